This design comes from an exercise in tuning for small area on the open sky130 flow, not from production work. In this exercise RTL edits were held to simulation tests only and were not proved equivalent to the original. Order is by start time. A run may have started before the one above it ended, and the first run may already hold edits. Not every run is shown, and edits may drop behaviour that the tests do not exercise. The clock port is modelled as an ideal driver; clocking choices that lean on that would not hold on a real chip. Power and IR drop assume default switching activity.

--- flow/run.sh ---
#!/bin/bash
# synth_recipe.tcl (not shown) runs the flow's synth.tcl, then flattens the netlist and writes it again
# the make line also repeats each setting of config.mk as NAME=value (left out here)
make -C /OpenROAD-flow-scripts/flow DESIGN_CONFIG=/design/flow/config.mk WORK_HOME=/design/flow/orfs CLKGATE_MAP_FILE= SYNTH_SCRIPT=/design/flow/synth_recipe.tcl finish
--- flow/config.mk ---
export PLATFORM = sky130hd
export DESIGN_NAME = ntsc_lsb
export DESIGN_NICKNAME = ntsc_lsb
export VERILOG_FILES = /design/flow/design.v
export SDC_FILE = /design/flow/constraint.sdc
export NUM_CORES = 4
export LEC_CHECK = 0
export CAP_MARGIN = 20
export CORE_MARGIN = 2
export CORE_UTILIZATION = 40
export SLEW_MARGIN = 20
--- flow/constraint.sdc ---
create_clock -name core_clock -period 10.0 [get_ports {clk}]
set_input_delay 2.0000 -clock core_clock [delete_from_list [all_inputs] [get_ports {clk}]]
set_output_delay 2.0000 -clock core_clock [all_outputs]
set_load 0.01 [all_outputs]
--- flow/design.v ---
module ntsc_lsb (
    input  wire        clk,
    input  wire        rst_n,
    input  wire        run,
    input  wire        mode_il,       
    input  wire        mode_den,      
    input  wire        mode_burst,    
    input  wire        mode_pic,      
    input  wire [31:0] frame_init,    
    input  wire [7:0]  lvl_tip,
    input  wire [7:0]  lvl_porch,
    input  wire [7:0]  lvl_black,
    input  wire [7:0]  burst_000,
    input  wire [7:0]  burst_060,
    input  wire [7:0]  burst_090,
    input  wire [7:0]  burst_120,
    input  wire [7:0]  burst_180,
    input  wire [7:0]  burst_240,
    input  wire [7:0]  burst_270,
    input  wire [7:0]  burst_300,
    output wire        ps_req,
    output wire [31:0] ps_frame,
    output wire [8:0]  ps_row,
    output wire [10:0] ps_col,
    input  wire [7:0]  ps_data,
    input  wire        ps_ack,
    output reg         dac_valid,
    output reg  [7:0]  dac_out,
    output reg         sol,
    output reg         vblank,
    output reg         field
);
    reg        running;
    reg        il, den, burst, pic;
    reg [9:0]  line;
    reg [10:0] pos;
    reg [31:0] frame;
    reg [2:0]  bph;           
    wire [10:0] t_len      = den ? 11'd1368 : 11'd912;
    wire [10:0] t_half     = den ? 11'd684  : 11'd456;
    wire [10:0] t_hsync    = den ? 11'd103  : 11'd68;
    wire [10:0] t_bp_end   = den ? 11'd205  : 11'd136;
    wire [10:0] t_fp_start = den ? 11'd1341 : 11'd894;
    wire [10:0] t_eqw      = den ? 11'd54   : 11'd36;
    wire [10:0] t_vsw      = den ? 11'd588  : 11'd392;
    wire [10:0] t_burst    = den ? 11'd114  : 11'd76;
    wire [10:0] t_burst_n  = den ? 11'd54   : 11'd36;
    wire [10:0] t_act_off  = den ? 11'd246  : 11'd164;
    wire [10:0] t_act_n    = den ? 11'd1056 : 11'd704;
    wire [2:0]  t_spc      = den ? 3'd6     : 3'd4;
    wire [9:0]  t_lines    = il  ? 10'd525  : 10'd262;
    wire        first_half = pos < t_half;
    wire [10:0] hpos       = first_half ? pos : pos - t_half;
    wire [7:0] eq_val = (hpos < t_eqw) ? lvl_tip : lvl_porch;
    wire [7:0] vs_val = (hpos < t_vsw) ? lvl_tip : lvl_porch;
    reg [7:0] blank_val;
    always @(*) begin
        if (pos < t_hsync)
            blank_val = lvl_tip;
        else if (pos < t_bp_end || pos >= t_fp_start)
            blank_val = lvl_porch;
        else
            blank_val = lvl_black;
    end
    reg [7:0] burst_val;
    always @(*) begin
        if (den) begin
            case (bph)
                3'd0:    burst_val = burst_000;
                3'd1:    burst_val = burst_060;
                3'd2:    burst_val = burst_120;
                3'd3:    burst_val = burst_180;
                3'd4:    burst_val = burst_240;
                default: burst_val = burst_300;
            endcase
        end else begin
            case (bph[1:0])
                2'd0:    burst_val = burst_000;
                2'd1:    burst_val = burst_090;
                2'd2:    burst_val = burst_180;
                default: burst_val = burst_270;
            endcase
        end
    end
    wire       in_burst = (pos >= t_burst) && (pos < t_burst + t_burst_n);
    wire [7:0] bt_val   = (burst && in_burst) ? burst_val : blank_val;
    reg        row_ok;
    reg [9:0]  row;
    always @(*) begin
        row_ok = 1'b0;
        row    = 10'd0;
        if (!il) begin
            if (line >= 10'd22 && line < 10'd262) begin
                row_ok = 1'b1;
                row    = line - 10'd22;
            end
        end else if (line >= 10'd22 && line < 10'd262) begin
            row_ok = 1'b1;
            row    = (line - 10'd22) << 1;
        end else if (line >= 10'd285) begin
            row_ok = 1'b1;
            row    = ((line - 10'd285) << 1) + 10'd1;
        end
    end
    wire in_window = (pos >= t_act_off) && (pos < t_act_off + t_act_n);
    assign ps_req   = running && pic && row_ok && in_window;
    assign ps_frame = frame;
    assign ps_row   = row[8:0];
    assign ps_col   = pos - t_act_off;
    wire [7:0] act_val = (ps_req && ps_ack) ? ps_data : bt_val;
    reg [7:0] sample;
    always @(*) begin
        if (line < 10'd3 || (line >= 10'd6 && line < 10'd9))
            sample = eq_val;                                   
        else if (line < 10'd6)
            sample = vs_val;                                   
        else if (line < 10'd22)
            sample = bt_val;                                   
        else if (!il || line < 10'd263) begin
            sample = act_val;                                  
            if (il && line == 10'd262 && !first_half)
                sample = eq_val;                               
        end else if (line < 10'd265 || line == 10'd269 || line == 10'd270)
            sample = eq_val;                                   
        else if (line == 10'd265)
            sample = first_half ? eq_val : vs_val;             
        else if (line < 10'd268)
            sample = vs_val;                                   
        else if (line == 10'd268)
            sample = first_half ? vs_val : eq_val;             
        else if (line == 10'd271)
            sample = first_half ? eq_val : lvl_porch;          
        else if (line < 10'd282)
            sample = bt_val;                                   
        else begin
            sample = act_val;                                  
            if (line == 10'd282 && pos >= t_bp_end && first_half)
                sample = lvl_porch;                            
        end
    end
    always @(posedge clk) begin
        if (!rst_n) begin
            running   <= 1'b0;
            dac_valid <= 1'b0;
        end else if (!running) begin
            dac_valid <= 1'b0;
            if (run) begin
                running <= 1'b1;
                il      <= mode_il;
                den     <= mode_den;
                burst   <= mode_burst;
                pic     <= mode_pic;
                line    <= 10'd0;
                pos     <= 11'd0;
                frame   <= frame_init;
                bph     <= 3'd0;
            end
        end else begin
            dac_valid <= 1'b1;
            dac_out   <= sample;
            sol       <= (pos == 11'd0);
            vblank    <= (line < 10'd22);
            field     <= il && (line >= 10'd263);
            if (pos == t_burst - 11'd1 || bph == t_spc - 3'd1)
                bph <= 3'd0;
            else
                bph <= bph + 3'd1;
            if (pos == t_len - 11'd1) begin
                pos <= 11'd0;
                if (line == t_lines - 10'd1) begin
                    line  <= 10'd0;
                    frame <= frame + 32'd1;
                end else begin
                    line <= line + 10'd1;
                end
            end else begin
                pos <= pos + 11'd1;
            end
            if (!run)
                running <= 1'b0;
        end
    end
endmodule
==> flow_summary.json, run 1 <==
{
  "groute.usage.overall": 0.2625,
  "rows": 53,
  "worst_pin_slew_ns": 1.089,
  "overflow": 0,
  "min_path_cells": 1,
  "dp_hpwl_um": 22800,
  "crit_path_start_kind": "register",
  "fill_cells": 2032,
  "final_common_cell": "clkdlybuf4s50_1",
  "status": "complete, no violations",
  "worstHoldPathType": "reg -> reg",
  "area_growth_pct": 27.64,
  "end_kind": "register",
  "dp_cells": 1487,
  "fmax_ghz": 0.1656,
  "drt-pass1-iter-count": 6,
  "via_per_inst": 6.037,
  "synth_fp_nets": 1255,
  "die_w_um": 150.4,
  "fin_skew_ns": 0.01297,
  "final.setup.tns_ns": 0,
  "p_per_area_nw_per_um2": 102.8,
  "syn_avg_cell_area_sq_um": 7.960,
  "grt_pass1_vias": 8516,
  "critPathKind": "reg -> reg",
  "maxCapViolCount": 0,
  "crit_fanout": 30,
  "synth_edf_count": 71,
  "wl_per_cell_um": 20.18,
  "crit_required_ns": 10.09,
  "ant_nets": 0,
  "port_buffers": 200,
  "synth_cell_types": 95,
  "grt_pass1_wl_um": 46690,
  "io_pins": 201,
  "numCtsBuffers": 9,
  "antenna_found_initial": 0,
  "fp.dieH_um": 150.4,
  "dr_wl_met2_um": 13720,
  "cts.repair.resized": 0,
  "vdd_ir_drop_max_uv": 83.00,
  "relSlewSlack": 0.2682,
  "path_clk_slew_ns": 0.07,
  "yosysSeqAreaShare": 0.2534,
  "gp_congestion": 0.9395,
  "wl_met1_um": 13000,
  "finalNonFillerCells": 1504,
  "top_layer": "met4",
  "cellLeakagePower_uw": 0.003916,
  "period_needed_ns": 6.039,
  "postCtsSetupBuffers": 0,
  "drtIter0Drc": 768,
  "r2r_cells": 18,
  "synthCells": 1077,
  "clk_path_buf_depth": 2,
  "fin_total_pwr_uw": 1125,
  "ys_ff_latch": 73,
  "syn_area_sq_um": 8573,
  "yosys_warnings": 1,
  "dieArea_sq_um": 22620,
  "cts.sinks": 73,
  "crit_arrival_ns": 6.13,
  "met3WireLength_um": 2934,
  "grt_start_max_net_pins": 71,
  "drive_gt1_frac": 0.06759,
  "finalNetCount": 1401,
  "synthArstFlopShare": 0,
  "synthFlopType": "edfxtp_1",
  "core_sq_um": 21020,
  "via_count": 9080,
  "fin_util": 0.5206,
  "cts_hold_buf": 0,
  "final_cell_mix": "clkdlybuf4s50_1, nor2_1, a21oi_1",
  "rsz0062_at_grt": "false",
  "cts_max_level": 3,
  "clk_latency_ns": 0.35,
  "root_buffer": "clkbuf_16",
  "finalWirelength_um": 30360,
  "start_util": 0.4078,
  "slew_violations": 0,
  "fin_crit_sh": 0.6039,
  "tritoncts": "done",
  "drc": 0,
  "hold_violations": 0,
  "setup_violations": 0
}
## synthesized netlist by cell type, types with 12 or more instances
| master | number | area, sq um |
|---|---|---|
| nor2_1 | 130 | 488.0 |
| a21oi_1 | 92 | 460.4 |
| nand2_1 | 89 | 334.1 |
| edfxtp_1 | 71 | 2132 |
| o21ai_0 | 66 | 330.3 |
| clkbuf_1 | 43 | 161.4 |
| ha_1 | 42 | 525.5 |
| inv_1 | 41 | 153.9 |
| nand3_1 | 35 | 175.2 |
| xnor2_1 | 34 | 297.8 |
| xor2_1 | 31 | 271.5 |
| mux2i_1 | 28 | 280.3 |
| mux2_2 | 21 | 236.5 |
| and3_1 | 18 | 112.6 |
| nand4_1 | 18 | 112.6 |
| nor3_1 | 17 | 85.08 |
| a211oi_1 | 16 | 120.1 |
| a221oi_1 | 16 | 140.1 |
| nor2b_1 | 16 | 100.1 |
| buf_2 | 14 | 70.07 |
| nand2b_1 | 14 | 87.58 |
| a21o_1 | 12 | 90.09 |
| or3_1 | 12 | 75.07 |
## where the power goes
group / internal (uW) / switching [uW] / leakage, uW
Clock: 177 / 146 / 0.000137
Sequential: 358 / 30.6 / 0.000686
Combinational: 195 / 217 / 0.00309
## area by class of cell
| type | count | area (sq um) | share of cell area |
|---|---|---|---|
| multi-input combinational | 889 | 5929 | 0.5418 |
| sequential | 73 | 2173 | 0.1986 |
| timing repair buffer | 206 | 2047 | 0.1871 |
| tap | 275 | 344.1 | 0.03144 |
| clock buffer | 11 | 242.7 | 0.02218 |
| inverter | 44 | 165.2 | 0.01509 |
| clock inverter | 5 | 38.79 | 0.003544 |
| antenna | 1 | 2.502 | 0.0002287 |
## stage by stage
step	instance area, sq um	setup WS, ns	hold WS, ns
CTS	10930	3.841	0.6664
finish	10940	3.961	0.6661
global route	10940	3.525	0.6899
global placement	10650	4.040	0.6388
detailed placement	10650	3.885	0.6532
floorplan	8573	5.268	0.6073
## worst paths after layout
path / from / end / slack (ns)
setup reg to reg: den / dac_out[5] / 3.96
hold reg to reg: frame[0] / frame[0] / 0.67
hold / removal: frame[0] / frame[0] / 0.67
setup / recovery: den / dac_out[5] / 3.96
## critical path, stage by stage, from the launching register on
cell,delay [ns]
edfxtp_1,0.36
buf_4,0.25
inv_1,0.54
ha_1,0.49
a211oi_1,0.37
a21oi_1,0.15
a21oi_1,0.77
nor2_1,0.11
xor2_1,0.18
ha_1,0.31
o21ai_0,0.08
a21boi_0,0.14
nand2b_1,0.20
o22a_2,0.31
nor3_4,0.65
o22ai_1,0.24
a221o_1,0.40
a31oi_1,0.13
o21ai_0,0.10
## flip-flops by register name (all words and copies together) (netlist names)
signal     count
den            1
dac_out        8
dac_valid      1
il             1
burst          1
line          10
vblank         1
pic            1
pos           11
bph            3
field          1
sol            1
frame         32
running        1
## routing by layer
layer,vias up,GRT usage
li1,4307,-
met3,62,0.06091
met1,4253,0.3426
met2,458,0.4325
met5,-,0
met4,0,0.07689
## kinds of logic after synthesis
family	after synthesis	synth area share
flops	73	0.2534
buf+inv	115	0.05677
xor+xnor	65	0.06640
compound gates	334	0.2739
fa+ha+maj	42	0.06130
mux	49	0.06027
simple gates	399	0.2280
==> run 2, diff against run 1 <==
==> flow/design.v (replaced) <==
module ntsc_lsb (
    input  wire        clk,
    input  wire        rst_n,
    input  wire        run,
    input  wire        mode_il,       
    input  wire        mode_den,      
    input  wire        mode_burst,    
    input  wire        mode_pic,      
    input  wire [31:0] frame_init,    
    input  wire [7:0]  lvl_tip,
    input  wire [7:0]  lvl_porch,
    input  wire [7:0]  lvl_black,
    input  wire [7:0]  burst_000,
    input  wire [7:0]  burst_060,
    input  wire [7:0]  burst_090,
    input  wire [7:0]  burst_120,
    input  wire [7:0]  burst_180,
    input  wire [7:0]  burst_240,
    input  wire [7:0]  burst_270,
    input  wire [7:0]  burst_300,
    output wire        ps_req,
    output wire [31:0] ps_frame,
    output wire [8:0]  ps_row,
    output wire [10:0] ps_col,
    input  wire [7:0]  ps_data,
    input  wire        ps_ack,
    output reg         dac_valid,
    output reg  [7:0]  dac_out,
    output reg         sol,
    output wire        vblank,
    output wire        field
);
    wire il  = mode_il;
    wire den = mode_den;
    reg        running;
    reg [10:0] q;             
    reg        f;             
    reg [8:0]  r;             
    reg [1:0]  m3;            
    reg [31:0] frame;
    wire [10:0] q_first = den ? 11'd1802 : 11'd1884;
    wire        q_last  = den ? (q == 11'd1121) : (q == 11'd747);
    wire pre   = &q[10:8];
    wire fh    = pre | (den ? (q < 11'd438) : (q < 11'd292));       
    wire eq_tip = fh ? (pre & (den ? (q < 11'd1856) : (q < 11'd1920)))
                     : (den ? (q < 11'd492) : (q < 11'd328));
    wire vs_tip = fh ? (pre | (den ? (q < 11'd342) : (q < 11'd228)))
                     : (den ? (q < 11'd1026) : (q < 11'd684));
    wire bl_tip   = pre & (den ? (q < 11'd1905) : (q < 11'd1952));    
    wire bl_porch = pre ? (den ? (q < 11'd2007) : (q < 11'd2020))     
                        : (den ? (q >= 11'd1095) : (q >= 11'd730));   
    wire in_burst = pre & (den ? (q >= 11'd1916 && q < 11'd1970)
                               : (q >= 11'd1960 && q < 11'd1996));
    wire window   = den ? (q < 11'd1056) : (q < 11'd704);
    wire ph_000 = den ? (~q[0] & (m3 == 2'd0)) : (q[1:0] == 2'd0);
    wire ph_060 = den &  q[0] & (m3 == 2'd1);
    wire ph_090 = ~den & (q[1:0] == 2'd1);
    wire ph_120 = den & ~q[0] & (m3 == 2'd2);
    wire ph_180 = den ? ( q[0] & (m3 == 2'd0)) : (q[1:0] == 2'd2);
    wire ph_240 = den & ~q[0] & (m3 == 2'd1);
    wire ph_270 = ~den & (q[1:0] == 2'd3);
    wire ph_300 = den &  q[0] & (m3 == 2'd2);
    wire       vb = r[8];             
    wire [4:0] s  = r[4:0];           
    wire       r_240 = ~r[8] & (&r[7:4]);
    wire       sync  = vb & (s >= 5'd10) & (s <= 5'd18);    
    wire       f2    = f & ~fh;       
    wire half_vs = f2 ? (s >= 5'd12 && s <= 5'd14) : (s >= 5'd13 && s <= 5'd15);
    wire half_pr = f2 & (s == 5'd18);
    wire l262b   = il & ~f & r_240 & ~fh;                   
    wire l282    = f & vb & (s == 5'd29);
    wire fill    = mode_pic & ~vb & ~r_240;
    assign ps_req   = fill & window;
    assign ps_frame = frame;
    assign ps_row   = il ? {r[7:0], f} : r;
    assign ps_col   = q;
    wire use_ps = ps_req & ps_ack;
    wire sy       = sync | l262b;
    wire sy_tip   = ~half_pr & (half_vs ? vs_tip : eq_tip);
    wire bt       = ~sy & ~use_ps;
    wire sel_tip  = sy ? sy_tip : (~use_ps & bl_tip);
    wire sel_ps   = ~sy & use_ps;
    wire sel_bu   = bt & ~bl_tip & mode_burst & in_burst;
    wire sel_blk  = bt & ~bl_tip & ~(mode_burst & in_burst) & ~bl_porch & ~(l282 & fh);
    wire sel_por  = ~sel_tip & ~sel_ps & ~sel_bu & ~sel_blk;
    always @(*)
        dac_out = ({8{sel_tip}} & lvl_tip)
                | ({8{sel_por}} & lvl_porch)
                | ({8{sel_blk}} & lvl_black)
                | ({8{sel_ps}}  & ps_data)
                | ({8{sel_bu & ph_000}} & burst_000)
                | ({8{sel_bu & ph_060}} & burst_060)
                | ({8{sel_bu & ph_090}} & burst_090)
                | ({8{sel_bu & ph_120}} & burst_120)
                | ({8{sel_bu & ph_180}} & burst_180)
                | ({8{sel_bu & ph_240}} & burst_240)
                | ({8{sel_bu & ph_270}} & burst_270)
                | ({8{sel_bu & ph_300}} & burst_300);
    assign vblank = ~f & vb;
    assign field  = f;
    wire eofield = (il & ~f) ? r_240 : (r == 9'd239);
    always @(posedge clk) begin
        running   <= rst_n & run;
        dac_valid <= rst_n & run & running;
        sol       <= ~dac_valid | q_last;
        if (!dac_valid) begin
            q     <= q_first;
            r     <= 9'd490;
            f     <= 1'b0;
            m3    <= 2'd0;
            frame <= frame_init;
        end else begin
            frame <= frame + {31'd0, q_last & eofield & (f | ~il)};
            m3    <= (m3 == 2'd2) ? 2'd0 : m3 + 2'd1;
            q     <= q_last ? q_first : q + 11'd1;
            if (q_last & eofield) begin
                r <= 9'd490;
                f <= il & ~f;
            end else begin
                r <= r + {8'd0, q_last};
            end
        end
    end
endmodule
==> run 2 against run 1 <==
Net effect: sequential cell count decreased by 15; clock-buffer cell count decreased by 1; via count decreased by 47%; non-clock buffer count decreased by 3; highest routed layer unchanged; hold slack got worse by 0.21 ns; sequential share of layout area decreased by 2.4 points; cell count decreased by 41%; clock power decreased by 18%; largest power group is now clock.
==> flow_summary.json, run 2 <==
{
  "fin_crit_sh": 0.7689,
  "dieArea_sq_um": 11860,
  "tritoncts": "done",
  "finalWirelength_um": 14850,
  "pre_cts_ws_ns": 2.363,
  "synth_edf_count": 0,
  "synth_simple_gate_area_frac": 0.2502,
  "period_needed_ns": 7.689,
  "drive_gt1_frac": 0.06748,
  "drt-pass1-iter-count": 5,
  "drc": 0,
  "io_pins": 201,
  "synthAdderAreaFrac": 0.03128,
  "gp_congestion": 0.9036,
  "synth_area_leaders": "dfxtp_1, xnor2_1, a21oi_1",
  "yosysSeqAreaShare": 0.2639,
  "crit_start": "mode_den",
  "status": "complete, no violations",
  "synthXorXnorAreaFrac": 0.09156,
  "setup_violations": 0,
  "wl_per_cell_um": 16.86,
  "synthTopCellsByCount": "nor2_1, dfxtp_1, a21oi_1",
  "cts.repair.resized": 0,
  "hold_start": "m3[0]",
  "hold_violations": 0,
  "worst_pin_slew_ns": 0.9266,
  "cellLeakagePower_uw": 0.002433,
  "r2r_cells": 14,
  "final_common_cell": "clkdlybuf4s50_1",
  "ys_ff_latch": 58,
  "critPathKind": "in -> out",
  "drtIter0Drc": 455,
  "finalNetCount": 883,
  "antennaDiodeCount": 0,
  "cts_max_level": 3,
  "largest_reg_flops": 32,
  "synthFlopType": "dfxtp_1",
  "layout_setup_ws_ns": 2.311,
  "worstHoldPathType": "reg -> reg",
  "crit_required_ns": 8.00,
  "grt_start_max_net_pins": 70,
  "crit_arrival_ns": 5.69,
  "synth_cell_types": 69,
  "crit_path_start_kind": "primary input",
  "yosys_warnings": 1,
  "fmax_ghz": 0.1301,
  "crit_fanout": 25,
  "antenna_found_initial": 0,
  "clk_latency_ns": 0.34,
  "reg2reg_from": "q[6]",
  "synth.area.mux_share": 0.06597,
  "syn_avg_cell_area_sq_um": 7.830,
  "cts_hold_buf": 0,
  "final_cell_mix": "clkdlybuf4s50_1, nor2_1, dfxtp_1",
  "postCtsSetupBuffers": 0,
  "syn_area_sq_um": 4400,
  "root_buffer": "clkbuf_8",
  "grt_pass1_wl_um": 22800,
  "fill_cells": 958,
  "path_clk_slew_ns": 0.08,
  "rsz0062_at_grt": "false",
  "core_sq_um": 10790,
  "yosys.area.top_type": "dfxtp_1",
  "die_w_um": 108.9,
  "overflow": 0,
  "numCtsBuffers": 9,
  "synth_comb_area_leader": "simple AND/OR/NAND/NOR gates",
  "clk_path_buf_depth": 2,
  "groute.usage.overall": 0.2421,
  "synth_top_area_frac": 0.2639,
  "p_per_area_nw_per_um2": 100.8,
  "synthCells": 562,
  "synthArstFlopShare": 0,
  "maxCapViolCount": 0,
  "start_util": 0.4077,
  "rows": 38,
  "max_flop_register": "frame",
  "top_regs": "frame (32), q (11), r (9)",
  "area_growth_pct": 51.07,
  "via_count": 4848,
  "fp.dieH_um": 108.9,
  "grt_pass1_vias": 4568,
  "dp_hpwl_um": 11440,
  "relSlewSlack": 0.3803,
  "yosysMostFrequentCell": "nor2_1",
  "port_buffers": 200,
  "synth_fp_nets": 709,
  "cts.sinks": 58,
  "min_path_cells": 1,
  "fin_skew_ns": 0.01207,
  "vdd_ir_drop_max_uv": 94.26,
  "synth-compound-area-share": 0.2280,
  "ant_nets": 0,
  "via_per_inst": 5.503,
  "end_kind": "output pin",
  "slew_violations": 0,
  "final.setup.tns_ns": 0
}
==> run 2: per-stage QoR <==
step	total power (uW)	std cells	hold slack [ns]	utilization	cell area (sq um)
after floorplan	314.6	562	0.4274	-	4400
after global placement	408.7	865	0.4418	0.5936	6406
after detailed placement	409.8	865	0.4469	0.5936	6406
after CTS	676.5	881	0.4577	0.6159	6648
after global routing	697.7	881	0.4794	0.6159	6648
final	669.8	881	0.4523	0.6159	6648
==> run 2: cell families (layout without fill, tap and decap cells) <==
| kind of cell | Yosys count | after routing |
|---|---|---|
| AOI/OAI and AO/OA | 133 | 133 |
| xor gates and xnor gates | 46 | 46 |
| adders and majority gates | 11 | 11 |
| buffers and inverters | 69 | 248 |
| DFF | 58 | 58 |
| muxes | 27 | 27 |
| and+or+nand+nor | 218 | 218 |
==> run 2: report_power, final <==
part	internal (uW)	switching (uW)	total [uW]
Sequential	242	16.8	259
Clock	166	98.0	265
Combinational	93.8	52.7	147
Total	502	167	670
==> run 2: final cells by class <==
cell class,count,area [sq um],share of cell area
Multi-Input combinational cell,435,2935,0.4416
Tap cell,140,175.2,0.02635
Timing Repair Buffer,203,2024,0.3045
Clock inverter,6,113.9,0.01713
Clock buffer,10,127.6,0.01920
Sequential cell,58,1162,0.1749
Inverter,29,108.9,0.01637
==> run 2: critical path, cell delays in order <==
cell,delay (ns)
clkdlybuf4s50_1,1.08
inv_1,0.35
or3_1,0.44
o211a_1,0.13
a211oi_1,0.50
and2_1,0.39
a221oi_2,0.11
o221ai_1,0.11
clkdlybuf4s50_1,0.58
==> run 2: metal layers <==
metal  global-route usage  up-vias  wire length [um]
met3              0.06635       25              1280
met4              0.07692        0               284
li1                     -     2395                 -
met5                    0        -                 0
met1               0.2982     2232              6203
met2               0.4086      196              7083
==> run 2: path summary, 6_finish.rpt <==
kind	endpoint	slack, ns
setup / recovery	dac_out[0]	2.31
hold / removal	m3[0]	0.45
setup reg to reg	frame[31]	6.11
hold reg to reg	m3[0]	0.45
==> run 3, diff against run 2 <==
==> flow/flow/run.sh (new file) <==
#!/bin/bash
set -euo pipefail
echo 'export BUFFER_PORTS_ARGS = -buffer_cell sky130_fd_sc_hd__buf_1' >> config.mk
bash standard.sh > flow_standard.log 2>&1
==> flow/standard.sh (new file) <==
#!/bin/bash
# synth_recipe.tcl (not shown) runs the flow's synth.tcl, then flattens the netlist and writes it again
# the make line also repeats each setting of config.mk as NAME=value (left out here)
make -C /OpenROAD-flow-scripts/flow DESIGN_CONFIG=/design/flow/config.mk WORK_HOME=/design/flow/orfs CLKGATE_MAP_FILE= SYNTH_SCRIPT=/design/flow/synth_recipe.tcl "${@:-finish}"
--- a/flow/config.mk
+++ b/flow/config.mk
@@ -10,2 +10,3 @@
 export CORE_UTILIZATION = 40
 export SLEW_MARGIN = 20
+export BUFFER_PORTS_ARGS = -buffer_cell sky130_fd_sc_hd__buf_1
removed: flow/run.sh
==> run 3 against run 2 <==
Net effect: critical path depth did not move; critical path type unchanged; cell count did not move; die area did not move; sequential share of layout area rose by 4.2 points; utilization fell by 12 points; clock skew rose by 0.00066 ns; maximum frequency rose by 19%; highest routed layer unchanged; area after synthesis did not move; worst setup slack improved by 1.2 ns; critical endpoint is now dac_out[5].
==> flow_summary.json, run 3 <==
{
  "status": "complete, no violations",
  "tritoncts": "done",
  "holdPathEnd": "m3[0]",
  "overflow": 0,
  "worstHoldPathType": "reg -> reg",
  "syn_area_sq_um": 4400,
  "wl_per_cell_um": 15.60,
  "drt-pass1-iter-count": 5,
  "die_w_um": 108.9,
  "finalNetCount": 883,
  "r2r_cells": 14,
  "io_pins": 201,
  "dp_hpwl_um": 10420,
  "fin_area_sq_um": 5359,
  "fin_total_pwr_uw": 574.1,
  "crit_required_ns": 8.00,
  "cts.sinks": 58,
  "end_kind": "output pin",
  "reg2reg_from": "q[6]",
  "ant_nets": 0,
  "drive_gt1_frac": 0.06883,
  "grt_pass1_wl_um": 21440,
  "fmax_ghz": 0.1546,
  "critPathKind": "in -> out",
  "rows": 38,
  "final.setup.tns_ns": 0,
  "regArea_sq_um": 1162,
  "via_count": 4933,
  "fin_skew_ns": 0.01273,
  "via_per_inst": 5.599,
  "p_per_area_nw_per_um2": 107.1,
  "cts_hold_buf": 0,
  "relSlewSlack": 0.5165,
  "max_flop_register": "frame",
  "cts_max_level": 3,
  "postCtsSetupBuffers": 0,
  "area_growth_pct": 21.78,
  "reg2reg_to": "frame[31]",
  "period_needed_ns": 6.467,
  "slew_violations": 0,
  "synth_top_area_frac": 0.2639,
  "fp.dieH_um": 108.9,
  "crit_path_start_kind": "primary input",
  "yosys_warnings": 1,
  "cts.repair.resized": 0,
  "pre_cts_ws_ns": 3.585,
  "clk_path_buf_depth": 2,
  "synthTopCellsByCount": "nor2_1, dfxtp_1, a21oi_1",
  "synth_edf_count": 0,
  "ys_ff_latch": 58,
  "groute.usage.overall": 0.2270,
  "port_buffers": 200,
  "syn_avg_cell_area_sq_um": 7.830,
  "multi_input_area_sq_um": 2935,
  "gp_congestion": 0.9309,
  "hold_violations": 0,
  "yosysMostFrequentCell": "nor2_1",
  "antenna_found_initial": 0,
  "largest_reg_flops": 32,
  "path_clk_slew_ns": 0.07,
  "numCtsBuffers": 9,
  "synthCells": 562,
  "worst_pin_slew_ns": 0.7237,
  "finalWirelength_um": 13750,
  "rsz0062_at_grt": "false",
  "core_sq_um": 10790,
  "cellLeakagePower_uw": 0.001866,
  "final_common_cell": "buf_1",
  "vdd_ir_drop_max_uv": 133.6,
  "maxCapViolCount": 0,
  "drc": 0,
  "layout_setup_ws_ns": 3.533,
  "crit_arrival_ns": 4.47,
  "root_buffer": "clkbuf_8",
  "r2r_slack_ns": 5.95,
  "dieArea_sq_um": 11860,
  "synth_fp_nets": 709,
  "crit_fanout": 11,
  "start_util": 0.4077,
  "antennaDiodeCount": 0,
  "synthArstFlopShare": 0,
  "final_cell_mix": "buf_1, nor2_1, dfxtp_1",
  "setup_violations": 0,
  "clk_latency_ns": 0.34,
  "synthFlopType": "dfxtp_1",
  "yosys.area.top_type": "dfxtp_1",
  "grt_start_max_net_pins": 71,
  "hold_start": "m3[0]",
  "synth_cell_types": 69,
  "fin_crit_sh": 0.6467,
  "min_path_cells": 1,
  "dpl_cell_area_sq_um": 5155,
  "drtIter0Drc": 395,
  "yosysSeqAreaShare": 0.2639,
  "synth_area_leaders": "dfxtp_1, xnor2_1, a21oi_1",
  "fill_cells": 1098,
  "worst_hold_slack_ns": 0.4671,
  "grt_pass1_vias": 4495,
  "top_regs": "frame (32), q (11), r (9)"
}
==> run 3: where the power goes <==
group,internal [uW],switching (uW)
Sequential,242,16.5
Combinational,42.7,52.6
Clock,122,98.6
Total,406,168
==> run 3: how the worst max path moves through the flow <==
stage | start | end | slack [ns] | cells after the start
2_1_floorplan | mode_den | dac_out[0] | 4.34 | 8
3_3_place_gp | mode_den | dac_out[0] | 3.70 | 10
3_5_place_dp | mode_den | dac_out[1] | 3.59 | 10
4_1_cts | mode_den | dac_out[5] | 3.58 | 10
5_1_grt | mode_den | dac_out[5] | 3.34 | 10
6_report | mode_il | dac_out[5] | 3.53 | 9
==> run 3: cells by family after synthesis <==
kind of cell    Yosys count  synth area share
fa+ha+maj                11           0.03128
flops                    58            0.2639
mux                      27           0.06596
compound gates          133            0.2280
buf+inv                  69           0.06909
simple gates            218            0.2502
xor+xnor                 46           0.09156
==> run 3: worst max-delay path: stages <==
cell and delay, ns:
buf_1 0.38, nor2b_1 0.35, nor3b_1 0.35, nand4_1 0.17, and3_1 0.25, and3_1 0.30
a221oi_2 0.33, o221ai_1 0.16, buf_1 0.16
==> run 3: area by class of cell <==
type / count / area share
inverter: 29 / 0.02031
multi-input combinational: 435 / 0.5477
timing repair buffer: 203 / 0.1443
tap: 140 / 0.03269
sequential: 58 / 0.2169
clock inverter: 6 / 0.01237
clock buffer: 10 / 0.02568
==> run 3: through the flow <==
step / util / std cells
floorplan: - / 562
global placement: 0.4776 / 865
detailed placement: 0.4776 / 865
CTS: 0.4965 / 881
global route: 0.4965 / 881
finish: 0.4965 / 881
==> run 3: per-layer routing <==
metal / global-route usage / vias to the layer above / wire length [um]
met2: 0.3851 / 263 / 6520
met4: 0.08425 / 0 / 376
met1: 0.2720 / 2228 / 5551
met3: 0.06396 / 42 / 1298
li1: - / 2400 / -
met5: 0 / - / 0
==> run 4, diff against run 3 <==
==> flow/flow/run.sh (replaced) <==
#!/bin/bash
# Layout flow: the standard synthesis, then an area re-mapping of its
# combinational logic (registers untouched), then the standard layout
# with the port buffers made of the smallest buffer cell.
set -euo pipefail
W=$(pwd)
R=$W/orfs/results/$FLOW_PLATFORM/ntsc_lsb/base
LIB=$FLOW_HOME/platforms/$FLOW_PLATFORM/lib/sky130_fd_sc_hd__tt_025C_1v80.lib
YOSYS=$FLOW_HOME/../tools/install/yosys/bin/yosys
[[ -x $YOSYS ]] || YOSYS=yosys

echo 'export BUFFER_PORTS_ARGS = -buffer_cell sky130_fd_sc_hd__buf_1' >> config.mk

# 1. standard synthesis
bash standard.sh synth > log_1_standard_synth.txt 2>&1
cp "$R/1_2_yosys.v" "$W/synth_standard.v"

# 2. area re-mapping of the combinational logic
DU=$(sed -n '/DONT_USE_CELLS/,/^#/p' "$FLOW_HOME/platforms/$FLOW_PLATFORM/config.mk" \
     | grep -o 'sky130_fd_sc_hd__[a-z0-9_]*' | sed 's/^/-dont_use /' | tr '\n' ' ')
sed -e "s#@LIB@#$LIB#g" -e "s#@IN@#$W/synth_standard.v#" -e "s#@OUT@#$W/synth_resynth.v#" \
    -e "s#@DONTUSE@#$DU#" flow/resynth.ys.in > resynth.ys
"$YOSYS" -l log_2_resynth.txt resynth.ys > /dev/null 2>&1
cp "$W/synth_resynth.v" "$R/1_2_yosys.v"
rm -f "$R/1_synth.odb" "$R/1_synth.sdc"

# 3. standard layout from the re-mapped netlist
bash standard.sh > log_3_layout.txt 2>&1
==> flow/flow/resynth.ys.in (new file) <==
# Area re-mapping of the standard synthesis's combinational logic.
# The registers are kept as they are (same cells, same instance names).
read_liberty -ignore_miss_func @LIB@
blackbox sky130_fd_sc_hd__*df* sky130_fd_sc_hd__*dl*
read_verilog @IN@
hierarchy -top ntsc_lsb
flatten
rename -hide w:* x:* %d
opt_clean -purge
abc -liberty @LIB@ @DONTUSE@ -script "+strash;dch,-f;amap;strash;dch,-f;amap"
opt_clean -purge
hilomap -singleton -hicell sky130_fd_sc_hd__conb_1 HI -locell sky130_fd_sc_hd__conb_1 LO
splitnets
opt_clean -purge
select ntsc_lsb
stat -liberty @LIB@
write_verilog -noattr -nohex -nodec -selected @OUT@
==> run 4 against run 3 <==
Net effect: clock power rose by 32%; routed wire length fell by 0.40%; still clean; area after synthesis fell by 16%; global-route usage rose by 4.5 points; utilization rose by 4.1 points; worst setup slack got worse by 1.8 ns; cell count rose by 1.2%; clock-buffer cell count rose by 1; highest routed layer unchanged; hold slack improved by 0.015 ns; first-iteration DRC count fell by 39%; combinational power rose by 2%.
==> flow_summary.json, run 4 <==
{
  "status": "complete, no violations",
  "relSlewSlack": 0.4410,
  "max_flop_register": "frame",
  "overflow": 0,
  "grt_pass1_wl_um": 21510,
  "cts_hold_buf": 0,
  "gp_congestion": 0.9874,
  "dieArea_sq_um": 10060,
  "cts.repair.resized": 0,
  "groute.usage.overall": 0.2718,
  "rsz0062_at_grt": "false",
  "drive_gt1_frac": 0.02436,
  "r2r_cells": 18,
  "crit_arrival_ns": 6.25,
  "fp.dieH_um": 100.3,
  "crit_slowest_cell": "nor4_2",
  "cellLeakagePower_uw": 0.001674,
  "via_per_inst": 5.608,
  "drtIter0Drc": 240,
  "path_clk_slew_ns": 0.07,
  "cts.sinks": 58,
  "final.setup.tns_ns": 0,
  "path_cells": "buf_1 > clkinv_1 > o211ai_1 > o32ai_1 > nor2_1 > clkinv_1 > nor2_1 > nor2_1 > a221oi_1 > o311a_1 > nor4_1 > buf_4 > nor4_2 > a222oi_1 > nand2_1 > buf_1",
  "p_switching_uw": 162.0,
  "die_w_um": 100.3,
  "io_pins": 201,
  "dpl_cell_area_sq_um": 4623,
  "reg2reg_to": "frame[31]",
  "root_buffer": "clkbuf_8",
  "crit_family": "buffers and inverters",
  "r2r_slack_ns": 4.77,
  "fill_cells": 945,
  "holdPathEnd": "dac_valid",
  "drt-pass1-iter-count": 5,
  "fmax_ghz": 0.1213,
  "p_per_area_nw_per_um2": 130.9,
  "crit_fanout": 18,
  "core_sq_um": 9109,
  "max_stage_delay_ns": 0.70,
  "critPathKind": "in -> out",
  "worst_hold_slack_ns": 0.4820,
  "worst-path-buf-inv": 5,
  "syn_avg_cell_area_sq_um": 6.615,
  "finalNetCount": 911,
  "syn_area_sq_um": 3711,
  "worstHoldPathType": "reg -> reg",
  "clk_path_buf_depth": 2,
  "antenna_found_initial": 2,
  "grt_start_max_net_pins": 51,
  "crit_required_ns": 8.00,
  "setup_violations": 0,
  "power.clock.fraction": 0.453,
  "crit_top_cell": "nor2_1",
  "finalWirelength_um": 13690,
  "clk_latency_ns": 0.34,
  "final_common_cell": "buf_1",
  "cts_max_level": 3,
  "start_util": 0.4074,
  "hold_start": "running",
  "ant_nets": 0,
  "numCtsBuffers": 9,
  "p_comb_frac": 0.152,
  "fin_area_sq_um": 4898,
  "top_regs": "frame (32), q (11), r (9)",
  "switching_share": 0.2528,
  "postCtsSetupBuffers": 0,
  "slew_violations": 0,
  "synthCells": 561,
  "finalNonFillerCells": 892,
  "internal_power_uw": 479.0,
  "end_kind": "output pin",
  "reg2reg_from": "q[0]",
  "fin_crit_sh": 0.8247,
  "dp_hpwl_um": 10470,
  "rows": 35,
  "port_buffers": 200,
  "area_growth_pct": 32.00,
  "drc": 0,
  "yosys_warnings": 1,
  "via_count": 5002,
  "crit_path_start_kind": "primary input",
  "min_path_cells": 1,
  "p_seq_frac": 0.396,
  "worst_pin_slew_ns": 0.8173,
  "final_cell_mix": "buf_1, nor2_1, nand2_1",
  "fin_skew_ns": 0.008968,
  "dp_cells": 875,
  "synth_fp_nets": 697,
  "wl_per_cell_um": 15.35,
  "largest_reg_flops": 32,
  "maxCapViolCount": 0,
  "period_needed_ns": 8.247,
  "vdd_ir_drop_max_uv": 108.8,
  "grt_pass1_vias": 4426,
  "tritoncts": "done",
  "hold_violations": 0
}
run 4: layout make-up:
cell class | count | area, sq um | area share
antenna | 1 | 2.502 | 0.0005109
clock buffer | 11 | 141.4 | 0.02886
clock inverter | 5 | 125.1 | 0.02554
inverter | 63 | 236.5 | 0.04828
multi-input combinational | 440 | 2320 | 0.4736
sequential | 58 | 1161 | 0.2370
tap | 111 | 138.9 | 0.02835
timing repair buffer | 203 | 773.2 | 0.1579
run 4: through the flow:
stage | setup slack (ns) | total power, uW | util
2_1_floorplan | 3.045 | 306.0 | -
3_3_place_gp | 1.945 | 352.4 | 0.5076
3_5_place_dp | 1.588 | 353.7 | 0.5076
4_1_cts | 1.584 | 645.4 | 0.5368
5_1_grt | 1.455 | 671.7 | 0.5378
6_report | 1.753 | 641.1 | 0.5378
run 4: power groups by stage:
| stage | logic (uW) | registers (uW) | clock network (uW) |
|---|---|---|---|
| after global routing | 109 | 255 | 308 |
| after CTS | 95.8 | 253 | 296 |
| final | 97.3 | 254 | 290 |
| after global placement | 94.3 | 258 | 0 |
| after detailed placement | 95.2 | 258 | 0 |
| after floorplan | 44.2 | 262 | 0 |
run 4: how the worst max path moves through the flow:
stage	startpoint	end	slack, ns	depth (start not counted)
finish	mode_den	dac_out[3]	1.75	16
global route	mode_den	dac_out[1]	1.45	16
CTS	mode_den	dac_out[3]	1.58	16
detailed placement	mode_den	dac_out[3]	1.59	16
global placement	mode_den	dac_out[3]	1.95	16
floorplan	mode_den	dac_out[3]	3.04	13
run 4: layer usage:
metal | part of all wire | track usage | vias up
met5 | 0 | 0 | -
met4 | 0.054 | 0.1570 | 0
met3 | 0.085 | 0.07591 | 45
met2 | 0.47 | 0.4430 | 256
met1 | 0.39 | 0.3197 | 2208
li1 | - | - | 2493
run 4: worst register-to-register path, stage by stage, from the launching register on:
cell      delay, ns
dfxtp_1        0.67
clkinv_1       0.81
nor3_1         0.33
o21ai_0        0.22
clkinv_1       0.12
nand3_1        0.12
nor2_1         0.24
and3_1         0.30
nand2_1        0.12
nor2_1         0.16
nand3_1        0.19
nor4_1         0.56
clkinv_1       0.21
or3_1          0.41
nor3_1         0.21
nand3_1        0.14
nand2_1        0.08
o21ai_0        0.07
o22a_1         0.16
==> run 5, diff against run 4 <==
--- a/flow/config.mk
+++ b/flow/config.mk
@@ -8,5 +8,8 @@
 export CAP_MARGIN = 20
 export CORE_MARGIN = 2
-export CORE_UTILIZATION = 40
+export CORE_UTILIZATION = 65
+export CTS_BUF_LIST = sky130_fd_sc_hd__clkbuf_4
+export CTS_CLUSTER_SIZE = 30
+export PLACE_DENSITY = 0.8
 export SLEW_MARGIN = 20
 export BUFFER_PORTS_ARGS = -buffer_cell sky130_fd_sc_hd__buf_1
==> run 5 against run 4 <==
Net effect: via count increased by 8.1%; clock skew increased by 0.0067 ns; cell count decreased by 4.6%; non-clock buffer count decreased by 1; register-to-register slack got worse by 0.33 ns; first-iteration DRC count increased to 3.4 times the previous value; critical endpoint unchanged; largest power group is now registers; highest routed layer unchanged.
==> flow_summary.json, run 5 <==
{
  "status": "complete, no violations",
  "drive_gt1_frac": 0.02567,
  "dieArea_sq_um": 6330,
  "r2r_slack_ns": 4.44,
  "syn_area_sq_um": 3711,
  "top_usage_layer": "met2",
  "cts_max_level": 3,
  "clk_path_buf_depth": 2,
  "critPathKind": "in -> out",
  "fin_crit_sh": 0.8105,
  "reg2reg_from": "q[0]",
  "max_flop_register": "frame",
  "clk_latency_ns": 0.42,
  "postCtsSetupBuffers": 0,
  "hold_violations": 0,
  "area_growth_pct": 28.39,
  "synth_fp_nets": 697,
  "grt_pass1_wl_um": 21960,
  "cellLeakagePower_uw": 0.001626,
  "crit_arrival_ns": 6.11,
  "grt_pass1_vias": 4825,
  "via_per_inst": 6.355,
  "maxCapViolCount": 0,
  "crit_slowest_cell": "nor4_2",
  "tritoncts": "done",
  "fin_total_pwr_uw": 573.4,
  "final_cell_mix": "buf_1, nor2_1, nand2_1",
  "reg2reg_to": "frame[30]",
  "path_clk_slew_ns": 0.10,
  "worst-path-buf-inv": 4,
  "synthCells": 561,
  "largest_reg_flops": 32,
  "p_per_area_nw_per_um2": 120.3,
  "use_met2": 0.7471,
  "grt_start_max_net_pins": 50,
  "crit_top_cell": "nor2_1",
  "cts_hold_buf": 0,
  "min_path_cells": 1,
  "top_regs": "frame (32), q (11), r (9)",
  "fin_skew_ns": 0.01566,
  "antenna_found_initial": 0,
  "rsz0062_at_grt": "false",
  "setup_violations": 0,
  "gp_congestion": 1.016,
  "finalWirelength_um": 14130,
  "crit_fanout": 18,
  "io_pins": 201,
  "core_sq_um": 5507,
  "via_count": 5408,
  "port_buffers": 200,
  "numCtsBuffers": 9,
  "worst_pin_slew_ns": 0.8590,
  "final.setup.tns_ns": 0,
  "cts.sinks": 58,
  "drc": 0,
  "period_needed_ns": 8.105,
  "slew_violations": 0,
  "vdd_ir_drop_max_uv": 146.8,
  "start_util": 0.6739,
  "path_cells": "buf_1 > clkinv_1 > o211ai_1 > o32ai_1 > nor2_1 > clkinv_1 > nor2_1 > nor2_1 > a221oi_1 > nor3_1 > nor4_2 > nor4_2 > a222oi_1 > nand2_1 > buf_1",
  "rows": 27,
  "drtIter0Drc": 815,
  "crit_path_start_kind": "primary input",
  "r2r_cells": 17,
  "crit_family": "simple AND/OR/NAND/NOR gates",
  "die_w_um": 79.56,
  "hold_start": "running",
  "use_met1": 0.4798,
  "relSlewSlack": 0.4226,
  "root_buffer": "clkbuf_4",
  "max_stage_delay_ns": 0.73,
  "cts.repair.resized": 0,
  "dp_hpwl_um": 10070,
  "groute.usage.overall": 0.4371,
  "syn_avg_cell_area_sq_um": 6.615,
  "end_kind": "output pin",
  "holdPathEnd": "dac_valid",
  "overflow": 0,
  "worstHoldPathType": "reg -> reg",
  "final_common_cell": "buf_1",
  "grtUsageMet3": 0.1075,
  "fp.dieH_um": 79.56,
  "drt-pass1-iter-count": 10,
  "finalNetCount": 910,
  "ant_nets": 0,
  "fmax_ghz": 0.1234,
  "antennaDiodeCount": 0,
  "yosys_warnings": 1,
  "crit_required_ns": 8.00,
  "wl_per_cell_um": 16.61
}
==> run 5: changes by cell type in the layout (fill, tap and decap cells not counted) <==
cell / change
nor4_2: +1
clkbuf_1: -1
clkbuf_8: -10
nor4_1: -1
clkinvlp_4: +3
buf_4: -1
bufinv_16: -1
diode_2: -1
clkbuf_4: +9
==> run 5: worst max path at each step <==
stage	startpoint	to	slack (ns)	cells after the start
finish	mode_den	dac_out[3]	1.89	15
global placement	mode_den	dac_out[3]	1.77	15
global route	mode_den	dac_out[3]	1.54	15
detailed placement	mode_den	dac_out[3]	1.48	15
floorplan	mode_den	dac_out[3]	3.04	13
CTS	mode_den	dac_out[3]	1.48	15
==> run 5: layer usage <==
metal | wire (um) | part of all wire | up-vias
li1 | - | - | 2487
met3 | 1456 | 0.10 | 85
met5 | 0 | 0 | -
met2 | 6811 | 0.48 | 414
met1 | 5002 | 0.35 | 2422
met4 | 863 | 0.061 | 0
==> run 5: per-stage QoR <==
stage / std cells / setup slack (ns) / cell area (sq um) / util / hold slack [ns]
after global routing: 851 / 1.544 / 4765 / 0.8653 / 0.5117
final: 851 / 1.895 / 4765 / 0.8653 / 0.4930
after floorplan: 561 / 3.045 / 3711 / - / 0.4436
after detailed placement: 835 / 1.477 / 4567 / 0.8294 / 0.4661
after global placement: 835 / 1.766 / 4567 / 0.8294 / 0.4515
after CTS: 851 / 1.483 / 4752 / 0.8630 / 0.4896
==> run 5: worst register-to-register path, delay by kind of cell, from the launching register on <==
kind                   cells  cell delay (ns)
buffers and inverters      3             1.17
AOI/OAI and AO/OA          3             0.56
and+or+nand+nor           11             3.00
DFF                        1             0.72
==> run 5: area by class of cell <==
cell class | instances | area (sq um)
Multi-Input combinational cell | 440 | 2326
Fill cell | 317 | 742.0
Timing Repair Buffer | 202 | 765.7
Tap cell | 72 | 90.09
Inverter | 63 | 236.5
Clock buffer | 9 | 67.56
Clock inverter | 7 | 117.6
Sequential cell | 58 | 1161
==> run 5: power breakdown <==
group / leakage [uW] / internal (uW) / switching (uW) / total, uW
clock network: 0.0000882 / 126 / 94.5 / 220
logic: 0.00106 / 39.5 / 58.6 / 98.1
registers: 0.000482 / 242 / 13.0 / 255
==> run 6, diff against run 5 <==
--- a/flow/flow/run.sh
+++ b/flow/flow/run.sh
@@ -10,5 +10,8 @@
 [[ -x $YOSYS ]] || YOSYS=yosys
 
-echo 'export BUFFER_PORTS_ARGS = -buffer_cell sky130_fd_sc_hd__buf_1' >> config.mk
+cat >> config.mk <<EOC
+export BUFFER_PORTS_ARGS = -buffer_cell sky130_fd_sc_hd__buf_1
+export CTS_ARGS = -sink_clustering_enable -repair_clock_nets -dont_use_dummy_load -buf_list sky130_fd_sc_hd__clkbuf_4 -root_buf sky130_fd_sc_hd__clkbuf_4 -sink_clustering_size 20
+EOC
 
 # 1. standard synthesis
--- a/flow/config.mk
+++ b/flow/config.mk
@@ -8,8 +8,7 @@
 export CAP_MARGIN = 20
 export CORE_MARGIN = 2
-export CORE_UTILIZATION = 65
-export CTS_BUF_LIST = sky130_fd_sc_hd__clkbuf_4
-export CTS_CLUSTER_SIZE = 30
-export PLACE_DENSITY = 0.8
+export CORE_UTILIZATION = 55
+export PLACE_DENSITY = 0.7
 export SLEW_MARGIN = 20
 export BUFFER_PORTS_ARGS = -buffer_cell sky130_fd_sc_hd__buf_1
+export CTS_ARGS = -sink_clustering_enable -repair_clock_nets -dont_use_dummy_load -buf_list sky130_fd_sc_hd__clkbuf_4 -root_buf sky130_fd_sc_hd__clkbuf_4 -sink_clustering_size 20
==> run 6 against run 5 <==
Net effect: sequential power is essentially flat; power shrank 20%; utilization shrank 14 points; still clean on timing, DRC and antenna.
==> flow_summary.json, run 6 <==
{
  "crit_arrival_ns": 6.14,
  "drive_gt1_frac": 0.01556,
  "crit_slowest_cell": "nor4_2",
  "grt_pass1_wl_um": 20090,
  "groute.usage.overall": 0.3308,
  "p_seq_frac": 0.551,
  "p_comb_frac": 0.205,
  "p_switching_uw": 137.7,
  "crit_path_start_kind": "primary input",
  "rows": 29,
  "drt-pass1-iter-count": 5,
  "area_growth_pct": 25.19,
  "crit_fanout": 18,
  "synthCells": 561,
  "clk_path_buf_depth": 2,
  "postCtsSetupBuffers": 0,
  "cts.repair.resized": 0,
  "clk_latency_ns": 0.39,
  "final_common_cell": "buf_1",
  "root_buffer": "clkbuf_4",
  "cellLeakagePower_uw": 0.001573,
  "yosys_warnings": 1,
  "fin_crit_sh": 0.8145,
  "fill_cells": 556,
  "crit_required_ns": 8.00,
  "internal_power_uw": 323.0,
  "grt_start_max_net_pins": 50,
  "finalWirelength_um": 12650,
  "syn_area_sq_um": 3711,
  "power.clock.fraction": 0.244,
  "worst_pin_slew_ns": 0.8812,
  "finalNetCount": 909,
  "path_cells": "buf_1 > clkinv_1 > o211ai_1 > o32ai_1 > nor2_1 > clkinv_1 > nor2_1 > nor2_1 > a221oi_1 > nor3_1 > nor4_2 > nor4_2 > a222oi_1 > nand2_1 > buf_1",
  "grt_pass1_vias": 4655,
  "drtIter0Drc": 447,
  "numCtsBuffers": 9,
  "hold_violations": 0,
  "syn_avg_cell_area_sq_um": 6.615,
  "via_per_inst": 6.045,
  "via_count": 5126,
  "fp.dieH_um": 86.14,
  "gp_congestion": 0.9398,
  "fin_skew_ns": 0.03331,
  "drc": 0,
  "pre_cts_ws_ns": 1.804,
  "slew_violations": 0,
  "synth_fp_nets": 697,
  "max_flop_register": "frame",
  "fmax_ghz": 0.1228,
  "antennaDiodeCount": 0,
  "vdd_ir_drop_max_uv": 98.87,
  "end_kind": "output pin",
  "rsz0062_at_grt": "false",
  "start_util": 0.5778,
  "cts.sinks": 58,
  "overflow": 0,
  "path_clk_slew_ns": 0.10,
  "cts_hold_buf": 0,
  "dieArea_sq_um": 7420,
  "layout_setup_ws_ns": 1.855,
  "period_needed_ns": 8.145,
  "maxCapViolCount": 0,
  "core_sq_um": 6422,
  "dp_hpwl_um": 9893,
  "io_pins": 201,
  "final.setup.tns_ns": 0,
  "status": "complete, no violations",
  "wl_per_cell_um": 14.91,
  "critPathKind": "in -> out",
  "ant_nets": 0,
  "top_regs": "frame (32), q (11), r (9)",
  "tritoncts": "done",
  "crit_top_cell": "nor2_1",
  "worstHoldPathType": "reg -> reg",
  "port_buffers": 200,
  "cts_max_level": 3,
  "final_cell_mix": "buf_1, nor2_1, nand2_1",
  "switching_share": 0.2989,
  "antenna_found_initial": 0,
  "largest_reg_flops": 32,
  "p_per_area_nw_per_um2": 99.16,
  "setup_violations": 0,
  "max_stage_delay_ns": 0.75,
  "relSlewSlack": 0.4077,
  "die_w_um": 86.14
}
==> run 6: critical path, delay by kind of cell <==
family / cells / cell delay [ns]
AOI/OAI and AO/OA: 4 / 1.10
and+or+nand+nor: 7 / 1.61
buffers and inverters: 4 / 1.42
==> run 6: layout make-up <==
cell class	instances	area, sq um	share of cell area
clock buffer	9	67.56	0.01454
inverter	63	236.5	0.05090
multi-input combinational	440	2326	0.5007
sequential	58	1161	0.2499
tap	77	96.34	0.02074
timing repair buffer	201	758.2	0.1632
==> run 6: worst paths after layout <==
kind	from	endpoint	slack [ns]	cells past startpoint
worst max register to register	q[0]	frame[30]	4.76	17
worst min register to register	running	dac_valid	0.49	1
worst max-delay path	mode_den	dac_out[3]	1.86	15
worst min-delay path	running	dac_valid	0.49	1
==> run 6: metrics by stage <==
| step | cell area [sq um] | util | hold WS [ns] | instances | total power [uW] |
|---|---|---|---|---|---|
| finish | 4646 | 0.7234 | 0.4922 | 848 | 460.7 |
| global route | 4646 | 0.7234 | 0.5264 | 848 | 487.1 |
| CTS | 4639 | 0.7224 | 0.4972 | 848 | 463.8 |
| detailed placement | 4572 | 0.7119 | 0.4727 | 839 | 351.1 |
| global placement | 4566 | 0.7109 | 0.4476 | 839 | 348.5 |
| floorplan | 3711 | - | 0.4436 | 561 | 306.0 |
==> run 6: power by group through the flow <==
stage	clock, uW	combinational, uW	sequential [uW]
finish	112	94.3	254
detailed placement	0	92.4	259
CTS	117	93.0	254
global placement	0	90.1	258
global route	128	104	255
floorplan	0	44.2	262
==> run 6: routing by layer <==
layer	global-route usage	up-vias	wire length [um]
li1	-	2474	-
met1	0.3812	2305	4956
met2	0.5842	294	6100
met3	0.06833	53	1069
met4	0.1515	0	521
met5	0	-	0
==> run 7, diff against run 6 <==
--- a/flow/design.v
+++ b/flow/design.v
@@ -27,5 +27,5 @@
     output reg         dac_valid,
     output reg  [7:0]  dac_out,
-    output reg         sol,
+    output wire        sol,
     output wire        vblank,
     output wire        field
@@ -99,9 +99,9 @@
     assign vblank = ~f & vb;
     assign field  = f;
+    assign sol    = (q == q_first);
     wire eofield = (il & ~f) ? r_240 : (r == 9'd239);
     always @(posedge clk) begin
         running   <= rst_n & run;
         dac_valid <= rst_n & run & running;
-        sol       <= ~dac_valid | q_last;
         if (!dac_valid) begin
             q     <= q_first;
==> run 7 against run 6 <==
Net effect: clock power barely moved; hold slack worse by 0.047 ns; maximum frequency is 11% higher; synthesized cell count fell by 8.7%; register-to-register slack gained 0.33 ns; sequential share of layout area decreased by 0.11 points; largest power group unchanged.
==> flow_summary.json, run 7 <==
{
  "setup_violations": 0,
  "overflow": 0,
  "crit_fanout": 23,
  "ant_nets": 0,
  "groute.usage.overall": 0.3340,
  "vdd_ir_drop_max_uv": 121.8,
  "cts.repair.resized": 0,
  "crit_path_start_kind": "primary input",
  "status": "complete, no violations",
  "synth_fp_nets": 648,
  "wl_per_cell_um": 15.21,
  "via_per_inst": 5.923,
  "numCtsBuffers": 9,
  "die_w_um": 85.21,
  "dieArea_sq_um": 7261,
  "crit_required_ns": 8.00,
  "fin_crit_sh": 0.7308,
  "max_stage_delay_ns": 0.53,
  "via_count": 4756,
  "path_clk_slew_ns": 0.08,
  "dp_hpwl_um": 9656,
  "core_sq_um": 6350,
  "io_pins": 201,
  "rows": 29,
  "tritoncts": "done",
  "grt_pass1_wl_um": 19670,
  "root_buffer": "clkbuf_4",
  "critPathKind": "in -> out",
  "end_kind": "output pin",
  "yosys_warnings": 1,
  "syn_area_sq_um": 3627,
  "largest_reg_flops": 32,
  "synthCells": 512,
  "crit_arrival_ns": 5.31,
  "fin_util": 0.7222,
  "grt_pass1_vias": 4393,
  "finalNetCount": 864,
  "antennaDiodeCount": 0,
  "cts_hold_buf": 0,
  "worst_pin_slew_ns": 0.7861,
  "syn_avg_cell_area_sq_um": 7.084,
  "period_needed_ns": 7.308,
  "path_cells": "buf_1 > buf_4 > clkinv_1 > nand3_1 > o21bai_1 > o221ai_1 > clkinv_1 > nand2_1 > a311o_1 > nor4_1 > o41ai_1 > buf_4 > nor4_2 > a221o_1 > buf_1",
  "clk_latency_ns": 0.38,
  "drtIter0Drc": 436,
  "fin_skew_ns": 0.02147,
  "max_flop_register": "frame",
  "finalWirelength_um": 12210,
  "fp.dieH_um": 85.21,
  "drive_gt1_frac": 0.02066,
  "cts_max_level": 3,
  "postCtsSetupBuffers": 0,
  "grt_start_max_net_pins": 38,
  "cts.sinks": 57,
  "port_buffers": 200,
  "cellLeakagePower_uw": 0.001548,
  "antenna_found_initial": 0,
  "relSlewSlack": 0.4704,
  "hold_violations": 0,
  "final.setup.tns_ns": 0,
  "start_util": 0.5712,
  "top_regs": "frame (32), q (11), r (9)",
  "gp_congestion": 0.9287,
  "final_cell_mix": "buf_1, nor2_1, clkinv_1",
  "maxCapViolCount": 0,
  "drt-pass1-iter-count": 5,
  "clk_path_buf_depth": 2,
  "final_common_cell": "buf_1",
  "rsz0062_at_grt": "false",
  "fmax_ghz": 0.1368,
  "p_per_area_nw_per_um2": 97.56,
  "worstHoldPathType": "reg -> reg",
  "fill_cells": 544,
  "drc": 0,
  "crit_slowest_cell": "nor4_2",
  "area_growth_pct": 26.42,
  "slew_violations": 0
}
-- run 7: worst max-delay path, delay by kind of cell --
| kind | cells | cell delay, ns |
|---|---|---|
| buf+inv | 6 | 1.14 |
| compound gates | 5 | 1.09 |
| simple gates | 4 | 1.06 |
-- run 7: final timing paths --
kind                              endpoint      from  slack [ns]  cells after the start
worst max-delay path            dac_out[1]  mode_den        2.69                     15
worst min-delay path                 m3[1]     m3[1]        0.45                      1
worst max register to register   frame[31]      q[6]        5.09                     20
worst min register to register       m3[1]     m3[1]        0.45                      1
-- run 7: power breakdown --
group	internal, uW	switching [uW]	total, uW
Combinational	38.3	49.0	87.3
Sequential	238	11.9	250
Clock	41.7	68.7	110
Total	318	130	447
-- run 7: per-layer routing --
layer,GRT usage,vias up,part of all wire
met5,0,-,0
met4,0.1414,0,0.035
met3,0.06809,45,0.080
met2,0.5902,271,0.50
met1,0.3910,2084,0.39
li1,-,2356,-
-- run 7: area by class of cell --
type	count	area, sq um	area share
flip-flops and latches	57	1141	0.2488
well taps	77	96.34	0.02101
repair buffers	205	788.3	0.1719
multi-input cells	396	2271	0.4952
inverters	59	221.5	0.04829
clock buffers	9	67.56	0.01473
-- run 7: through the flow --
step | area [sq um] | power [uW] | std cells | setup WS (ns) | hold slack [ns]
floorplan | 3627 | 297.5 | 512 | 3.005 | 0.4205
global placement | 4512 | 338.2 | 794 | 2.605 | 0.4338
detailed placement | 4512 | 340.7 | 794 | 2.373 | 0.4354
CTS | 4579 | 450.3 | 803 | 2.356 | 0.4474
global route | 4586 | 471.8 | 803 | 2.318 | 0.4825
finish | 4586 | 447.4 | 803 | 2.692 | 0.4451
==> run 8, diff against run 7 <==
--- a/flow/flow/run.sh
+++ b/flow/flow/run.sh
@@ -1,6 +1,7 @@
 #!/bin/bash
 # Layout flow: the standard synthesis, then an area re-mapping of its
-# combinational logic (registers untouched), then the standard layout
-# with the port buffers made of the smallest buffer cell.
+# combinational logic (registers untouched; the smallest of a few ABC
+# scripts is kept), then the standard layout with the port buffers made
+# of the smallest buffer cell and a lighter clock tree.
 set -euo pipefail
 W=$(pwd)
@@ -19,11 +20,29 @@
 cp "$R/1_2_yosys.v" "$W/synth_standard.v"
 
-# 2. area re-mapping of the combinational logic
+# 2. area re-mapping of the combinational logic; keep the smallest result
 DU=$(sed -n '/DONT_USE_CELLS/,/^#/p' "$FLOW_HOME/platforms/$FLOW_PLATFORM/config.mk" \
      | grep -o 'sky130_fd_sc_hd__[a-z0-9_]*' | sed 's/^/-dont_use /' | tr '\n' ' ')
-sed -e "s#@LIB@#$LIB#g" -e "s#@IN@#$W/synth_standard.v#" -e "s#@OUT@#$W/synth_resynth.v#" \
-    -e "s#@DONTUSE@#$DU#" flow/resynth.ys.in > resynth.ys
-"$YOSYS" -l log_2_resynth.txt resynth.ys > /dev/null 2>&1
-cp "$W/synth_resynth.v" "$R/1_2_yosys.v"
+SCRIPTS=(
+  "strash;dch,-f;amap;strash;dch,-f;amap"
+  "strash;balance;dch,-f;amap;strash;dch,-f;amap"
+  "strash;ifraig;dch,-f;amap;strash;dch,-f;amap"
+  "strash;dc2;dch,-f;amap"
+  "strash;dch,-f;amap;strash;dch,-f;amap;strash;dch,-f;amap"
+  "strash;dc2;dch,-f;amap;strash;dch,-f;amap"
+)
+best=""; best_area=""
+for i in "${!SCRIPTS[@]}"; do
+  sed -e "s#@LIB@#$LIB#g" -e "s#@IN@#$W/synth_standard.v#" -e "s#@OUT@#$W/synth_resynth_$i.v#" \
+      -e "s#@DONTUSE@#$DU#" -e "s#@SCRIPT@#${SCRIPTS[$i]}#" flow/resynth.ys.in > resynth_$i.ys
+  if "$YOSYS" -l log_2_resynth_$i.txt resynth_$i.ys > /dev/null 2>&1; then
+    a=$(grep "Chip area for module" log_2_resynth_$i.txt | tail -1 | awk '{print $NF}')
+    echo "script $i (${SCRIPTS[$i]}): $a" >> log_2_resynth_summary.txt
+    if [[ -z $best_area ]] || awk -v a="$a" -v b="$best_area" 'BEGIN { exit !(a < b) }'; then
+      best=$i; best_area=$a
+    fi
+  fi
+done
+echo "kept script $best: $best_area" >> log_2_resynth_summary.txt
+cp "$W/synth_resynth_$best.v" "$R/1_2_yosys.v"
 rm -f "$R/1_synth.odb" "$R/1_synth.sdc"
 
--- a/flow/flow/resynth.ys.in
+++ b/flow/flow/resynth.ys.in
@@ -8,5 +8,5 @@
 rename -hide w:* x:* %d
 opt_clean -purge
-abc -liberty @LIB@ @DONTUSE@ -script "+strash;dch,-f;amap;strash;dch,-f;amap"
+abc -liberty @LIB@ @DONTUSE@ -script "+@SCRIPT@"
 opt_clean -purge
 hilomap -singleton -hicell sky130_fd_sc_hd__conb_1 HI -locell sky130_fd_sc_hd__conb_1 LO
==> run 8 against run 7 <==
Net effect: highest routed layer unchanged; non-clock buffer count fell by 3; sequential share of layout area rose by 0.39 points; combinational power rose by 3.1%; still clean on timing, DRC and antenna.
==> flow_summary.json, run 8 <==
{
  "worst_pin_slew_ns": 1.042,
  "cts.repair.resized": 0,
  "crit_fanout": 19,
  "end_kind": "output pin",
  "start_util": 0.5662,
  "postCtsSetupBuffers": 0,
  "grt_pass1_vias": 4384,
  "fmax_ghz": 0.1338,
  "path_clk_slew_ns": 0.09,
  "drt-pass1-iter-count": 7,
  "antennaDiodeCount": 0,
  "final_common_cell": "buf_1",
  "period_needed_ns": 7.476,
  "fin_crit_sh": 0.7476,
  "clk_latency_ns": 0.40,
  "numCtsBuffers": 9,
  "relSlewSlack": 0.3013,
  "die_w_um": 84.62,
  "cellLeakagePower_uw": 0.001507,
  "hold_violations": 0,
  "slew_violations": 0,
  "yosys_warnings": 1,
  "tritoncts": "done",
  "port_buffers": 200,
  "core_sq_um": 6314,
  "crit_path_start_kind": "primary input",
  "area_growth_pct": 26.32,
  "fill_cells": 562,
  "root_buffer": "clkbuf_4",
  "via_count": 4869,
  "fin_skew_ns": 0.04474,
  "worstHoldPathType": "reg -> reg",
  "final_cell_mix": "buf_1, nor2_1, clkinv_1",
  "rows": 29,
  "dp_cells": 784,
  "synthCells": 505,
  "largest_reg_flops": 32,
  "cts_max_level": 3,
  "critPathKind": "in -> out",
  "multi_input_area_sq_um": 2220,
  "crit_required_ns": 8.00,
  "gp_congestion": 1.016,
  "syn_avg_cell_area_sq_um": 7.079,
  "rsz0062_at_grt": "false",
  "drc": 0,
  "fp.dieH_um": 84.62,
  "setup_violations": 0,
  "grt_start_max_net_pins": 48,
  "vdd_ir_drop_max_uv": 117.2,
  "ant_nets": 0,
  "drive_gt1_frac": 0.01816,
  "groute.usage.overall": 0.3463,
  "cts.sinks": 57,
  "status": "complete, no violations",
  "syn_area_sq_um": 3575,
  "max_flop_register": "frame",
  "via_per_inst": 6.140,
  "io_pins": 201,
  "dp_hpwl_um": 9916,
  "maxCapViolCount": 0,
  "antenna_found_initial": 0,
  "overflow": 0,
  "top_regs": "frame (32), q (11), r (9)",
  "final.setup.tns_ns": 0,
  "finalNonFillerCells": 793,
  "regArea_sq_um": 1141,
  "dieArea_sq_um": 7161,
  "crit_arrival_ns": 5.48,
  "p_per_area_nw_per_um2": 100.2,
  "grt_pass1_wl_um": 20220,
  "cts_hold_buf": 0,
  "wl_per_cell_um": 15.91,
  "synth_fp_nets": 641,
  "drtIter0Drc": 581,
  "finalNetCount": 854,
  "clk_path_buf_depth": 2,
  "finalWirelength_um": 12620
}
==> run 8: layout make-up <==
cell class	count	share of cell area
inverter	60	0.04988
multi-input combinational	388	0.4915
clock buffer	9	0.01496
timing repair buffer	202	0.1696
sequential	57	0.2527
tap	77	0.02134
==> run 8: final timing paths <==
path | from | to | slack (ns) | cells past startpoint
setup reg to reg | q[0] | frame[31] | 4.54 | 22
hold / removal | running | dac_valid | 0.48 | 1
hold reg to reg | running | dac_valid | 0.48 | 1
setup / recovery | mode_den | dac_out[1] | 2.52 | 15
==> run 8: critical path: stages <==
cell and delay [ns]:
buf_1 0.58, or2_0 0.23, a21oi_1 0.06, nor3_1 0.42, nand2_1 0.17, o221ai_1 0.26
o221ai_1 0.17, o211ai_1 0.12, a21oi_1 0.06, a21o_1 0.27, nor4_2 0.54, a22oi_1 0.19
o21ai_0 0.11, a221o_1 0.13, buf_1 0.15
==> run 8: power by group <==
group / switching, uW / internal [uW] / total (uW)
clock: 71.6 / 41.7 / 113
combinational: 52.2 / 37.8 / 90.0
sequential: 11.2 / 238 / 249
total: 135 / 317 / 452
==> run 8: through the flow <==
| stage | power (uW) | setup WS [ns] | hold WS [ns] | cell area [sq um] | util |
|---|---|---|---|---|---|
| detailed placement | 342.7 | 2.254 | 0.4656 | 4437 | 0.7027 |
| finish | 452.3 | 2.524 | 0.4825 | 4516 | 0.7152 |
| global route | 475.5 | 2.192 | 0.5188 | 4516 | 0.7152 |
| CTS | 453.9 | 2.250 | 0.4868 | 4504 | 0.7134 |
| global placement | 340.8 | 2.417 | 0.4547 | 4437 | 0.7027 |
| floorplan | 298.1 | 3.553 | 0.4436 | 3575 | - |
==> run 8: per-layer routing <==
layer,vias to the layer above,share of wire,track usage
met5,-,0,0
met2,276,0.49,0.5991
met4,0,0.052,0.1760
met3,52,0.087,0.08653
met1,2199,0.37,0.3941
li1,2342,-,-
==> run 9, diff against run 8 <==
--- a/flow/flow/run.sh
+++ b/flow/flow/run.sh
@@ -13,5 +13,5 @@
 cat >> config.mk <<EOC
 export BUFFER_PORTS_ARGS = -buffer_cell sky130_fd_sc_hd__buf_1
-export CTS_ARGS = -sink_clustering_enable -repair_clock_nets -dont_use_dummy_load -buf_list sky130_fd_sc_hd__clkbuf_4 -root_buf sky130_fd_sc_hd__clkbuf_4 -sink_clustering_size 20
+export CTS_ARGS = -sink_clustering_enable -repair_clock_nets -dont_use_dummy_load -buf_list sky130_fd_sc_hd__clkbuf_16 -root_buf sky130_fd_sc_hd__clkbuf_16 -sink_clustering_size 64 -sink_clustering_max_diameter 400
 EOC
 
--- a/flow/config.mk
+++ b/flow/config.mk
@@ -12,3 +12,3 @@
 export SLEW_MARGIN = 20
 export BUFFER_PORTS_ARGS = -buffer_cell sky130_fd_sc_hd__buf_1
-export CTS_ARGS = -sink_clustering_enable -repair_clock_nets -dont_use_dummy_load -buf_list sky130_fd_sc_hd__clkbuf_4 -root_buf sky130_fd_sc_hd__clkbuf_4 -sink_clustering_size 20
+export CTS_ARGS = -sink_clustering_enable -repair_clock_nets -dont_use_dummy_load -buf_list sky130_fd_sc_hd__clkbuf_16 -root_buf sky130_fd_sc_hd__clkbuf_16 -sink_clustering_size 64 -sink_clustering_max_diameter 400
==> run 9 against run 8 <==
Net effect: non-clock buffer count stayed put; combinational power up 0.4%; cell count unchanged; routed wire length rose by 2.6%; hold slack lost 0.011 ns.
==> flow_summary.json, run 9 <==
{
  "final_common_cell": "buf_1",
  "period_needed_ns": 7.476,
  "synth_fp_nets": 641,
  "finalNetCount": 854,
  "fmax_ghz": 0.1338,
  "drc": 0,
  "pre_cts_ws_ns": 2.254,
  "drtIter0Drc": 574,
  "crit_arrival_ns": 5.48,
  "tritoncts": "done",
  "groute.usage.overall": 0.3504,
  "syn_area_sq_um": 3575,
  "start_util": 0.5662,
  "yosys_warnings": 1,
  "reg2reg_from": "q[0]",
  "worstHoldPathType": "reg -> reg",
  "io_pins": 201,
  "vdd_ir_drop_max_uv": 135.5,
  "via_count": 4848,
  "relSlewSlack": 0.2961,
  "cts.sinks": 57,
  "fin_util": 0.7402,
  "syn_avg_cell_area_sq_um": 7.079,
  "clk_latency_ns": 0.32,
  "maxCapViolCount": 0,
  "core_sq_um": 6314,
  "rows": 29,
  "cts_hold_buf": 0,
  "fp.dieH_um": 84.62,
  "crit_path_start_kind": "primary input",
  "dp_cells": 784,
  "min_path_cells": 1,
  "fill_cells": 529,
  "gp_congestion": 1.016,
  "hold_violations": 0,
  "drive_gt1_frac": 0.01816,
  "grt_start_max_net_pins": 48,
  "ant_nets": 0,
  "end_kind": "output pin",
  "hold_start": "running",
  "synthCells": 505,
  "status": "complete, no violations",
  "dp_hpwl_um": 9916,
  "finalNonFillerCells": 793,
  "setup_violations": 0,
  "fin_crit_sh": 0.7476,
  "antenna_found_initial": 0,
  "postCtsSetupBuffers": 0,
  "worst_pin_slew_ns": 1.050,
  "reg2reg_to": "frame[31]",
  "finalWirelength_um": 12940,
  "worst_hold_slack_ns": 0.4719,
  "die_w_um": 84.62,
  "final_cell_mix": "buf_1, nor2_1, clkinv_1",
  "antennaDiodeCount": 0,
  "top_regs": "frame (32), q (11), r (9)",
  "via_per_inst": 6.113,
  "r2r_cells": 22,
  "cellLeakagePower_uw": 0.001576,
  "holdPathEnd": "dac_valid",
  "cts_max_level": 3,
  "clk_path_buf_depth": 2,
  "layout_setup_ws_ns": 2.524,
  "dieArea_sq_um": 7161,
  "slew_violations": 0,
  "grt_pass1_wl_um": 20470,
  "r2r_slack_ns": 4.46,
  "crit_fanout": 19,
  "area_growth_pct": 30.73,
  "largest_reg_flops": 32,
  "numCtsBuffers": 9,
  "path_clk_slew_ns": 0.05,
  "p_per_area_nw_per_um2": 124.9,
  "max_flop_register": "frame",
  "wl_per_cell_um": 16.32,
  "final.setup.tns_ns": 0,
  "port_buffers": 200,
  "crit_required_ns": 8.00,
  "overflow": 0,
  "rsz0062_at_grt": "false",
  "grt_pass1_vias": 4433,
  "drt-pass1-iter-count": 6,
  "critPathKind": "in -> out",
  "fin_skew_ns": 0.01781,
  "cts.repair.resized": 0,
  "root_buffer": "clkbuf_16"
}
run 9: critical path, stage by stage:
cell      delay (ns)
buf_1           0.57
or2_0           0.24
a21oi_1         0.06
nor3_1          0.42
nand2_1         0.18
o221ai_1        0.26
o221ai_1        0.17
o211ai_1        0.11
a21oi_1         0.06
a21o_1          0.27
nor4_2          0.54
a22oi_1         0.19
o21ai_0         0.11
a221o_1         0.13
buf_1           0.15
run 9: per-stage QoR:
step                cell area, sq um  total power [uW]
floorplan                       3575             298.1
global placement                4437             340.8
detailed placement              4437             342.7
CTS                             4662             585.3
global route                    4673             605.7
finish                          4673             583.5
run 9: cell type report:
type,count,area [sq um],area share
multi-input combinational,388,2220,0.4750
sequential,57,1141,0.2442
timing repair buffer,202,765.7,0.1639
clock buffer,9,225.2,0.04819
inverter,60,225.2,0.04819
tap,77,96.34,0.02062
run 9: worst max-delay path by stage:
| stage | end | from |
|---|---|---|
| 4_1_cts | dac_out[1] | mode_den |
| 6_report | dac_out[1] | mode_den |
| 2_1_floorplan | dac_out[1] | mode_den |
| 3_5_place_dp | dac_out[1] | mode_den |
| 3_3_place_gp | dac_out[2] | mode_den |
| 5_1_grt | dac_out[1] | mode_den |
run 9: report_power, final:
| part | switching (uW) | internal [uW] |
|---|---|---|
| Clock | 86.6 | 156 |
| Sequential | 11.6 | 239 |
| Combinational | 52.6 | 37.8 |
run 9: routing by layer:
layer | GRT usage | wire [um]
met5 | 0 | 0
met4 | 0.2020 | 672
met3 | 0.06293 | 1103
met2 | 0.6192 | 6442
met1 | 0.3929 | 4725
==> run 10, diff against run 9 <==
--- a/flow/flow/run.sh
+++ b/flow/flow/run.sh
@@ -13,5 +13,5 @@
 cat >> config.mk <<EOC
 export BUFFER_PORTS_ARGS = -buffer_cell sky130_fd_sc_hd__buf_1
-export CTS_ARGS = -sink_clustering_enable -repair_clock_nets -dont_use_dummy_load -buf_list sky130_fd_sc_hd__clkbuf_16 -root_buf sky130_fd_sc_hd__clkbuf_16 -sink_clustering_size 64 -sink_clustering_max_diameter 400
+export CTS_ARGS = -sink_clustering_enable -repair_clock_nets -dont_use_dummy_load -buf_list sky130_fd_sc_hd__clkbuf_8 -root_buf sky130_fd_sc_hd__clkbuf_8 -sink_clustering_size 30 -sink_clustering_max_diameter 300
 EOC
 
--- a/flow/config.mk
+++ b/flow/config.mk
@@ -12,3 +12,3 @@
 export SLEW_MARGIN = 20
 export BUFFER_PORTS_ARGS = -buffer_cell sky130_fd_sc_hd__buf_1
-export CTS_ARGS = -sink_clustering_enable -repair_clock_nets -dont_use_dummy_load -buf_list sky130_fd_sc_hd__clkbuf_16 -root_buf sky130_fd_sc_hd__clkbuf_16 -sink_clustering_size 64 -sink_clustering_max_diameter 400
+export CTS_ARGS = -sink_clustering_enable -repair_clock_nets -dont_use_dummy_load -buf_list sky130_fd_sc_hd__clkbuf_8 -root_buf sky130_fd_sc_hd__clkbuf_8 -sink_clustering_size 30 -sink_clustering_max_diameter 300
==> run 10 against run 9 <==
Net effect: register-to-register slack improved by 0.11 ns; power is 15% lower; critical path depth is the same; first-iteration DRC count is 2.8% lower; hold slack improved by 0.0028 ns; clock-buffer cell count did not move; global-route usage shrank 0.61 points; synthesized cell count stayed put; cell area fell by 2.2%; cell count did not move; sequential share of layout area up 0.54 points; critical path type unchanged.
==> flow_summary.json, run 10 <==
{
  "top_regs": "frame (32), q (11), r (9)",
  "via_count": 4877,
  "via_per_inst": 6.150,
  "finalNetCount": 854,
  "period_needed_ns": 7.434,
  "dp_cells": 784,
  "worst_pin_slew_ns": 1.038,
  "final.setup.tns_ns": 0,
  "fin_util": 0.7241,
  "final_cell_mix": "buf_1, nor2_1, clkinv_1",
  "io_pins": 201,
  "start_util": 0.5662,
  "core_sq_um": 6314,
  "vdd_ir_drop_max_uv": 114.3,
  "drc": 0,
  "cts_max_level": 3,
  "fin_skew_ns": 0.02967,
  "finalNonFillerCells": 793,
  "rows": 29,
  "r2r_slack_ns": 4.57,
  "dieArea_sq_um": 7161,
  "crit_path_start_kind": "primary input",
  "min_path_cells": 1,
  "numCtsBuffers": 9,
  "crit_required_ns": 8.00,
  "hold_start": "running",
  "setup_violations": 0,
  "rsz0062_at_grt": "false",
  "grt_start_max_net_pins": 48,
  "root_buffer": "clkbuf_8",
  "grt_pass1_vias": 4408,
  "syn_avg_cell_area_sq_um": 7.079,
  "fmax_ghz": 0.1345,
  "largest_reg_flops": 32,
  "drtIter0Drc": 558,
  "tritoncts": "done",
  "port_buffers": 200,
  "cellLeakagePower_uw": 0.001530,
  "die_w_um": 84.62,
  "slew_violations": 0,
  "synth_fp_nets": 641,
  "p_per_area_nw_per_um2": 108.2,
  "grt_pass1_wl_um": 20270,
  "clk_path_buf_depth": 2,
  "reg2reg_to": "frame[31]",
  "final_common_cell": "buf_1",
  "finalWirelength_um": 12680,
  "drt-pass1-iter-count": 6,
  "fp.dieH_um": 84.62,
  "path_clk_slew_ns": 0.06,
  "worstHoldPathType": "reg -> reg",
  "maxCapViolCount": 0,
  "gp_congestion": 1.016,
  "crit_fanout": 19,
  "reg2reg_from": "q[0]",
  "drive_gt1_frac": 0.01816,
  "status": "complete, no violations",
  "critPathKind": "in -> out",
  "cts.sinks": 57,
  "r2r_cells": 22,
  "hold_violations": 0,
  "yosys_warnings": 1,
  "dp_hpwl_um": 9916,
  "regArea_sq_um": 1141,
  "syn_area_sq_um": 3575,
  "groute.usage.overall": 0.3442,
  "relSlewSlack": 0.3036,
  "overflow": 0,
  "ant_nets": 0,
  "cts.repair.resized": 0,
  "crit_arrival_ns": 5.43,
  "multi_input_area_sq_um": 2220,
  "fill_cells": 548,
  "cts_hold_buf": 0,
  "area_growth_pct": 27.90,
  "antennaDiodeCount": 0,
  "wl_per_cell_um": 15.99,
  "postCtsSetupBuffers": 0,
  "clk_latency_ns": 0.33,
  "end_kind": "output pin",
  "synthCells": 505,
  "antenna_found_initial": 0,
  "holdPathEnd": "dac_valid",
  "max_flop_register": "frame",
  "fin_crit_sh": 0.7434
}
==> run 10: worst max-delay path, stage by stage <==
cell and delay [ns]:
buf_1 0.56, or2_0 0.24, a21oi_1 0.06, nor3_1 0.41, nand2_1 0.17, o221ai_1 0.26
o221ai_1 0.17, o211ai_1 0.12, a21oi_1 0.06, a21o_1 0.27, nor4_2 0.54, a22oi_1 0.19
o21ai_0 0.11, a221o_1 0.13, buf_1 0.15
==> run 10: worst max path at each step <==
| stage | slack, ns | cells past startpoint | end | from |
|---|---|---|---|---|
| after floorplan | 3.55 | 13 | dac_out[1] | mode_den |
| after CTS | 2.25 | 15 | dac_out[1] | mode_den |
| after global placement | 2.42 | 10 | dac_out[2] | mode_den |
| final | 2.57 | 15 | dac_out[1] | mode_den |
| after detailed placement | 2.25 | 15 | dac_out[1] | mode_den |
| after global routing | 2.19 | 15 | dac_out[1] | mode_den |
==> run 10: routing by layer <==
layer	global-route usage	vias to the layer above	wire [um]
li1	-	2338	-
met1	0.3917	2220	4637
met2	0.6056	278	6275
met3	0.06588	41	1126
met4	0.1847	0	639
met5	0	-	0
==> run 10: power by group <==
group	total (uW)	internal [uW]	switching, uW	leakage (uW)
clock	155	79.7	75.5	0.0000647
sequential	250	238	11.3	0.000474
combinational	89.9	37.8	52.1	0.000992
total	495	356	139	0.00153
==> run 10: layout make-up <==
cell class                 instances  share of cell area
clock buffer                       9             0.02709
inverter                          60             0.04926
multi-input combinational        388              0.4855
sequential                        57              0.2496
tap                               77             0.02107
timing repair buffer             202              0.1675
==> run 10: metrics by stage <==
step	worst slack (ns)	hold slack, ns	power (uW)	cell area [sq um]
global route	2.192	0.5106	517.1	4572
global placement	2.417	0.4547	340.8	4437
floorplan	3.553	0.4436	298.1	3575
finish	2.566	0.4747	494.7	4572
detailed placement	2.254	0.4656	342.7	4437
CTS	2.250	0.4792	498.6	4561
==> run 11, diff against run 10 <==
--- a/flow/flow/run.sh
+++ b/flow/flow/run.sh
@@ -13,5 +13,5 @@
 cat >> config.mk <<EOC
 export BUFFER_PORTS_ARGS = -buffer_cell sky130_fd_sc_hd__buf_1
-export CTS_ARGS = -sink_clustering_enable -repair_clock_nets -dont_use_dummy_load -buf_list sky130_fd_sc_hd__clkbuf_8 -root_buf sky130_fd_sc_hd__clkbuf_8 -sink_clustering_size 30 -sink_clustering_max_diameter 300
+export CTS_ARGS = -sink_clustering_enable -repair_clock_nets -dont_use_dummy_load -buf_list sky130_fd_sc_hd__clkbuf_4 -root_buf sky130_fd_sc_hd__clkbuf_4 -sink_clustering_size 20
 EOC
 
==> flow/config.mk (replaced) <==
export PLATFORM = sky130hd
export DESIGN_NAME = ntsc_lsb
export DESIGN_NICKNAME = ntsc_lsb
export VERILOG_FILES = /design/flow/design.v
export SDC_FILE = /design/flow/constraint.sdc
export NUM_CORES = 4
export LEC_CHECK = 0
export CAP_MARGIN = 5
export CORE_MARGIN = 2
export CORE_UTILIZATION = 62
export GPL_TIMING_DRIVEN = 0
export PLACE_DENSITY = 0.75
export SLEW_MARGIN = 5
export BUFFER_PORTS_ARGS = -buffer_cell sky130_fd_sc_hd__buf_1
export CTS_ARGS = -sink_clustering_enable -repair_clock_nets -dont_use_dummy_load -buf_list sky130_fd_sc_hd__clkbuf_4 -root_buf sky130_fd_sc_hd__clkbuf_4 -sink_clustering_size 20
==> run 11 against run 10 <==
Net effect: still clean; utilization up 9.1 points; worst setup slack worse by 0.75 ns; sequential share of layout area up 0.30 points; global-route usage up 7.0 points; cell area down 1.2%; first-iteration DRC count up 6.3%; critical endpoint unchanged; largest cell class unchanged; highest routed layer unchanged.
==> flow_summary.json, run 11 <==
{
  "finalWirelength_um": 13290,
  "final_common_cell": "buf_1",
  "final_cell_mix": "buf_1, nor2_1, clkinv_1",
  "core_sq_um": 5540,
  "postCtsSetupBuffers": 0,
  "synthCells": 505,
  "tritoncts": "done",
  "holdPathEnd": "dac_valid",
  "dp_hpwl_um": 10130,
  "top_layer": "met4",
  "fin_util": 0.8153,
  "io_pins": 201,
  "top_regs": "frame (32), q (11), r (9)",
  "cts_hold_buf": 0,
  "area_growth_pct": 26.36,
  "path_clk_slew_ns": 0.09,
  "max_flop_register": "frame",
  "wl_met1_um": 4602,
  "die_w_um": 79.93,
  "grt_start_max_net_pins": 48,
  "cellLeakagePower_uw": 0.001511,
  "numCtsBuffers": 9,
  "worst_pin_slew_ns": 1.102,
  "drt-pass1-iter-count": 5,
  "critPathKind": "in -> out",
  "relSlewSlack": 0.2595,
  "start_util": 0.6452,
  "final.setup.tns_ns": 0,
  "crit_fanout": 19,
  "dr_wl_met2_um": 6466,
  "drc": 0,
  "rows": 27,
  "largest_reg_flops": 32,
  "status": "complete, no violations",
  "groute.usage.overall": 0.4141,
  "min_path_cells": 1,
  "setup_violations": 0,
  "dieArea_sq_um": 6389,
  "cts.sinks": 57,
  "antennaDiodeCount": 0,
  "reg2reg_from": "q[0]",
  "grt_pass1_vias": 4685,
  "fin_crit_sh": 0.8179,
  "antenna_found_initial": 0,
  "gp_congestion": 0.9874,
  "worstHoldPathType": "reg -> reg",
  "syn_avg_cell_area_sq_um": 7.079,
  "pre_cts_ws_ns": 1.900,
  "port_buffers": 200,
  "finalNetCount": 853,
  "p_per_area_nw_per_um2": 101.3,
  "synth_fp_nets": 641,
  "maxCapViolCount": 0,
  "rsz0062_at_grt": "false",
  "crit_required_ns": 8.00,
  "clk_path_buf_depth": 2,
  "via_count": 5048,
  "clk_latency_ns": 0.42,
  "drive_gt1_frac": 0.01538,
  "overflow": 0,
  "vdd_ir_drop_max_uv": 123.1,
  "fin_total_pwr_uw": 457.7,
  "syn_area_sq_um": 3575,
  "wl_per_cell_um": 16.88,
  "reg2reg_to": "frame[31]",
  "hold_start": "running",
  "fmax_ghz": 0.1223,
  "fin_skew_ns": 0.05242,
  "grt_pass1_wl_um": 20870,
  "fp.dieH_um": 79.93,
  "end_kind": "output pin",
  "yosys_warnings": 1,
  "via_per_inst": 6.414,
  "ant_nets": 0,
  "root_buffer": "clkbuf_4",
  "drtIter0Drc": 593,
  "slew_violations": 0,
  "met3WireLength_um": 1463,
  "period_needed_ns": 8.179,
  "crit_arrival_ns": 6.18,
  "cts.repair.resized": 0,
  "fill_cells": 401,
  "crit_path_start_kind": "primary input",
  "layout_setup_ws_ns": 1.821,
  "hold_violations": 0,
  "r2r_slack_ns": 4.41,
  "r2r_cells": 22,
  "cts_max_level": 3
}
## run 11: power breakdown
group	internal [uW]	switching, uW
clock	41.6	73.9
sequential	238	12.8
combinational	38.2	53.4
## run 11: final cells by class
class                           count  area (sq um)  area share
Multi-Input combinational cell    388          2215      0.4903
Sequential cell                    57          1141      0.2526
Timing Repair Buffer              201         778.2      0.1723
Inverter                           60         225.2     0.04986
Tap cell                           72         90.09     0.01994
Clock buffer                        9         67.56     0.01496
## run 11: how the worst max path moves through the flow
stage,depth (start not counted),to,startpoint
2_1_floorplan,13,dac_out[1],mode_den
3_3_place_gp,10,dac_out[3],mode_den
3_5_place_dp,10,dac_out[3],mode_den
4_1_cts,11,dac_out[1],mode_den
5_1_grt,11,dac_out[1],mode_den
6_report,11,dac_out[1],mode_den
## run 11: critical path: stages
cell and delay (ns):
buf_1 0.61, clkinv_1 0.63, o32a_1 0.51, nor3_1 0.26
o221ai_1 0.16, nor3_1 0.90, nor4_2 0.29, a22oi_1 0.26
o21ai_0 0.11, a221o_1 0.30, buf_1 0.14
## run 11: metal layers
| layer | vias up | global-route usage |
|---|---|---|
| met5 | - | 0 |
| met4 | 0 | 0.2847 |
| met3 | 95 | 0.1584 |
| met2 | 387 | 0.6942 |
| met1 | 2229 | 0.4225 |
| li1 | 2337 | - |
## run 11: per-stage QoR
stage	cell area, sq um	cells	hold slack [ns]
final	4517	787	0.5278
after global routing	4517	787	0.5483
after CTS	4483	786	0.5347
after detailed placement	4415	777	0.5051
after global placement	4415	777	0.4515
after floorplan	3575	505	0.4436
==> run 12, diff against run 11 <==
==> flow/flow/run.sh (replaced) <==
#!/bin/bash
# Layout flow: the standard synthesis, then an area re-mapping of its
# combinational logic (registers untouched), then the standard layout
# with the port buffers made of the smallest buffer cell and a lighter
# clock tree.
#
# The re-mapping runs a set of ABC scripts on the current netlist and keeps
# the smallest result, and repeats from that result until no script makes it
# smaller.
set -euo pipefail
W=$(pwd)
R=$W/orfs/results/$FLOW_PLATFORM/ntsc_lsb/base
LIB=$FLOW_HOME/platforms/$FLOW_PLATFORM/lib/sky130_fd_sc_hd__tt_025C_1v80.lib
YOSYS=$FLOW_HOME/../tools/install/yosys/bin/yosys
[[ -x $YOSYS ]] || YOSYS=yosys

cat >> config.mk <<EOC
export BUFFER_PORTS_ARGS = -buffer_cell sky130_fd_sc_hd__buf_1
export CTS_ARGS = -sink_clustering_enable -repair_clock_nets -dont_use_dummy_load -buf_list sky130_fd_sc_hd__clkbuf_4 -root_buf sky130_fd_sc_hd__clkbuf_4 -sink_clustering_size 20
EOC

# 1. standard synthesis
bash standard.sh synth > log_1_standard_synth.txt 2>&1
cp "$R/1_2_yosys.v" "$W/synth_standard.v"

# 2. area re-mapping of the combinational logic
DU=$(sed -n '/DONT_USE_CELLS/,/^#/p' "$FLOW_HOME/platforms/$FLOW_PLATFORM/config.mk" \
     | grep -o 'sky130_fd_sc_hd__[a-z0-9_]*' | sed 's/^/-dont_use /' | tr '\n' ' ')
SCRIPTS=(
  "strash;dch,-f;amap;strash;dch,-f;amap"
  "strash;balance;dch,-f;amap;strash;dch,-f;amap"
  "strash;ifraig;dch,-f;amap;strash;dch,-f;amap"
  "strash;dc2;dch,-f;amap"
  "strash;dch,-f;amap,-F,10"
  "strash;dc2;dch,-f;amap;strash;dch,-f;amap"
  "strash;rewrite,-z;dch,-f;amap"
  "strash;refactor,-z;dch,-f;amap;strash;dch,-f;amap"
  "strash;balance;dch,-f;amap;strash;balance;dch,-f;amap"
  "strash;dch;amap"
)
mkdir -p resynth
cp synth_standard.v resynth/best.v
best=999999999
S=log_2_resynth_summary.txt
: > $S
for round in 1 2 3 4 5 6 7 8; do
  for i in "${!SCRIPTS[@]}"; do
    sed -e "s#@LIB@#$LIB#g" -e "s#@IN@#$W/resynth/best.v#" -e "s#@OUT@#$W/resynth/r${round}_$i.v#" \
        -e "s#@DONTUSE@#$DU#" -e "s#@SCRIPT@#${SCRIPTS[$i]}#" flow/resynth.ys.in > resynth/r${round}_$i.ys
    ( "$YOSYS" -l resynth/log_r${round}_$i.txt resynth/r${round}_$i.ys > /dev/null 2>&1 || true ) &
  done
  wait
  bi=""
  for i in "${!SCRIPTS[@]}"; do
    a=$(grep "Chip area for module" resynth/log_r${round}_$i.txt 2>/dev/null | tail -1 | awk '{print $NF}')
    [[ -n $a && -s resynth/r${round}_$i.v ]] || continue
    echo "round $round script $i (${SCRIPTS[$i]}): $a" >> $S
    if awk -v a="$a" -v b="$best" 'BEGIN { exit !(a < b) }'; then best=$a; bi=$i; fi
  done
  [[ -n $bi ]] || break
  echo "round $round kept script $bi: $best" >> $S
  cp resynth/r${round}_$bi.v resynth/best.v
done
echo "final: $best" >> $S
cp resynth/best.v "$W/synth_resynth.v"
cp "$W/synth_resynth.v" "$R/1_2_yosys.v"
rm -f "$R/1_synth.odb" "$R/1_synth.sdc"

# 3. standard layout from the re-mapped netlist
bash standard.sh > log_3_layout.txt 2>&1
==> flow/config.mk (replaced) <==
export PLATFORM = sky130hd
export DESIGN_NAME = ntsc_lsb
export DESIGN_NICKNAME = ntsc_lsb
export VERILOG_FILES = /design/flow/design.v
export SDC_FILE = /design/flow/constraint.sdc
export NUM_CORES = 4
export LEC_CHECK = 0
export CAP_MARGIN = 20
export CORE_MARGIN = 2
export CORE_UTILIZATION = 55
export PLACE_DENSITY = 0.7
export SLEW_MARGIN = 20
export BUFFER_PORTS_ARGS = -buffer_cell sky130_fd_sc_hd__buf_1
export CTS_ARGS = -sink_clustering_enable -repair_clock_nets -dont_use_dummy_load -buf_list sky130_fd_sc_hd__clkbuf_4 -root_buf sky130_fd_sc_hd__clkbuf_4 -sink_clustering_size 20
==> run 12 against run 11 <==
Net effect: clock power about the same; critical endpoint is now dac_out[6]; still clean; first-iteration DRC count shrank 32%; register-to-register slack worse by 1.4 ns; sequential share of layout area up 0.55 points; maximum frequency up 7.7%; utilization fell by 8.2 points; critical path type unchanged; largest cell class unchanged; combinational power shrank 7.4%; die area increased by 9.1%; highest routed layer unchanged.
==> flow_summary.json, run 12 <==
{
  "vdd_ir_drop_max_uv": 90.68,
  "reg2reg_from": "q[0]",
  "period_needed_ns": 7.598,
  "path_clk_slew_ns": 0.07,
  "final_common_cell": "buf_1",
  "postCtsSetupBuffers": 0,
  "grt_pass1_wl_um": 19460,
  "fill_cells": 521,
  "worst_hold_slack_ns": 0.4632,
  "max_flop_register": "frame",
  "crit_family": "compound AO/OA/AOI/OAI gates",
  "crit_required_ns": 8.00,
  "cts_hold_buf": 0,
  "finalNetCount": 841,
  "status": "complete, no violations",
  "syn_area_sq_um": 3476,
  "hold_violations": 0,
  "path_cells": "buf_1 > clkinv_1 > a21oi_1 > o22ai_1 > and3_1 > a221oi_1 > o211ai_1 > o2111ai_1 > o41ai_1 > buf_4 > nor4_2 > a221o_1 > a221o_1 > buf_1",
  "cts_max_level": 3,
  "slew_violations": 0,
  "drt-pass1-iter-count": 7,
  "worstHoldPathType": "reg -> reg",
  "area_growth_pct": 27.18,
  "numCtsBuffers": 9,
  "groute.usage.overall": 0.3331,
  "cellLeakagePower_uw": 0.001610,
  "relSlewSlack": 0.3846,
  "layout_setup_ws_ns": 2.402,
  "rows": 28,
  "max_stage_delay_ns": 0.56,
  "maxCapViolCount": 0,
  "worst_pin_slew_ns": 0.9197,
  "yosys_warnings": 1,
  "rsz0062_at_grt": "false",
  "final.setup.tns_ns": 0,
  "die_w_um": 83.50,
  "tritoncts": "done",
  "fmax_ghz": 0.1316,
  "end_kind": "output pin",
  "fin_crit_sh": 0.7598,
  "dp_hpwl_um": 9256,
  "clk_latency_ns": 0.40,
  "cts.repair.resized": 0,
  "via_per_inst": 6.154,
  "crit_fanout": 14,
  "setup_violations": 0,
  "root_buffer": "clkbuf_4",
  "holdPathEnd": "m3[0]",
  "reg2reg_to": "frame[30]",
  "critPathKind": "in -> out",
  "r2r_cells": 25,
  "drive_gt1_frac": 0.01849,
  "port_buffers": 200,
  "fin_skew_ns": 0.03887,
  "pre_cts_ws_ns": 2.191,
  "wl_per_cell_um": 15.44,
  "dieArea_sq_um": 6971,
  "synth_fp_nets": 627,
  "final_cell_mix": "buf_1, nor2_1, nand2_1",
  "r2r_slack_ns": 3.04,
  "p_per_area_nw_per_um2": 101.3,
  "crit_path_start_kind": "primary input",
  "crit_slowest_cell": "nor4_2",
  "start_util": 0.5768,
  "finalWirelength_um": 12030,
  "io_pins": 201,
  "fp.dieH_um": 83.50,
  "min_path_cells": 1,
  "crit_arrival_ns": 5.60,
  "overflow": 0,
  "syn_avg_cell_area_sq_um": 7.079,
  "cts.sinks": 57,
  "grt_start_max_net_pins": 64,
  "hold_start": "m3[1]",
  "synthCells": 491,
  "gp_congestion": 1.062,
  "antenna_found_initial": 1,
  "grt_pass1_vias": 4408,
  "drtIter0Drc": 406,
  "largest_reg_flops": 32,
  "core_sq_um": 6026,
  "drc": 0,
  "top_regs": "frame (32), q (11), r (9)",
  "ant_nets": 0,
  "worst-path-buf-inv": 4,
  "via_count": 4794,
  "clk_path_buf_depth": 2
}
## run 12: area by class of cell
class	count	area (sq um)	area share
timing repair buffer	203	773.2	0.1749
sequential	57	1141	0.2581
inverter	37	138.9	0.03142
tap	75	93.84	0.02123
multi-input combinational	397	2203	0.4984
antenna	1	2.502	0.0005661
clock buffer	9	67.56	0.01528
## run 12: worst register-to-register path, cell delays in order, from the launching register on
cell and delay, ns:
dfxtp_1 0.70, clkinv_1 0.55, nor2_1 0.63, o22ai_1 0.17
nor4_1 0.40, clkinv_1 0.23, nor3_1 0.28, and3_1 0.25
and3_1 0.20, and3_1 0.23, and3_1 0.26, and3_1 0.23
and2_0 0.20, and3_1 0.22, and3_1 0.21, and3_1 0.21
and3_1 0.23, and3_1 0.21, nand2_1 0.11, nor2_1 0.22
and3_1 0.25, and3_1 0.25, and3_1 0.23, nand2_1 0.10
o21a_1 0.12, o22a_1 0.19
## run 12: how the worst max path moves through the flow
stage                   from  depth (start not counted)  slack (ns)    endpoint
finish              mode_den                         14        2.40  dac_out[6]
global route        mode_den                         14        2.17  dac_out[6]
CTS                 mode_den                         14        2.12  dac_out[6]
detailed placement  mode_den                         14        2.19  dac_out[6]
global placement    mode_den                         14        2.42  dac_out[6]
floorplan           mode_den                          9        2.73  dac_out[6]
## run 12: metal layers
| layer | part of all wire | GRT usage | wire length, um |
|---|---|---|---|
| met1 | 0.40 | 0.3940 | 4868 |
| met2 | 0.48 | 0.5704 | 5730 |
| met3 | 0.088 | 0.08605 | 1053 |
| met4 | 0.031 | 0.1437 | 371 |
| met5 | 0 | 0 | 0 |
## run 12: where the power goes
group | switching, uW | total [uW] | leakage (uW) | internal (uW)
Sequential | 12.3 | 250 | 0.000474 | 238
Combinational | 47.7 | 84.8 | 0.00109 | 37.1
Clock | 71.0 | 113 | 0.0000414 | 41.7
Total | 131 | 448 | 0.00161 | 317
## run 12: metrics by stage
step	power (uW)	utilization	cell area [sq um]	cells
floorplan	295.7	-	3476	491
global placement	335.9	0.7209	4344	769
detailed placement	338.1	0.7209	4344	769
CTS	448.2	0.7321	4412	778
global route	469.3	0.7336	4420	779
finish	447.8	0.7336	4420	779
==> run 13, diff against run 12 <==
--- a/flow/design.v
+++ b/flow/design.v
@@ -33,5 +33,4 @@
     wire il  = mode_il;
     wire den = mode_den;
-    reg        running;
     reg [10:0] q;             
     reg        f;             
@@ -102,8 +101,7 @@
     wire eofield = (il & ~f) ? r_240 : (r == 9'd239);
     always @(posedge clk) begin
-        running   <= rst_n & run;
-        dac_valid <= rst_n & run & running;
+        dac_valid <= rst_n & run & (dac_valid | sol);
         if (!dac_valid) begin
-            q     <= q_first;
+            q     <= {rst_n & run, q_first[9:0]};
             r     <= 9'd490;
             f     <= 1'b0;
==> flow/flow/run.sh (replaced) <==
#!/bin/bash
set -euo pipefail
W=$(pwd)
R=$W/orfs/results/$FLOW_PLATFORM/ntsc_lsb/base
LIB=$FLOW_HOME/platforms/$FLOW_PLATFORM/lib/sky130_fd_sc_hd__tt_025C_1v80.lib
YOSYS=$FLOW_HOME/../tools/install/yosys/bin/yosys
[[ -x $YOSYS ]] || YOSYS=yosys

cat >> config.mk <<EOC
export BUFFER_PORTS_ARGS = -buffer_cell sky130_fd_sc_hd__buf_1
export CTS_ARGS = -sink_clustering_enable -repair_clock_nets -dont_use_dummy_load -buf_list sky130_fd_sc_hd__clkbuf_8 -root_buf sky130_fd_sc_hd__clkbuf_8
EOC

# 1. standard synthesis
bash standard.sh synth > log_1_standard_synth.txt 2>&1
cp "$R/1_2_yosys.v" "$W/synth_standard.v"

# 2. area re-mapping of the combinational logic
DU=$(sed -n '/DONT_USE_CELLS/,/^#/p' "$FLOW_HOME/platforms/$FLOW_PLATFORM/config.mk" \
     | grep -o 'sky130_fd_sc_hd__[a-z0-9_]*' | sed 's/^/-dont_use /' | tr '\n' ' ')
SCRIPTS=(
  "strash;dch,-f;amap;strash;dch,-f;amap"
  "strash;balance;dch,-f;amap;strash;dch,-f;amap"
  "strash;ifraig;dch,-f;amap;strash;dch,-f;amap"
  "strash;dc2;dch,-f;amap"
  "strash;dch,-f;amap,-F,10"
  "strash;dc2;dch,-f;amap;strash;dch,-f;amap"
  "strash;rewrite,-z;dch,-f;amap"
  "strash;refactor,-z;dch,-f;amap;strash;dch,-f;amap"
  "strash;balance;dch,-f;amap;strash;balance;dch,-f;amap"
  "strash;dch;amap"
)
STARTS=(
  ""
  "strash;dch;map"
  "strash;balance;map"
  "strash;resub;map"
  "strash;dc2;map,-a"
  "strash;resub,-z;map,-a"
  "strash;rewrite;map"
  "strash;refactor;map,-a"
  "strash;dc2;resub;map"
  "strash;balance;rewrite,-z;map,-a"
  "strash;ifraig;resub;dch;map"
  "strash;dch,-f;map,-a"
)
T=$W/resynth
mkdir -p $T
one() { # in out script log
  sed -e "s#@LIB@#$LIB#g" -e "s#@IN@#$1#" -e "s#@OUT@#$2#" -e "s#@DONTUSE@#$DU#" -e "s#@SCRIPT@#$3#" \
      flow/resynth.ys.in > $2.ys
  "$YOSYS" -l $4 $2.ys > /dev/null 2>&1 || true
}
area() { { grep "Chip area for module" $1 2>/dev/null || true; } | tail -1 | awk '{print $NF}'; }
climb() { # start index
  local si=$1 best=999999999 round i a bi
  for round in 1 2 3 4 5 6 7 8; do
    for i in "${!SCRIPTS[@]}"; do
      one $T/b$si.v $T/c${si}_${round}_$i.v "${SCRIPTS[$i]}" $T/log_c${si}_${round}_$i.txt &
    done
    wait
    bi=""
    for i in "${!SCRIPTS[@]}"; do
      a=$(area $T/log_c${si}_${round}_$i.txt)
      [[ -n $a && -s $T/c${si}_${round}_$i.v ]] || continue
      if awk -v a="$a" -v b="$best" 'BEGIN { exit !(a < b) }'; then best=$a; bi=$i; fi
    done
    [[ -n $bi ]] || break
    echo "start $si round $round kept script $bi: $best" >> $T/summary_$si.txt
    cp $T/c${si}_${round}_$bi.v $T/b$si.v
  done
  echo "$best" > $T/best_$si.txt
}
for si in "${!STARTS[@]}"; do
  if [[ -z ${STARTS[$si]} ]]; then
    cp synth_standard.v $T/s$si.v
  else
    one $W/synth_standard.v $T/s$si.v "${STARTS[$si]}" $T/log_s$si.txt
  fi
  if [[ -s $T/s$si.v ]]; then
    cp $T/s$si.v $T/b$si.v
    climb $si &
  fi
done
wait
S=log_2_resynth_summary.txt
cat $T/summary_*.txt > $S 2>/dev/null || true
gbest=999999999; gi=""
for si in "${!STARTS[@]}"; do
  [[ -s $T/best_$si.txt ]] || continue
  b=$(cat $T/best_$si.txt)
  echo "start $si (${STARTS[$si]:-standard netlist}): $b" >> $S
  if awk -v a="$b" -v b="$gbest" 'BEGIN { exit !(a < b) }'; then gbest=$b; gi=$si; fi
done
if [[ -n $gi ]]; then
  echo "kept start $gi: $gbest" >> $S
  cp $T/b$gi.v $T/g.v
  for it in 1 2 3 4 5 6 7 8; do
    si=p$it
    p=${STARTS[$it]}
    one $T/g.v $T/s$si.v "$p" $T/log_s$si.txt
    [[ -s $T/s$si.v ]] || continue
    cp $T/s$si.v $T/b$si.v
    climb $si
    b=$(cat $T/best_$si.txt)
    echo "perturbation $it ($p): $b" >> $S
    if awk -v a="$b" -v b="$gbest" 'BEGIN { exit !(a < b) }'; then
      gbest=$b; cp $T/b$si.v $T/g.v
      echo "kept perturbation $it: $gbest" >> $S
    fi
  done
  cp $T/g.v "$W/synth_resynth.v"
else
  echo "no re-mapping; kept the standard netlist" >> $S
  cp synth_standard.v "$W/synth_resynth.v"
fi
echo "final: $gbest" >> $S
cp "$W/synth_resynth.v" "$R/1_2_yosys.v"
rm -f "$R/1_synth.odb" "$R/1_synth.sdc"
rm -f $T/c*.v $T/c*.v.ys $T/s*.v.ys   # intermediate netlists; their logs stay

# 3. standard layout from the re-mapped netlist
bash standard.sh > log_3_layout.txt 2>&1
--- a/flow/config.mk
+++ b/flow/config.mk
@@ -12,3 +12,3 @@
 export SLEW_MARGIN = 20
 export BUFFER_PORTS_ARGS = -buffer_cell sky130_fd_sc_hd__buf_1
-export CTS_ARGS = -sink_clustering_enable -repair_clock_nets -dont_use_dummy_load -buf_list sky130_fd_sc_hd__clkbuf_4 -root_buf sky130_fd_sc_hd__clkbuf_4 -sink_clustering_size 20
+export CTS_ARGS = -sink_clustering_enable -repair_clock_nets -dont_use_dummy_load -buf_list sky130_fd_sc_hd__clkbuf_8 -root_buf sky130_fd_sc_hd__clkbuf_8
==> run 13 against run 12 <==
Net effect: cell area decreased by 3.2%; critical path type is now in -> reg; worst setup slack worse by 0.54 ns; die area is 3.2% lower; global-route usage shrank 1.8 points; power down 1.8%; utilization is 1.1 points lower; largest power group unchanged.
==> flow_summary.json, run 13 <==
{
  "status": "complete, no violations",
  "power.clock.fraction": 0.261,
  "clk_latency_ns": 0.31,
  "cts.sinks": 56,
  "area_growth_pct": 27.42,
  "end_kind": "register",
  "internal_power_uw": 314.4,
  "path_clk_slew_ns": 0.11,
  "clk_path_buf_depth": 2,
  "use_met2": 0.5626,
  "worstHoldPathType": "reg -> reg",
  "maxCapViolCount": 0,
  "cellLeakagePower_uw": 0.001531,
  "top_usage_layer": "met2",
  "wl_per_cell_um": 15.39,
  "via_per_inst": 5.991,
  "fp.dieH_um": 82.14,
  "setup_violations": 0,
  "period_needed_ns": 8.138,
  "finalNetCount": 813,
  "antennaDiodeCount": 0,
  "grt_pass1_vias": 3778,
  "core_sq_um": 5921,
  "min_path_cells": 1,
  "yosys_warnings": 1,
  "p_comb_frac": 0.186,
  "hold_violations": 0,
  "start_util": 0.5672,
  "fmax_ghz": 0.1229,
  "fin_skew_ns": 0.02920,
  "relSlewSlack": 0.2725,
  "slew_violations": 0,
  "r2r_cells": 28,
  "p_switching_uw": 125.2,
  "ant_nets": 0,
  "grt_start_max_net_pins": 62,
  "finalWirelength_um": 11540,
  "io_pins": 201,
  "drt-pass1-iter-count": 9,
  "cts_hold_buf": 0,
  "fin_crit_sh": 0.8138,
  "grt_pass1_wl_um": 17020,
  "use_met1": 0.3988,
  "antenna_found_initial": 0,
  "dieArea_sq_um": 6747,
  "crit_path_start_kind": "primary input",
  "cts.repair.resized": 0,
  "largest_reg_flops": 32,
  "syn_avg_cell_area_sq_um": 7.160,
  "syn_area_sq_um": 3358,
  "root_buffer": "clkbuf_8",
  "cts_max_level": 2,
  "rsz0062_at_grt": "false",
  "port_buffers": 200,
  "p_seq_frac": 0.553,
  "fin_util": 0.7227,
  "vdd_ir_drop_max_uv": 84.35,
  "rows": 28,
  "drtIter0Drc": 473,
  "final.setup.tns_ns": 0,
  "dp_hpwl_um": 9058,
  "p_per_area_nw_per_um2": 102.7,
  "gp_congestion": 0.9566,
  "grtUsageMet3": 0.05978,
  "drive_gt1_frac": 0.008889,
  "groute.usage.overall": 0.3149,
  "synth_fp_nets": 605,
  "synthCells": 469,
  "worst_pin_slew_ns": 1.083,
  "crit_arrival_ns": 8.40,
  "crit_fanout": 13,
  "final_common_cell": "buf_1",
  "crit_required_ns": 10.26,
  "critPathKind": "in -> reg",
  "worst_hold_slack_ns": 0.4663,
  "max_flop_register": "frame",
  "tritoncts": "done",
  "die_w_um": 82.14,
  "postCtsSetupBuffers": 0,
  "overflow": 0,
  "numCtsBuffers": 5,
  "switching_share": 0.2849,
  "final_cell_mix": "buf_1, nor2_1, dfxtp_1",
  "drc": 0,
  "top_regs": "frame (32), q (11), r (9)",
  "via_count": 4493
}
run 13: path summary, 6_finish.rpt:
check	startpoint	end	slack (ns)
min reg2reg	m3[0]	m3[0]	0.47
max reg2reg	q[7]	frame[31]	3.66
max	mode_den	frame[31]	1.86
min	m3[0]	m3[0]	0.47
run 13: cell type report:
class | instances | area, sq um
Clock buffer | 5 | 68.82
Multi-Input combinational cell | 372 | 2083
Tap cell | 75 | 93.84
Timing Repair Buffer | 201 | 758.2
Sequential cell | 56 | 1121
Inverter | 41 | 153.9
Fill cell | 522 | 1642
run 13: stage by stage:
stage          std cells  cell area, sq um  worst slack [ns]  power (uW)
2_1_floorplan        469              3358             3.037       288.3
3_3_place_gp         745              4210             1.989       326.7
3_5_place_dp         745              4210             1.641       328.4
4_1_cts              750              4279             1.953       442.6
5_1_grt              750              4279             1.170       459.5
6_report             750              4279             1.862       439.6
run 13: layer usage:
layer	vias to the layer above	share of wire
met5	-	0
met4	0	0.0090
met3	18	0.087
met2	261	0.49
met1	2020	0.41
li1	2194	-
run 13: worst max-delay path: stages:
cell and delay, ns:
buf_1 0.43, clkinv_1 0.43, nor3_1 0.45, a31oi_1 0.14, nor4_1 0.41, o21ai_0 0.27
nor2_1 0.28, and3_1 0.25, and2_0 0.19, and3_1 0.22, and3_1 0.21, and3_1 0.22
and3_1 0.21, nand2_1 0.11, nor2_1 0.19, and2_0 0.24, and3_1 0.24, nor2b_1 0.21
and2_0 0.22, and3_1 0.25, and3_1 0.26, and3_1 0.26, and3_1 0.21, and2_0 0.19
nor2_1 0.05, a21oi_1 0.11, o22a_1 0.13
run 13: power groups by stage:
| stage | clock, uW | sequential (uW) | combinational [uW] |
|---|---|---|---|
| 2_1_floorplan | 0 | 251 | 37.0 |
| 3_3_place_gp | 0 | 248 | 78.7 |
| 3_5_place_dp | 0 | 248 | 80.1 |
| 4_1_cts | 119 | 243 | 80.8 |
| 5_1_grt | 124 | 245 | 90.7 |
| 6_report | 115 | 243 | 81.7 |
==> run 14, diff against run 13 <==
--- a/flow/flow/run.sh
+++ b/flow/flow/run.sh
@@ -96,7 +96,7 @@
   echo "kept start $gi: $gbest" >> $S
   cp $T/b$gi.v $T/g.v
-  for it in 1 2 3 4 5 6 7 8; do
+  for it in $(seq 1 24); do
     si=p$it
-    p=${STARTS[$it]}
+    p=${STARTS[$(( (it - 1) % (${#STARTS[@]} - 1) + 1 ))]}
     one $T/g.v $T/s$si.v "$p" $T/log_s$si.txt
     [[ -s $T/s$si.v ]] || continue
--- a/flow/config.mk
+++ b/flow/config.mk
@@ -8,6 +8,6 @@
 export CAP_MARGIN = 20
 export CORE_MARGIN = 2
-export CORE_UTILIZATION = 55
-export PLACE_DENSITY = 0.7
+export CORE_UTILIZATION = 65
+export PLACE_DENSITY = 0.8
 export SLEW_MARGIN = 20
 export BUFFER_PORTS_ARGS = -buffer_cell sky130_fd_sc_hd__buf_1
==> run 14 against run 13 <==
Net effect: still clean; sequential cell count did not move; critical path depth unchanged; cell count down 0.67%; critical path type unchanged; sequential share of layout area about the same; synthesized cell count unchanged; worst setup slack got worse by 0.10 ns; power shrank 0.57%; first-iteration DRC count increased by 14%; cell area decreased by 0.15%; combinational power about the same; utilization rose by 12 points.
==> flow_summary.json, run 14 <==
{
  "status": "complete, no violations",
  "drc": 0,
  "p_per_area_nw_per_um2": 102.3,
  "port_buffers": 200,
  "syn_area_sq_um": 3358,
  "multi_input_area_sq_um": 2083,
  "hold_start": "m3[1]",
  "drt-pass1-iter-count": 6,
  "max_stage_delay_ns": 0.44,
  "rsz0062_at_grt": "false",
  "root_buffer": "clkbuf_8",
  "overflow": 0,
  "syn_avg_cell_area_sq_um": 7.160,
  "tritoncts": "done",
  "relSlewSlack": 0.3293,
  "crit_end": "frame[31]",
  "maxCapViolCount": 0,
  "worst_hold_slack_ns": 0.4853,
  "via_count": 4624,
  "worstHoldPathType": "reg -> reg",
  "rows": 26,
  "area_growth_pct": 27.24,
  "finalNonFillerCells": 745,
  "cts_max_level": 2,
  "clk_latency_ns": 0.31,
  "via_per_inst": 6.207,
  "fin_total_pwr_uw": 437.1,
  "crit_fanout": 13,
  "crit_required_ns": 10.27,
  "reg2reg_from": "q[7]",
  "dp_cells": 740,
  "slew_violations": 0,
  "crit_top_cell": "and3_1",
  "yosys_warnings": 1,
  "groute.usage.overall": 0.3792,
  "cts.sinks": 56,
  "gp_congestion": 0.9896,
  "fin_skew_ns": 0.03441,
  "cts.repair.resized": 0,
  "dieArea_sq_um": 5758,
  "grt_pass1_wl_um": 17090,
  "crit_slowest_cell": "buf_1",
  "grt_pass1_vias": 3891,
  "grt_start_max_net_pins": 44,
  "r2r_slack_ns": 3.62,
  "final.setup.tns_ns": 0,
  "numCtsBuffers": 5,
  "r2r_cells": 28,
  "crit_start": "mode_den",
  "synthCells": 469,
  "end_kind": "register",
  "reg2reg_to": "frame[31]",
  "crit_path_start_kind": "primary input",
  "start_util": 0.6660,
  "largest_reg_flops": 32,
  "cellLeakagePower_uw": 0.001531,
  "vdd_ir_drop_max_uv": 106.2,
  "fp.dieH_um": 75.88,
  "crit_arrival_ns": 8.51,
  "antenna_found_initial": 0,
  "top_regs": "frame (32), q (11), r (9)",
  "fin_crit_sh": 0.8242,
  "finalWirelength_um": 11610,
  "cts_hold_buf": 0,
  "max_flop_register": "frame",
  "dp_hpwl_um": 9133,
  "core_sq_um": 5042,
  "ant_nets": 0,
  "final_common_cell": "buf_1",
  "io_pins": 201,
  "clk_path_buf_depth": 2,
  "setup_violations": 0,
  "postCtsSetupBuffers": 0,
  "drtIter0Drc": 541,
  "finalNetCount": 813,
  "regArea_sq_um": 1121,
  "worst_pin_slew_ns": 0.9984,
  "hold_violations": 0,
  "die_w_um": 75.88,
  "critPathKind": "in -> reg",
  "final_cell_mix": "buf_1, nor2_1, dfxtp_1",
  "fmax_ghz": 0.1213,
  "dpl_cell_area_sq_um": 4204,
  "wl_per_cell_um": 15.58,
  "path_clk_slew_ns": 0.11,
  "fill_cells": 339,
  "drive_gt1_frac": 0.008889,
  "antennaDiodeCount": 0,
  "period_needed_ns": 8.242,
  "fin_area_sq_um": 4273,
  "synth_fp_nets": 605
}
==> run 14: worst max-delay path: cells and delay by family <==
family	cells	cell delay, ns
AND/OR/NAND/NOR	21	4.97
AO/OA/AOI/OAI	4	0.66
buffers and inverters	2	0.87
==> run 14: cell type report <==
cell class | count | area share
well taps | 70 | 0.02050
inverters | 41 | 0.03602
flip-flops and latches | 56 | 0.2624
multi-input cells | 372 | 0.4876
clock buffers | 5 | 0.01611
repair buffers | 201 | 0.1775
==> run 14: routing by layer <==
layer	routed length (um)	part of all wire	global-route usage	vias up
met5	0	0	0	-
met4	390	0.034	0.1793	0
met3	1298	0.11	0.09127	48
met2	5541	0.48	0.6284	339
met1	4378	0.38	0.4617	2039
li1	-	-	-	2198
==> run 14: worst min-delay path by stage <==
stage             to  depth (start not counted)
3_5_place_dp   m3[0]                          1
3_3_place_gp   m3[0]                          1
4_1_cts        m3[0]                          1
6_report       m3[0]                          1
5_1_grt        m3[0]                          1
2_1_floorplan  m3[0]                          1
==> run 14: stage by stage <==
stage                       util  worst slack (ns)
after floorplan                -             3.037
after global placement    0.8337             2.050
after detailed placement  0.8337             1.594
after CTS                 0.8474             1.868
after global routing      0.8474             1.164
final                     0.8474             1.758
==> run 14: power breakdown <==
| group | internal (uW) | leakage, uW | switching [uW] |
|---|---|---|---|
| Clock | 45.4 | 0.0000359 | 66.1 |
| Combinational | 35.7 | 0.00103 | 46.1 |
| Sequential | 233 | 0.000466 | 10.7 |
| Total | 314 | 0.00153 | 123 |
==> run 15, diff against run 14 <==
--- a/flow/design.v
+++ b/flow/design.v
@@ -39,5 +39,6 @@
     reg [31:0] frame;
     wire [10:0] q_first = den ? 11'd1802 : 11'd1884;
-    wire        q_last  = den ? (q == 11'd1121) : (q == 11'd747);
+    wire        q_last  = den ? (q[10] & ~q[9] & q[6] & q[5] & q[0])                           
+                              : (~q[10] & q[9] & q[7] & q[6] & q[5] & q[3] & q[1] & q[0]);   
     wire pre   = &q[10:8];
     wire fh    = pre | (den ? (q < 11'd438) : (q < 11'd292));       
@@ -63,9 +64,9 @@
     wire [4:0] s  = r[4:0];           
     wire       r_240 = ~r[8] & (&r[7:4]);
-    wire       sync  = vb & (s >= 5'd10) & (s <= 5'd18);    
+    wire       sync  = vb & (s <= 5'd18);                   
     wire       f2    = f & ~fh;       
     wire half_vs = f2 ? (s >= 5'd12 && s <= 5'd14) : (s >= 5'd13 && s <= 5'd15);
     wire half_pr = f2 & (s == 5'd18);
-    wire l262b   = il & ~f & r_240 & ~fh;                   
+    wire l262b   = r_240 & ~fh;                             
     wire l282    = f & vb & (s == 5'd29);
     wire fill    = mode_pic & ~vb & ~r_240;
@@ -99,5 +100,6 @@
     assign field  = f;
     assign sol    = (q == q_first);
-    wire eofield = (il & ~f) ? r_240 : (r == 9'd239);
+    wire r_239   = ~r[8] & r[7] & r[6] & r[5] & (&r[3:0]);
+    wire eofield = (il & ~f) ? r_240 : r_239;
     always @(posedge clk) begin
         dac_valid <= rst_n & run & (dac_valid | sol);
--- a/flow/flow/run.sh
+++ b/flow/flow/run.sh
@@ -96,7 +96,7 @@
   echo "kept start $gi: $gbest" >> $S
   cp $T/b$gi.v $T/g.v
-  for it in $(seq 1 24); do
+  for it in 1 2 3 4 5 6 7 8; do
     si=p$it
-    p=${STARTS[$(( (it - 1) % (${#STARTS[@]} - 1) + 1 ))]}
+    p=${STARTS[$it]}
     one $T/g.v $T/s$si.v "$p" $T/log_s$si.txt
     [[ -s $T/s$si.v ]] || continue
--- a/flow/config.mk
+++ b/flow/config.mk
@@ -8,6 +8,6 @@
 export CAP_MARGIN = 20
 export CORE_MARGIN = 2
-export CORE_UTILIZATION = 65
-export PLACE_DENSITY = 0.8
+export CORE_UTILIZATION = 55
+export PLACE_DENSITY = 0.7
 export SLEW_MARGIN = 20
 export BUFFER_PORTS_ARGS = -buffer_cell sky130_fd_sc_hd__buf_1
==> run 15 against run 14 <==
Net effect: still clean on timing, DRC and antenna; power is 0.76% lower; clock power hardly changed; sequential power hardly changed; utilization is 12 points lower; via count is 3.7% lower; hold slack worse by 0.014 ns; register-to-register slack worse by 0.43 ns; largest cell class unchanged; largest power group unchanged.
==> flow_summary.json, run 15 <==
{
  "area_growth_pct": 27.60,
  "clk_path_buf_depth": 2,
  "drtIter0Drc": 371,
  "end_kind": "register",
  "max_stage_delay_ns": 0.81,
  "reg2reg_from": "q[1]",
  "rsz0062_at_grt": "false",
  "reg2reg_to": "frame[31]",
  "overflow": 0,
  "path_clk_slew_ns": 0.09,
  "max_flop_register": "frame",
  "clk_latency_ns": 0.31,
  "final_cell_mix": "buf_1, nor2_1, nand2_1, dfxtp_1, clkinv_1",
  "cts_hold_buf": 0,
  "finalNonFillerCells": 748,
  "cellLeakagePower_uw": 0.001614,
  "via_per_inst": 5.951,
  "fin_crit_sh": 0.7953,
  "fp.dieH_um": 82.20,
  "syn_avg_cell_area_sq_um": 7.202,
  "finalWirelength_um": 10980,
  "root_buffer": "clkbuf_8",
  "dieArea_sq_um": 6757,
  "drt-pass1-iter-count": 5,
  "drive_gt1_frac": 0.01189,
  "yosys_warnings": 1,
  "crit_top_cell": "and3_1",
  "cts_max_level": 2,
  "vdd_ir_drop_max_uv": 109.1,
  "worstHoldPathType": "reg -> reg",
  "crit_required_ns": 10.16,
  "top_regs": "frame (32), q (11), r (9)",
  "maxCapViolCount": 0,
  "cts.sinks": 56,
  "gp_congestion": 0.9310,
  "hold_violations": 0,
  "crit_family": "simple AND/OR/NAND/NOR gates",
  "antenna_found_initial": 0,
  "fin_skew_ns": 0.01768,
  "synthCells": 467,
  "synth_fp_nets": 603,
  "dp_cells": 743,
  "tritoncts": "done",
  "final.setup.tns_ns": 0,
  "relSlewSlack": 0.2868,
  "start_util": 0.5680,
  "critPathKind": "in -> reg",
  "die_w_um": 82.20,
  "fin_total_pwr_uw": 433.8,
  "syn_area_sq_um": 3363,
  "worst-path-buf-inv": 2,
  "holdPathEnd": "m3[0]",
  "rows": 28,
  "crit_slowest_cell": "a2111oi_0",
  "grt_pass1_wl_um": 16320,
  "fill_cells": 527,
  "core_sq_um": 5921,
  "port_buffers": 200,
  "crit_path_start_kind": "primary input",
  "crit_fanout": 13,
  "crit_arrival_ns": 8.11,
  "worst_pin_slew_ns": 1.059,
  "grt_pass1_vias": 3706,
  "min_path_cells": 1,
  "setup_violations": 0,
  "ant_nets": 0,
  "numCtsBuffers": 5,
  "hold_start": "m3[1]",
  "r2r_cells": 27,
  "status": "complete, no violations",
  "groute.usage.overall": 0.3036,
  "r2r_slack_ns": 3.19,
  "wl_per_cell_um": 14.68,
  "grt_start_max_net_pins": 71,
  "largest_reg_flops": 32,
  "p_per_area_nw_per_um2": 101.1,
  "via_count": 4451,
  "drc": 0,
  "slew_violations": 0,
  "finalNetCount": 811,
  "fmax_ghz": 0.1257,
  "antennaDiodeCount": 0,
  "dp_hpwl_um": 8645,
  "period_needed_ns": 7.953,
  "io_pins": 201,
  "postCtsSetupBuffers": 0,
  "final_common_cell": "buf_1",
  "cts.repair.resized": 0
}
run 15: stage by stage:
| stage | setup slack, ns | util | hold WS, ns | cell area (sq um) |
|---|---|---|---|---|
| final | 2.047 | 0.7249 | 0.4717 | 4292 |
| after global routing | 1.501 | 0.7249 | 0.4813 | 4292 |
| after CTS | 1.787 | 0.7238 | 0.4681 | 4285 |
| after detailed placement | 1.817 | 0.7122 | 0.4551 | 4217 |
| after global placement | 2.131 | 0.7122 | 0.4388 | 4217 |
| after floorplan | 2.946 | - | 0.4297 | 3363 |
run 15: how the worst max path moves through the flow:
stage               startpoint    endpoint  cells after the start
floorplan             mode_den  dac_out[5]                     10
global placement      mode_den   frame[31]                     26
detailed placement    mode_den   frame[31]                     26
CTS                   mode_den  dac_out[3]                     16
global route          mode_den   frame[31]                     26
finish                mode_den   frame[31]                     26
run 15: report_power, final:
group | total (uW) | internal (uW) | switching [uW]
Combinational | 80.8 | 35.4 | 45.3
Clock | 112 | 45.4 | 66.2
Sequential | 241 | 232 | 9.32
Total | 434 | 313 | 121
run 15: metal layers:
metal / part of all wire / vias up / track usage
met5: 0 / - / 0
met4: 0.011 / 0 / 0.07833
met3: 0.086 / 16 / 0.05217
met2: 0.47 / 233 / 0.5113
met1: 0.43 / 1995 / 0.4013
li1: - / 2207 / -
run 15: layout make-up:
cell class / count / area [sq um] / share of cell area
well taps: 75 / 93.84 / 0.02187
repair buffers: 201 / 758.2 / 0.1767
inverters: 42 / 157.7 / 0.03673
flip-flops and latches: 56 / 1121 / 0.2612
multi-input cells: 369 / 2092 / 0.4875
clock buffers: 5 / 68.82 / 0.01603
run 15: worst register-to-register path: stages, from the launching register on:
cell	delay [ns]
dfxtp_1	0.60
clkinv_1	0.49
nor3_1	0.35
nand3_1	0.12
nand2_1	0.09
o2111ai_1	0.20
nor2_1	0.31
nand3_1	0.19
a2111oi_0	0.81
and2_0	0.29
and3_1	0.21
and3_1	0.20
and3_1	0.19
and3_1	0.20
and3_1	0.20
and3_1	0.20
and3_1	0.21
and3_1	0.20
and3_1	0.20
and3_1	0.20
and3_1	0.20
and3_1	0.20
and3_1	0.20
and3_1	0.22
and3_1	0.20
nand2_1	0.05
o21ai_0	0.06
o21ai_0	0.08
==> run 16, diff against run 15 <==
--- a/flow/design.v
+++ b/flow/design.v
@@ -39,6 +39,5 @@
     reg [31:0] frame;
     wire [10:0] q_first = den ? 11'd1802 : 11'd1884;
-    wire        q_last  = den ? (q[10] & ~q[9] & q[6] & q[5] & q[0])                           
-                              : (~q[10] & q[9] & q[7] & q[6] & q[5] & q[3] & q[1] & q[0]);   
+    wire        q_last  = den ? (q == 11'd1121) : (q == 11'd747);
     wire pre   = &q[10:8];
     wire fh    = pre | (den ? (q < 11'd438) : (q < 11'd292));       
@@ -64,9 +63,9 @@
     wire [4:0] s  = r[4:0];           
     wire       r_240 = ~r[8] & (&r[7:4]);
-    wire       sync  = vb & (s <= 5'd18);                   
+    wire       sync  = vb & (s >= 5'd10) & (s <= 5'd18);    
     wire       f2    = f & ~fh;       
     wire half_vs = f2 ? (s >= 5'd12 && s <= 5'd14) : (s >= 5'd13 && s <= 5'd15);
     wire half_pr = f2 & (s == 5'd18);
-    wire l262b   = r_240 & ~fh;                             
+    wire l262b   = il & ~f & r_240 & ~fh;                   
     wire l282    = f & vb & (s == 5'd29);
     wire fill    = mode_pic & ~vb & ~r_240;
@@ -100,6 +99,5 @@
     assign field  = f;
     assign sol    = (q == q_first);
-    wire r_239   = ~r[8] & r[7] & r[6] & r[5] & (&r[3:0]);
-    wire eofield = (il & ~f) ? r_240 : r_239;
+    wire eofield = (il & ~f) ? r_240 : (r == 9'd239);
     always @(posedge clk) begin
         dac_valid <= rst_n & run & (dac_valid | sol);
--- a/flow/flow/run.sh
+++ b/flow/flow/run.sh
@@ -9,5 +9,5 @@
 cat >> config.mk <<EOC
 export BUFFER_PORTS_ARGS = -buffer_cell sky130_fd_sc_hd__buf_1
-export CTS_ARGS = -sink_clustering_enable -repair_clock_nets -dont_use_dummy_load -buf_list sky130_fd_sc_hd__clkbuf_8 -root_buf sky130_fd_sc_hd__clkbuf_8
+export CTS_ARGS = -sink_clustering_enable -repair_clock_nets -dont_use_dummy_load -buf_list sky130_fd_sc_hd__clkbuf_4 -root_buf sky130_fd_sc_hd__clkbuf_4
 EOC
 
@@ -120,4 +120,13 @@
 rm -f $T/c*.v $T/c*.v.ys $T/s*.v.ys   # intermediate netlists; their logs stay
 
-# 3. standard layout from the re-mapped netlist
+# 3. standard layout from the re-mapped netlist, first up to the clock tree
+bash standard.sh cts > log_3_layout_to_cts.txt 2>&1
+slew=$( { LIB=$LIB R=$R openroad -no_init -exit flow/clk_slew.tcl 2>&1 || true; } | tee log_3_clk_slew.txt | awk '/^CLKSLEW/ {print $2}')
+echo "clkbuf_4 tree: largest register clock-pin slew $slew ns (placement estimate)" >> log_3_clk_slew.txt
+if [[ -z $slew ]] || awk -v s="$slew" 'BEGIN { exit !(s > 0.100) }'; then
+  echo "redoing the clock tree with clkbuf_8" >> log_3_clk_slew.txt
+  sed -i 's/sky130_fd_sc_hd__clkbuf_4/sky130_fd_sc_hd__clkbuf_8/g' config.mk
+  rm -f "$R/4_1_cts.odb" "$R/4_cts.odb" "$R/4_cts.sdc"
+  bash standard.sh cts > log_3_layout_cts_again.txt 2>&1
+fi
 bash standard.sh > log_3_layout.txt 2>&1
==> flow/flow/clk_slew.tcl (new file) <==
# Prints the largest slew at a register clock pin after the clock tree,
# from placement-estimated parasitics.
read_liberty $::env(LIB)
read_db $::env(R)/4_cts.odb
read_sdc $::env(R)/4_cts.sdc
source $::env(FLOW_HOME)/platforms/$::env(FLOW_PLATFORM)/setRC.tcl
set_propagated_clock [all_clocks]
estimate_parasitics -placement
set mx 0
foreach pin [get_pins -hierarchical */CLK] {
  set s [get_property $pin slew_max]
  if {$s > $mx} { set mx $s }
}
puts "CLKSLEW $mx"
==> run 16 against run 15 <==
Net effect: still clean; register-to-register slack better by 0.47 ns; sequential power about the same; utilization is 0.21 points lower; via count up 0.94%; non-clock buffer count stayed put; critical endpoint unchanged; largest cell class unchanged.
==> flow_summary.json, run 16 <==
{
  "fill_cells": 522,
  "period_needed_ns": 8.138,
  "io_pins": 201,
  "groute.usage.overall": 0.3149,
  "finalWirelength_um": 11540,
  "p_seq_frac": 0.553,
  "synth_fp_nets": 605,
  "largest_reg_flops": 32,
  "yosys_warnings": 1,
  "worst_pin_slew_ns": 1.083,
  "reg2reg_from": "q[7]",
  "top_regs": "frame (32), q (11), r (9)",
  "rsz0062_at_grt": "false",
  "drtIter0Drc": 473,
  "power.clock.fraction": 0.261,
  "dpl_cell_area_sq_um": 4210,
  "drt-pass1-iter-count": 9,
  "cts_max_level": 2,
  "critPathKind": "in -> reg",
  "internal_power_uw": 314.4,
  "crit_required_ns": 10.26,
  "maxCapViolCount": 0,
  "end_kind": "register",
  "numCtsBuffers": 5,
  "final_common_cell": "buf_1",
  "antenna_found_initial": 0,
  "r2r_cells": 28,
  "hold_start": "m3[0]",
  "fin_area_sq_um": 4279,
  "final.setup.tns_ns": 0,
  "postCtsSetupBuffers": 0,
  "clk_path_buf_depth": 2,
  "fin_skew_ns": 0.02920,
  "max_flop_register": "frame",
  "ant_nets": 0,
  "crit_path_start_kind": "primary input",
  "root_buffer": "clkbuf_8",
  "hold_violations": 0,
  "holdPathEnd": "m3[0]",
  "drc": 0,
  "slew_violations": 0,
  "p_comb_frac": 0.186,
  "p_per_area_nw_per_um2": 102.7,
  "core_sq_um": 5921,
  "clk_latency_ns": 0.31,
  "dieArea_sq_um": 6747,
  "cts_hold_buf": 0,
  "cts.repair.resized": 0,
  "grt_start_max_net_pins": 62,
  "finalNetCount": 813,
  "setup_violations": 0,
  "path_clk_slew_ns": 0.11,
  "via_count": 4493,
  "wl_per_cell_um": 15.39,
  "tritoncts": "done",
  "start_util": 0.5672,
  "drive_gt1_frac": 0.008889,
  "antennaDiodeCount": 0,
  "syn_area_sq_um": 3358,
  "cellLeakagePower_uw": 0.001531,
  "fmax_ghz": 0.1229,
  "grt_pass1_vias": 3778,
  "area_growth_pct": 27.42,
  "relSlewSlack": 0.2725,
  "port_buffers": 200,
  "r2r_slack_ns": 3.66,
  "crit_fanout": 13,
  "rows": 28,
  "crit_arrival_ns": 8.40,
  "fin_crit_sh": 0.8138,
  "die_w_um": 82.14,
  "p_switching_uw": 125.2,
  "switching_share": 0.2849,
  "min_path_cells": 1,
  "grt_pass1_wl_um": 17020,
  "synthCells": 469,
  "reg2reg_to": "frame[31]",
  "dp_hpwl_um": 9058,
  "gp_congestion": 0.9566,
  "worstHoldPathType": "reg -> reg",
  "status": "complete, no violations",
  "overflow": 0,
  "syn_avg_cell_area_sq_um": 7.160,
  "cts.sinks": 56,
  "fp.dieH_um": 82.14,
  "final_cell_mix": "buf_1, nor2_1, dfxtp_1",
  "via_per_inst": 5.991,
  "vdd_ir_drop_max_uv": 84.35
}
==> run 16: how the worst max path moves through the flow <==
stage / cells past startpoint / end / startpoint / slack (ns)
6_report: 27 / frame[31] / mode_den / 1.86
4_1_cts: 27 / frame[31] / mode_den / 1.95
2_1_floorplan: 25 / frame[31] / mode_den / 3.04
3_5_place_dp: 26 / frame[31] / mode_den / 1.64
5_1_grt: 27 / frame[31] / mode_den / 1.17
3_3_place_gp: 27 / frame[31] / mode_den / 1.99
==> run 16: cell type report <==
cell class,count,area (sq um),share of cell area
Sequential cell,56,1121,0.2620
Inverter,41,153.9,0.03597
Timing Repair Buffer,201,758.2,0.1772
Multi-Input combinational cell,372,2083,0.4868
Clock buffer,5,68.82,0.01608
Tap cell,75,93.84,0.02193
==> run 16: power by group through the flow <==
stage / sequential (uW) / combinational [uW] / clock, uW
floorplan: 251 / 37.0 / 0
global placement: 248 / 78.7 / 0
detailed placement: 248 / 80.1 / 0
CTS: 243 / 80.8 / 119
global route: 245 / 90.7 / 124
finish: 243 / 81.7 / 115
==> run 16: per-stage QoR <==
stage / setup slack, ns / util / total power, uW / hold WS [ns] / std cells
2_1_floorplan: 3.037 / - / 288.3 / 0.4297 / 469
3_3_place_gp: 1.989 / 0.7111 / 326.7 / 0.4487 / 745
3_5_place_dp: 1.641 / 0.7111 / 328.4 / 0.4573 / 745
4_1_cts: 1.953 / 0.7227 / 442.6 / 0.4661 / 750
5_1_grt: 1.170 / 0.7227 / 459.5 / 0.5012 / 750
6_report: 1.862 / 0.7227 / 439.6 / 0.4663 / 750
==> run 16: critical path, stage by stage <==
cell      delay [ns]
buf_1           0.43
clkinv_1        0.43
nor3_1          0.45
a31oi_1         0.14
nor4_1          0.41
o21ai_0         0.27
nor2_1          0.28
and3_1          0.25
and2_0          0.19
and3_1          0.22
and3_1          0.21
and3_1          0.22
and3_1          0.21
nand2_1         0.11
nor2_1          0.19
and2_0          0.24
and3_1          0.24
nor2b_1         0.21
and2_0          0.22
and3_1          0.25
and3_1          0.26
and3_1          0.26
and3_1          0.21
and2_0          0.19
nor2_1          0.05
a21oi_1         0.11
o22a_1          0.13
==> run 16: metal layers <==
metal,global-route usage,up-vias,part of all wire
li1,-,2194,-
met1,0.3988,2020,0.41
met2,0.5626,261,0.49
met3,0.05978,18,0.087
met4,0.05500,0,0.0090
met5,0,-,0

afterwards: timing with drivers on the ports:
The results above use ideal ports. As a check the final layouts listed here were re-extracted and re-timed, cells and wires unchanged.
Step 1 (the two cells are an assumption about what drives the block):
set clk [get_ports {clk}]
set_driving_cell -lib_cell sky130_fd_sc_hd__clkbuf_16 $clk
set_driving_cell -lib_cell sky130_fd_sc_hd__buf_2 [delete_from_list [all_inputs] $clk]
Step 2 adds t to the input delays and takes it off the output delays; t is the mean of the earliest and latest rising clock arrival at the registers after step 1. Input paths then give back, and output paths get back, about the clock's delay inside the block.
Three values: ideal, step 1, step 2; two values: the first two.
| run | t (ns) | setup WS [ns] | worst setup path after step 2 |
|---|---|---|---|
| run 1 | 0.389 | 3.961 / 3.949 / 3.961 | register to register |
| run 2 | 0.361 | 2.311 / 2.286 / 2.286 | input to output |
| run 3 | 0.364 | 3.533 / 3.511 / 3.511 | input to output |
| run 4 | 0.365 | 1.753 / 1.728 / 1.728 | input to output |
| run 5 | 0.438 | 1.895 / 1.868 / 1.868 | input to output |
| run 6 | 0.400 | 1.855 / 1.830 / 1.830 | input to output |
| run 7 | 0.401 | 2.692 / 2.669 / 2.669 | input to output |
| run 8 | 0.406 | 2.524 / 2.492 / 2.492 | input to output |
| run 9 | 0.343 | 2.524 / 2.492 / 2.492 | input to output |
| run 10 | 0.343 | 2.566 / 2.534 / 2.534 | input to output |
| run 11 | 0.423 | 1.821 / 1.791 / 1.791 | input to output |
| run 12 | 0.412 | 2.402 / 2.379 / 2.242 | input to register |
| run 13 | 0.329 | 1.862 / 1.842 / 1.514 | input to register |
| run 14 | 0.327 | 1.758 / 1.738 / 1.411 | input to register |
| run 15 | 0.332 | 2.047 / 2.053 / 1.721 | input to register |
| run 16 | 0.329 | 1.862 / 1.842 / 1.514 | input to register |
After both steps every run listed still meets setup and hold.
